Context: an optimization exercise on an open-source flow, tuned for small area, a short achievable clock period and few clock cycles. The choices shown serve that exercise and are no tape-out recipe.
Only simulation tests tie the RTL to the original design; equivalence was not proved.
The runs stand in the order in which they began. Some may have run side by side, so a run need not build on the results above it, and the first need not be the original design.
Some runs may be left out. An edit can pass the tests and still lose a function that they never use.
No activity file was given, so power comes from the tool's default toggle rates.

**flow/run.sh**
```bash
#!/bin/bash
# synth_recipe.tcl (not shown) runs the flow's synth.tcl, then flattens the netlist and writes it again
# the make line also repeats each setting of config.mk as NAME=value (left out here)
make -C /OpenROAD-flow-scripts/flow DESIGN_CONFIG=/design/flow/config.mk WORK_HOME=/design/flow/orfs CLKGATE_MAP_FILE= SYNTH_SCRIPT=/design/flow/synth_recipe.tcl finish
```
**flow/config.mk**
```make
export PLATFORM = sky130hd
export DESIGN_NAME = pddcss_core
export DESIGN_NICKNAME = pddcss_core
export VERILOG_FILES = /design/flow/design.v
export SDC_FILE = /design/flow/constraint.sdc
export NUM_CORES = 4
export LEC_CHECK = 0
export ABC_AREA = 1
export ABC_CLOCK_PERIOD_IN_PS = 11000
export CAP_MARGIN = 20
export CORE_MARGIN = 2
export CORE_UTILIZATION = 40
export SLEW_MARGIN = 20
```
**flow/constraint.sdc**
```tcl
create_clock -name core_clock -period 48.0 [get_ports {clk}]
set_input_delay 9.6000 -clock core_clock [delete_from_list [all_inputs] [get_ports {clk}]]
set_output_delay 9.6000 -clock core_clock [all_outputs]
set_load 0.01 [all_outputs]
```
**flow/design.v**
```verilog
module add_pfx #(
    parameter W = 32
) (
    input  wire [W-1:0] a,
    input  wire [W-1:0] b,
    input  wire         ci,
    output wire [W-1:0] s,
    output wire         co
);
    localparam L = (W <= 2) ? 1 : (W <= 4) ? 2 : (W <= 8) ? 3 : (W <= 16) ? 4 : (W <= 32) ? 5 : 6;
    wire [W-1:0] g0 = a & b;
    wire [W-1:0] p0 = a ^ b;
    wire [W-1:0] G [0:L];
    wire [W-1:0] P [0:L];
    assign G[0] = {g0[W-1:1], g0[0] | (p0[0] & ci)};
    assign P[0] = p0;
    genvar l, i;
    generate
        for (l = 0; l < L; l = l + 1) begin : lv
            for (i = 0; i < W; i = i + 1) begin : bt
                if (((i >> l) & 1) == 1) begin : op
                    assign G[l+1][i] = G[l][i] | (P[l][i] & G[l][((i >> l) << l) - 1]);
                    assign P[l+1][i] = P[l][i] & P[l][((i >> l) << l) - 1];
                end else begin : pass
                    assign G[l+1][i] = G[l][i];
                    assign P[l+1][i] = P[l][i];
                end
            end
        end
    endgenerate
    assign s  = p0 ^ {G[L][W-2:0], ci};
    assign co = G[L][W-1];
endmodule
module inc_pfx #(
    parameter W = 24
) (
    input  wire [W-1:0] a,
    input  wire         ci,
    output wire [W-1:0] s,
    output wire         co
);
    localparam L = (W <= 2) ? 1 : (W <= 4) ? 2 : (W <= 8) ? 3 : (W <= 16) ? 4 : (W <= 32) ? 5 : 6;
    wire [W-1:0] P [0:L];
    assign P[0] = a;
    genvar l, i;
    generate
        for (l = 0; l < L; l = l + 1) begin : lv
            for (i = 0; i < W; i = i + 1) begin : bt
                if (((i >> l) & 1) == 1) begin : op
                    assign P[l+1][i] = P[l][i] & P[l][((i >> l) << l) - 1];
                end else begin : pass
                    assign P[l+1][i] = P[l][i];
                end
            end
        end
    endgenerate
    assign s  = a ^ ({P[L][W-2:0], 1'b1} & {W{ci}});
    assign co = ci & P[L][W-1];
endmodule
module add_rc #(
    parameter W = 32
) (
    input  wire [W-1:0] a,
    input  wire [W-1:0] b,
    input  wire         ci,
    output wire [W-1:0] s,
    output wire         co
);
    wire [W:0] c;
    assign c[0] = ci;
    genvar i;
    generate
        for (i = 0; i < W; i = i + 1) begin : bt
            assign s[i]   = a[i] ^ b[i] ^ c[i];
            assign c[i+1] = (a[i] & b[i]) | (a[i] & c[i]) | (b[i] & c[i]);
        end
    endgenerate
    assign co = c[W];
endmodule
module cmp_u #(
    parameter W = 32
) (
    input  wire [W-1:0] a,
    input  wire [W-1:0] b,
    output wire         lt,
    output wire         eq
);
    localparam N = (W <= 2) ? 2 : (W <= 4) ? 4 : (W <= 8) ? 8 : (W <= 16) ? 16 : (W <= 32) ? 32 : 64;
    reg [N-1:0] l, e;
    integer i, s;
    always @* begin
        for (i = 0; i < N; i = i + 1) begin
            if (i < W) begin
                l[i] = ~a[i] & b[i];
                e[i] = ~(a[i] ^ b[i]);
            end else begin
                l[i] = 1'b0;
                e[i] = 1'b1;
            end
        end
        for (s = 1; s < N; s = s * 2)
            for (i = 0; i < N; i = i + 2 * s) begin
                l[i] = l[i+s] | (e[i+s] & l[i]);
                e[i] = e[i+s] & e[i];
            end
    end
    assign lt = l[0];
    assign eq = e[0];
endmodule
module fp32_lt (
    input  wire [31:0] a,
    input  wire [31:0] b,
    output wire        lt
);
    wire mlt, meq;
    cmp_u #(31) u_c (.a(a[30:0]), .b(b[30:0]), .lt(mlt), .eq(meq));
    wire both0 = (a[30:0] == 31'd0) && (b[30:0] == 31'd0);
    assign lt = both0 ? 1'b0 :
                (a[31] != b[31]) ? a[31] :
                !a[31] ? mlt : !(mlt | meq);
endmodule
module fp32_clamp (
    input  wire [31:0] x,
    input  wire [31:0] lo,
    input  wire [31:0] hi,
    output wire [31:0] y
);
    wire below, above;
    fp32_lt u_lo (.a(x),  .b(lo), .lt(below));
    fp32_lt u_hi (.a(hi), .b(x),  .lt(above));
    assign y = below ? lo : (above ? hi : x);
endmodule
module fp32_step_mul (
    input  wire [30:0] step,
    input  wire [1:0]  n,
    output reg  [30:0] y
);
    wire        sub = (step[30:23] == 8'd0);
    wire [23:0] m   = {!sub, step[22:0]};
    wire [23:0] p3;                        
    wire        p3c;
    add_pfx #(24) u_p3 (.a(m), .b({m[22:0], 1'b0}), .ci(1'b0), .s(p3[23:0]), .co(p3c));
    wire [25:0] p = {p3c & m[23], p3c ^ m[23], p3[23:0]};
    reg  [23:0] sig;
    reg         rnd;
    reg  [1:0]  eadd;
    reg  [23:0] sr;
    reg         c;
    reg  [8:0]  ef;
    wire [23:0] sr_w;
    wire        c_w;
    inc_pfx #(24) u_inc (.a(sig), .ci(rnd), .s(sr_w), .co(c_w));
    always @* begin
        if (p[25]) begin
            sig = p[25:2]; rnd = p[1] & (p[0] | p[2]); eadd = 2'd2;
        end else if (p[24]) begin
            sig = p[24:1]; rnd = p[0] & p[1]; eadd = 2'd1;
        end else begin
            sig = p[23:0]; rnd = 1'b0; eadd = 2'd0;
        end
        sr = sr_w;
        c  = c_w;
        if (sr[23] | c) ef = {1'b0, sub ? 8'd1 : step[30:23]} + {7'd0, eadd} + {8'd0, c};
        else            ef = 9'd0;
        case (n)
            2'd2: begin
                if (sub)                       y = {step[29:0], 1'b0};
                else if (step[30:23] == 8'hFE) y = 31'h7F800000;
                else                           y = {step[30:23] + 8'd1, step[22:0]};
            end
            2'd3: y = (ef >= 9'd255) ? 31'h7F800000 : {ef[7:0], sr[22:0]};
            default: y = step;
        endcase
    end
endmodule
module fp32_add_s1 (
    input  wire [31:0] a,
    input  wire [31:0] b,
    output wire [27:0] r,         
    output wire [7:0]  ex,
    output wire        sx,
    output wire        b_inf
);
    assign b_inf = (b[30:23] == 8'hFF);
    wire blt, beq;
    cmp_u #(31) u_c (.a(a[30:0]), .b(b[30:0]), .lt(blt), .eq(beq));
    wire        swap = blt;                      
    wire [30:0] x = swap ? b[30:0] : a[30:0];
    wire [30:0] z = swap ? a[30:0] : b[30:0];
    assign sx = swap ? b[31] : a[31];
    wire        sub = a[31] ^ b[31];
    wire        xn = (x[30:23] != 8'd0);
    wire        zn = (z[30:23] != 8'd0);
    wire [23:0] mx = {xn, x[22:0]};
    wire [23:0] mz = {zn, z[22:0]};
    assign ex = xn ? x[30:23] : 8'd1;
    wire [7:0]  ez = zn ? z[30:23] : 8'd1;
    wire [7:0]  d;
    wire        dco;
    add_pfx #(8) u_d (.a(ex), .b(~ez), .ci(1'b1), .s(d), .co(dco));
    wire [4:0]  ds = (d[7:5] != 3'd0) ? 5'd31 : d[4:0];
    reg  [4:0] tz;
    integer i;
    always @* begin
        tz = 5'd31;
        for (i = 23; i >= 0; i = i - 1)
            if (mz[i]) tz = i[4:0] + 5'd3;
    end
    wire st = (ds > tz);
    wire [26:0] zsh = {mz, 3'b000} >> ds;
    wire [26:0] zs  = {zsh[26:1], zsh[0] | st};
    wire [27:0] ya  = {1'b0, mx, 3'b000};
    wire [27:0] yb  = {1'b0, zs} ^ {28{sub}};
    wire        rco;
    add_pfx #(28) u_r (.a(ya), .b(yb), .ci(sub), .s(r), .co(rco));
endmodule
module fp32_add_s2 (
    input  wire [27:0] r,
    input  wire [7:0]  ex,
    input  wire        sx,
    input  wire        b_inf,
    input  wire        sb,
    output reg  [31:0] y
);
    reg  [4:0]  lz;
    reg  [4:0]  sh;
    reg  [26:0] rn;
    reg  [23:0] sig;
    reg         g, s, rnd, c;
    reg  [7:0]  e;
    reg  [22:0] fr;
    reg  [8:0]  ef;
    wire [22:0] fr_w;
    wire        c_w;
    inc_pfx #(23) u_inc (.a(sig[22:0]), .ci(rnd), .s(fr_w), .co(c_w));
    integer     i;
    always @* begin
        lz = 5'd27;
        for (i = 0; i < 27; i = i + 1)
            if (r[i]) lz = 5'd26 - i[4:0];
        sh = ({3'd0, lz} > ex - 8'd1) ? (ex[4:0] - 5'd1) : lz;
        rn = r[26:0] << sh;
        if (r[27]) begin
            sig = r[27:4]; g = r[3]; s = |r[2:0]; e = ex + 8'd1;
        end else begin
            sig = rn[26:3]; g = rn[2]; s = rn[1] | rn[0]; e = ex - {3'd0, sh};
        end
        rnd = g & (s | sig[0]);
        fr = fr_w;
        c  = c_w;
        ef = {1'b0, sig[23] ? e : 8'd0} + {8'd0, c};
        if (b_inf)                y = {sb, 8'hFF, 23'd0};
        else if (r == 28'd0)      y = 32'd0;
        else if (ef >= 9'd255)    y = {sx, 8'hFF, 23'd0};
        else                      y = {sx, ef[7:0], fr};
    end
endmodule
module pddcss_core (
    input  wire        clk,
    input  wire        rst,             
    input  wire [31:0] cfg_init,
    input  wire [31:0] cfg_min,
    input  wire [31:0] cfg_max,
    input  wire [31:0] cfg_fine,
    input  wire [31:0] cfg_coarse,
    input  wire [31:0] cfg_timeout_ms,
    input  wire        cfg_dir_rev,
    input  wire        cmd_valid,
    output wire        cmd_ready,
    input  wire [31:0] cmd_data,
    output reg         rsp_valid,
    output reg  [1:0]  rsp_status,      
    output reg         rsp_ret_valid,
    output wire [31:0] rsp_ret,
    output reg  [8:0]  rsp_events,
    output reg  [1:0]  rsp_skip_op,
    output wire [31:0] rsp_value,
    output wire        rsp_confirmed,
    output wire        rsp_fine,
    output wire        rsp_pstate,
    output wire        rsp_run_flag,
    output wire [4:0]  rsp_flags
);
    localparam [1:0] DIR_ZERO = 2'b00, DIR_POS = 2'b01, DIR_NEG = 2'b11;
    reg        rdy;                      
    reg        cv;                       
    reg [31:0] cr;
    reg        cok;                      
    reg [1:0]  ph;                       
    reg [1:0]  ini;                      
    reg        dead;                     
    reg [31:0] time_ms;
    reg        dir_rev;
    reg [1:0]  last_phase;
    reg [1:0]  step_seq;
    reg [1:0]  step_dir;
    reg [1:0]  last_dir;
    reg [31:0] last_detent_time;
    reg [31:0] count;                    
    reg        count_z;
    reg [2:0]  pressed;
    reg [31:0] last_db_time [0:2];
    reg        woke;
    reg [2:0]  mm_valid;
    reg [31:0] mm_start [0:2];
    reg [10:0] fifo [0:2];               
    reg [31:0] value;
    reg [31:0] orig;
    reg        confirmed;
    reg        use_fine;
    reg [30:0] cur_step;                 
    reg [31:0] last_adj;
    reg        pstate;                   
    reg        suspended;                
    reg        run_flag;
    reg [4:0]  flags;
    reg [27:0] p_r;
    reg [7:0]  p_ex;
    reg        p_sx, p_binf, p_sb, p_conf, p_neg;
    reg        ret_cnt, ret_val, ret_step;
    reg [4:0]  ret_small;
    assign cmd_ready     = rdy;
    assign rsp_value     = value;
    assign rsp_confirmed = confirmed;
    assign rsp_fine      = use_fine;
    assign rsp_pstate    = pstate;
    assign rsp_run_flag  = run_flag;
    assign rsp_flags     = flags;
    assign rsp_ret = ({32{ret_cnt}} & count) | ({32{ret_val}} & value) |
                     {1'b0, {31{ret_step}} & cur_step} | {27'd0, ret_small};
    wire suspend_pending = pstate & ~suspended;
    wire cfg_bad_v = (cfg_init[30:23] == 8'hFF) || (cfg_min[30:23] == 8'hFF) ||
                     (cfg_max[30:23] == 8'hFF) ||
                     (cfg_fine[30:23] == 8'hFF) || cfg_fine[31] || (cfg_fine[30:0] == 31'd0) ||
                     (cfg_coarse[30:23] == 8'hFF) || cfg_coarse[31] || (cfg_coarse[30:0] == 31'd0);
    wire [7:0] i_op = cmd_data[31:24];
    wire i_zn  = (cmd_data[23:0] == 24'd0);
    wire i_znk = (cmd_data[22:0] == 23'd0);
    wire i_zb  = (cmd_data[22:18] == 5'd0) && (cmd_data[15:9] == 7'd0) &&
                 (cmd_data[7:0] == 8'd0) && (cmd_data[17:16] != 2'd3);
    reg i_ok;
    always @* begin
        case (i_op)
            8'h01:                               i_ok = (cmd_data[23:2] == 22'd0);
            8'h03:                               i_ok = (cmd_data[23:1] == 23'd0);
            8'h02, 8'h23, 8'h24, 8'h25, 8'h26, 8'h30: i_ok = i_zn;
            8'h10, 8'h12:                        i_ok = i_zb && !cmd_data[23];
            8'h11:                               i_ok = i_zb;
            8'h20, 8'h21, 8'h22, 8'h31, 8'h32:   i_ok = i_znk;
            8'h40:                               i_ok = (cmd_data[23:5] == 19'd0);
            8'h50:                               i_ok = !cmd_data[23];
            default:                             i_ok = 1'b0;
        endcase
    end
    wire ex = cv;                        
    wire [7:0] op  = cr[31:24];
    wire       k   = cr[23];
    wire [1:0] btn = cr[17:16];
    wire       lvl = cr[8];
    wire o_phase  = op == 8'h01, o_enc_read = op == 8'h02, o_set_dir = op == 8'h03;
    wire o_bedge  = op == 8'h10, o_bserv = op == 8'h11, o_bcheck = op == 8'h12;
    wire o_rotate = op == 8'h20, o_confirm = op == 8'h21, o_toggle = op == 8'h22;
    wire o_check_to = op == 8'h23, o_get_val = op == 8'h24, o_is_conf = op == 8'h25;
    wire o_get_step = op == 8'h26, o_suspend = op == 8'h30, o_wake = op == 8'h31;
    wire o_reconcile = op == 8'h32, o_flags = op == 8'h40, o_tick = op == 8'h50;
    wire b0 = (btn == 2'd0), b1 = (btn == 2'd1), b2 = (btn == 2'd2);
    wire [31:0] stamp =
        ({32{o_phase}}             & last_detent_time) |
        ({32{o_bserv & b0}}        & last_db_time[0]) |
        ({32{o_bserv & b1}}        & last_db_time[1]) |
        ({32{(o_bserv & b2) | o_suspend}} & last_db_time[2]) |
        ({32{o_bcheck & b0}}       & mm_start[0]) |
        ({32{o_bcheck & b1}}       & mm_start[1]) |
        ({32{o_bcheck & b2}}       & mm_start[2]) |
        ({32{o_check_to}}          & last_adj);
    wire [31:0] el;
    wire        el_co;
    add_pfx #(32) u_el (.a(time_ms), .b(~stamp), .ci(1'b1), .s(el), .co(el_co));
    wire bounce_win = (el[31:3] == 29'd0) && !(el[2] && (el[1] || el[0]));           
    wire db_ok      = (el[31:5] != 27'd0) || (el[4] && el[3] && el[2] && el[1]);      
    wire mm_over    = (el[31:10] != 22'd0) ||                                         
                      (el[9:5] == 5'b11111 && (el[4] || (el[3] && el[2:0] != 3'd0)));
    wire grace_ok   = (el[31:6] != 26'd0) || (el[5] && el[4] && (el[3] || el[2] || el[1]));  
    wire to_lt;
    wire to_eq;
    cmp_u #(32) u_to (.a(cfg_timeout_ms), .b(el), .lt(to_lt), .eq(to_eq));
    wire adj_over = to_lt;                                                            
    wire        cnt_neg = count[31];
    wire        cnt_big = cnt_neg ? (count[30:2] != {29{1'b1}} || count[1:0] == 2'd0)
                                  : (count[30:2] != 29'd0);
    wire [1:0]  cnt_lo  = cnt_neg ? (~count[1:0] + 2'd1) : count[1:0];
    wire [1:0]  dmag    = cnt_big ? 2'd1 : cnt_lo;
    wire        d_zero  = count_z || (count == 32'd0);
    function [1:0] table_delta(input [1:0] from, input [1:0] to);
        case ({from, to})
            4'b0001, 4'b0111, 4'b1110, 4'b1000: table_delta = DIR_POS;
            4'b0010, 4'b1011, 4'b1101, 4'b0100: table_delta = DIR_NEG;
            default:                            table_delta = DIR_ZERO;
        endcase
    endfunction
    wire [31:0] cnt_base = count_z ? 32'd0 : count;
    reg        n_dead;
    reg        n_dir_rev;
    reg [1:0]  n_last_phase, n_step_seq, n_step_dir, n_last_dir;
    reg        ld_detent_time, clr_detent_time;
    reg        cnt_step, cnt_dec;
    reg        n_count_z;
    reg [2:0]  n_pressed, n_mm_valid;
    reg        ld_db, ld_mm;
    reg        n_woke;
    reg        fifo_push, fifo_pop;
    reg        ld_orig, ld_adj, ld_value_orig, fp_go, do_tick;
    reg        n_confirmed, n_use_fine;
    reg        n_pstate, n_suspended, n_run_flag;
    reg [4:0]  n_flags;
    reg [1:0]  r_status;
    reg        r_ret_valid, r_ret_cnt, r_ret_val, r_ret_step;
    reg [4:0]  r_ret_small;
    reg [8:0]  r_events;
    reg [1:0]  r_skip_op;
    reg        held;
    reg [1:0]  cur, dlt;
    reg [1:0]  seq;
    reg        msg, accept;
    wire [2:0] bsel = {b2, b1, b0};
    always @* begin
        n_dead = dead;
        n_dir_rev = dir_rev;
        n_last_phase = last_phase;
        n_step_seq = step_seq;
        n_step_dir = step_dir;
        n_last_dir = last_dir;
        ld_detent_time = 1'b0;
        clr_detent_time = 1'b0;
        cnt_step = 1'b0;
        cnt_dec = 1'b0;
        n_count_z = count_z;
        n_pressed = pressed;
        n_mm_valid = mm_valid;
        ld_db = 1'b0;
        ld_mm = 1'b0;
        n_woke = woke;
        fifo_push = 1'b0;
        fifo_pop = 1'b0;
        ld_orig = 1'b0;
        ld_adj = 1'b0;
        ld_value_orig = 1'b0;
        fp_go = 1'b0;
        do_tick = 1'b0;
        n_confirmed = confirmed;
        n_use_fine = use_fine;
        n_pstate = pstate;
        n_suspended = suspended;
        n_run_flag = run_flag;
        n_flags = flags;
        r_status = 2'd0;
        r_ret_valid = 1'b0;
        r_ret_cnt = 1'b0;
        r_ret_val = 1'b0;
        r_ret_step = 1'b0;
        r_ret_small = 5'd0;
        r_events = 9'd0;
        r_skip_op = 2'd0;
        cur = 2'd0;
        dlt = 2'd0;
        seq = 2'd0;
        msg = 1'b0;
        accept = 1'b0;
        held = 1'b0;
        if (suspended && !o_tick && !o_wake) held = 1'b1;
        if (o_bserv && ((|(bsel & {fifo[2] == 11'd1, fifo[1] == 11'd1, fifo[0] == 11'd1})) ||
                        (b2 && suspend_pending))) held = 1'b1;
        if (o_suspend && !(suspend_pending && grace_ok)) held = 1'b1;
        if (o_wake && !suspended) held = 1'b1;
        if (dead || !cok) begin
            r_status = 2'd2;
            n_dead = 1'b1;
        end else if (held) begin
            r_status = 2'd1;
        end else begin
            if (o_phase) begin
                cur = dir_rev ? {cr[0], cr[1]} : cr[1:0];
                dlt = table_delta(last_phase, cur);
                if (cur == last_phase) begin
                end else if (dlt == DIR_ZERO) begin
                    n_last_phase = cur;
                end else if (last_dir != DIR_ZERO && dlt != last_dir && bounce_win) begin
                end else begin
                    n_last_phase = cur;
                    seq = step_seq;
                    if (step_dir != DIR_ZERO && dlt != step_dir) seq = 2'd0;
                    n_step_dir = dlt;
                    if (seq == 2'd3) begin
                        cnt_step = 1'b1;
                        cnt_dec = dlt[1];
                        n_count_z = 1'b0;
                        n_last_dir = dlt;
                        ld_detent_time = 1'b1;
                        n_flags[0] = 1'b1;
                    end
                    n_step_seq = seq + 2'd1;
                end
            end
            if (o_enc_read) begin
                r_ret_valid = 1'b1;
                r_ret_cnt = !count_z;
                n_count_z = 1'b1;
            end
            if (o_set_dir) begin
                n_dir_rev = cr[0];
                n_last_phase = 2'd0;
                n_step_seq = 2'd0;
                n_step_dir = DIR_ZERO;
                n_last_dir = DIR_ZERO;
                clr_detent_time = 1'b1;
                n_count_z = 1'b1;
            end
            if (o_bedge) fifo_push = 1'b1;
            if (o_bserv) begin
                msg = |(bsel & {fifo[2][0], fifo[1][0], fifo[0][0]});
                fifo_pop = 1'b1;
                accept = ((|(bsel & pressed)) != msg) && db_ok && lvl == msg;
                if (accept) begin
                    n_pressed = (pressed & ~bsel) | (bsel & {3{msg}});
                    ld_db = 1'b1;
                    n_mm_valid = mm_valid & ~bsel;
                    if (msg) begin
                        r_events[2] = 1'b1;
                        if (b0) begin
                            n_flags[1] = 1'b1;
                            if (k) begin r_events[1] = 1'b1; r_skip_op = 2'd1; end
                            else if (!confirmed) begin n_confirmed = 1'b1; r_events[0] = 1'b1; n_flags[3] = 1'b1; end
                        end else if (b1) begin
                            n_flags[2] = 1'b1;
                            if (k) begin r_events[1] = 1'b1; r_skip_op = 2'd2; end
                            else begin n_use_fine = !use_fine; r_events[0] = 1'b1; n_flags[3] = 1'b1; end
                        end
                    end else begin
                        r_events[3] = 1'b1;
                        if (b2) begin
                            if (woke) begin
                                n_woke = 1'b0;
                                if (k) begin r_events[1] = 1'b1; r_skip_op = 2'd3; end
                                else n_run_flag = 1'b1;
                            end else if (!pstate) begin
                                n_pstate = 1'b1;
                                r_events[5] = 1'b1;
                                n_flags[4] = 1'b1;
                                if (k) begin r_events[1] = 1'b1; r_skip_op = 2'd3; end
                                else n_run_flag = 1'b0;
                            end
                        end
                    end
                end
            end
            if (o_bcheck) begin
                if ((|(bsel & pressed)) && !lvl) begin
                    if (!(|(bsel & mm_valid))) begin
                        n_mm_valid = mm_valid | bsel;
                        ld_mm = 1'b1;
                    end else if (mm_over) begin
                        n_pressed = pressed & ~bsel;
                        n_mm_valid = mm_valid & ~bsel;
                        if (b2) n_woke = 1'b0;
                        r_events[4] = 1'b1;
                    end
                end else begin
                    n_mm_valid = mm_valid & ~bsel;
                end
            end
            if (o_rotate) begin
                n_count_z = 1'b1;
                if (!d_zero) begin
                    if (k) begin r_events[1] = 1'b1; r_skip_op = 2'd0; end
                    else begin
                        fp_go = 1'b1;
                        if (confirmed) begin
                            ld_orig = 1'b1;
                            n_confirmed = 1'b0;
                        end
                        ld_adj = 1'b1;
                    end
                end
            end
            if (o_confirm) begin
                if (k) begin r_events[1] = 1'b1; r_skip_op = 2'd1; end
                else if (!confirmed) begin n_confirmed = 1'b1; r_events[0] = 1'b1; n_flags[3] = 1'b1; end
            end
            if (o_toggle) begin
                if (k) begin r_events[1] = 1'b1; r_skip_op = 2'd2; end
                else begin n_use_fine = !use_fine; r_events[0] = 1'b1; n_flags[3] = 1'b1; end
            end
            if (o_check_to) begin
                if (!confirmed && adj_over) begin
                    ld_value_orig = 1'b1;
                    n_confirmed = 1'b1;
                    r_events[0] = 1'b1;
                    n_flags[3] = 1'b1;
                end
            end
            if (o_get_val) begin
                r_ret_valid = 1'b1;
                r_ret_val = 1'b1;
            end
            if (o_is_conf) begin
                r_ret_valid = 1'b1;
                r_ret_small = {4'd0, confirmed};
            end
            if (o_get_step) begin
                r_ret_valid = 1'b1;
                r_ret_step = 1'b1;
            end
            if (o_suspend) begin
                n_suspended = 1'b1;
                r_events[6] = 1'b1;
                r_events[7] = 1'b1;
            end
            if (o_wake) begin
                n_suspended = 1'b0;
                n_pstate = 1'b0;
                n_pressed[2] = 1'b1;
                n_woke = 1'b1;
                r_events[8] = 1'b1;
                if (k) begin r_events[1] = 1'b1; r_skip_op = 2'd3; end
                else n_run_flag = 1'b1;
                r_events[5] = 1'b1;
                n_flags[4] = 1'b1;
            end
            if (o_reconcile) begin
                if (k) begin r_events[1] = 1'b1; r_skip_op = 2'd3; end
                else n_run_flag = !pstate;
            end
            if (o_flags) begin
                r_ret_valid = 1'b1;
                r_ret_small = flags & cr[4:0];
                n_flags = flags & ~cr[4:0];
            end
            if (o_tick) do_tick = 1'b1;
        end
    end
    wire ex_rot = ex && fp_go;
    wire [30:0] step2 = (cur_step[30:23] == 8'd0) ? {cur_step[29:0], 1'b0} :
                        (cur_step[30:23] == 8'hFE) ? 31'h7F800000 :
                        {cur_step[30:23] + 8'd1, cur_step[22:0]};
    wire        d3 = (dmag == 2'd3);
    wire        pass_a = ex_rot & d3;         
    wire        pass_b1 = (ph == 2'd2);       
    wire [31:0] s1_a = pass_a ? {1'b0, cur_step} : value;
    wire [31:0] s1_b = pass_a ? {1'b0, step2} :
                       pass_b1 ? {p_neg, count[30:0]} :
                       {cnt_neg, (dmag == 2'd2) ? step2 : cur_step};
    wire [27:0] s1_r;
    wire [7:0]  s1_ex;
    wire        s1_sx, s1_binf;
    fp32_add_s1 u_s1 (.a(s1_a), .b(s1_b), .r(s1_r), .ex(s1_ex),
                      .sx(s1_sx), .b_inf(s1_binf));
    wire [31:0] sum;
    fp32_add_s2 u_s2 (.r(p_r), .ex(p_ex), .sx(p_sx), .b_inf(p_binf), .sb(p_sb), .y(sum));
    wire [31:0] cx = (ini == 2'd1) ? cfg_min : (ini == 2'd2) ? cfg_init : sum;
    wire below, above;
    fp32_lt u_lo (.a(cx),      .b(cfg_min), .lt(below));
    fp32_lt u_hi (.a(cfg_max), .b(cx),      .lt(above));
    wire [31:0] clamped = below ? cfg_min : (above ? cfg_max : cx);
    wire sp_changed = p_conf || (below ? (cfg_min != value) :
                                 above ? (cfg_max != value) : (sum != value));
    wire [31:0] time_sum;
    wire        time_co;
    add_pfx #(32) u_time (.a(time_ms), .b({9'd0, cr[22:0]}), .ci(1'b0), .s(time_sum), .co(time_co));
    wire [31:0] cnt_x = cnt_base ^ {32{cnt_dec}};
    reg  [31:0] cnt_inc;
    reg         cc;
    integer     j;
    always @* begin
        cc = 1'b1;
        for (j = 0; j < 32; j = j + 1) begin
            cnt_inc[j] = cnt_x[j] ^ cc;
            cc = cc & cnt_x[j];
        end
    end
    wire [31:0] cnt_next = cnt_inc ^ {32{cnt_dec}};
    function [10:0] push_fifo(input [10:0] f, input l);
        integer q;
        reg above;
        begin
            above = 1'b0;
            push_fifo = f;
            for (q = 10; q >= 0; q = q - 1) begin
                if (!above && f[q]) begin
                    push_fifo[q] = l;
                    if (q < 10) push_fifo[q + 1] = 1'b1;
                end
                above = above | f[q];
            end
        end
    endfunction
    wire acc = cmd_valid && rdy;
    wire wr  = ex && !fp_go;             
    wire s2  = (ph == 2'd3);             
    integer b;
    always @(posedge clk) begin
        cr  <= cmd_data;
        cok <= i_ok;
        p_r <= s1_r;
        p_ex <= s1_ex;
        p_sx <= s1_sx;
        p_binf <= s1_binf;
        p_sb <= s1_b[31];
        if (ex) begin
            p_conf <= confirmed;
            p_neg <= cnt_neg;
        end
        if (rst) begin
            rdy <= 1'b0;
            cv <= 1'b0;
            ph <= 2'd0;
            ini <= 2'd1;
            dead <= cfg_bad_v;
            time_ms <= 32'd0;
            dir_rev <= cfg_dir_rev;
            last_phase <= 2'd0;
            step_seq <= 2'd0;
            step_dir <= DIR_ZERO;
            last_dir <= DIR_ZERO;
            last_detent_time <= 32'd0;
            count_z <= 1'b1;
            pressed <= 3'd0;
            mm_valid <= 3'd0;
            woke <= 1'b0;
            for (b = 0; b < 3; b = b + 1) begin
                last_db_time[b] <= 32'd0;
                fifo[b] <= 11'd1;
            end
            confirmed <= 1'b1;
            use_fine <= 1'b1;
            cur_step <= cfg_fine[30:0];
            last_adj <= 32'd0;
            pstate <= 1'b0;
            suspended <= 1'b0;
            run_flag <= 1'b1;
            flags <= 5'd0;
            rsp_valid <= 1'b0;
        end else begin
            rdy <= !(acc && cmd_data[31:24] == 8'h20) && !(ex && fp_go && d3) && (ph != 2'd1);
            cv  <= acc;
            ph  <= (ex && fp_go) ? (d3 ? 2'd1 : 2'd3) : (ph == 2'd1) ? 2'd2 : (ph == 2'd2) ? 2'd3 : 2'd0;
            ini <= (ini == 2'd1) ? 2'd2 : 2'd0;
            rsp_valid <= wr || s2;
            if (ini == 2'd1) dead <= dead | above;
            if (ini == 2'd2) begin
                value <= clamped;
                orig <= clamped;
            end
            if (ph == 2'd1) count <= sum;
            if (ex) begin
                dead <= n_dead;
                if (do_tick) time_ms <= time_sum;
                dir_rev <= n_dir_rev;
                last_phase <= n_last_phase;
                step_seq <= n_step_seq;
                step_dir <= n_step_dir;
                last_dir <= n_last_dir;
                if (ld_detent_time) last_detent_time <= time_ms;
                if (clr_detent_time) last_detent_time <= 32'd0;
                if (cnt_step) count <= cnt_next;
                count_z <= n_count_z;
                pressed <= n_pressed;
                mm_valid <= n_mm_valid;
                woke <= n_woke;
                for (b = 0; b < 3; b = b + 1) begin
                    if (bsel[b]) begin
                        if (ld_db) last_db_time[b] <= time_ms;
                        if (ld_mm) mm_start[b] <= time_ms;
                        if (fifo_push && !fifo[b][10]) fifo[b] <= push_fifo(fifo[b], lvl);
                        if (fifo_pop) fifo[b] <= {1'b0, fifo[b][10:1]};
                    end
                end
                if (ld_value_orig) value <= orig;
                if (ld_orig) orig <= value;
                confirmed <= n_confirmed;
                use_fine <= n_use_fine;
                cur_step <= n_use_fine ? cfg_fine[30:0] : cfg_coarse[30:0];
                if (ld_adj) last_adj <= time_ms;
                pstate <= n_pstate;
                suspended <= n_suspended;
                run_flag <= n_run_flag;
                flags <= n_flags;
            end
            if (s2) begin
                value <= clamped;
                if (sp_changed) flags[3] <= 1'b1;
            end
            if (wr) begin
                rsp_status <= r_status;
                rsp_ret_valid <= r_ret_valid;
                ret_cnt <= r_ret_cnt;
                ret_val <= r_ret_val;
                ret_step <= r_ret_step;
                ret_small <= r_ret_small;
                rsp_events <= r_events;
                rsp_skip_op <= r_skip_op;
            end
            if (s2) begin
                rsp_status <= 2'd0;
                rsp_ret_valid <= 1'b0;
                ret_cnt <= 1'b0;
                ret_val <= 1'b0;
                ret_step <= 1'b0;
                ret_small <= 5'd0;
                rsp_events <= {8'd0, sp_changed};
                rsp_skip_op <= 2'd0;
            end
        end
    end
endmodule
```
==> results of run 1 <==
power breakdown:
part / internal, uW / leakage (uW) / total (uW) / switching, uW
sequential: 546 / 0.00506 / 593 / 47.2
combinational: 442 / 0.0161 / 1520 / 1080
clock: 309 / 0.00110 / 527 / 218
total: 1300 / 0.0223 / 2640 / 1340
Yosys cell counts (7+ instances only):
cell	count	area [um^2]
fa_1	16	320
o21a_1	15	113
nand3_1	324	1620
or2_2	14	87.6
buf_6	12	135
nor3_1	93	465
ha_1	272	3400
mux2_2	15	169
o22ai_1	24	150
a211oi_1	45	338
o21ai_1	66	330
dfxtp_1	330	6610
o21ai_2	19	166
a21oi_1	458	2290
a22o_1	8	70.1
a221oi_1	48	420
inv_2	27	101
clkbuf_8	10	138
a21o_1	10	75.1
o21ai_0	614	3070
xnor2_1	26	228
xor2_1	116	1020
o211ai_1	92	691
o221ai_1	20	175
o21bai_1	10	75.1
nor2_4	9	101
nor4_1	63	394
a32o_1	19	190
edfxtp_1	248	7450
mux2i_1	20	200
nand4_1	95	594
a31oi_1	38	238
clkinv_1	14	52.6
buf_2	24	120
a21oi_2	7	61.3
inv_1	696	2610
o31ai_1	7	52.6
buf_1	19	71.3
nand2_1	1510	5670
buf_4	10	75.1
nand2_2	35	219
a22oi_1	54	405
clkbuf_1	230	863
nor2_2	15	93.8
nor2_1	470	1760
worst reg2reg max path, delay by kind of cell, from the launching register on:
kind,cells,cell delay (ns)
flip-flops,1,0.37
AND/OR/NAND/NOR,42,8.21
AO/OA/AOI/OAI,14,2.62
XOR/XNOR,4,0.99
buffers and inverters,11,2.99
adder cells (fa/ha/maj),6,2.09
state kept, by name (all words and copies together) (netlist names), 8 cells and up:
register and count:
cur_step 31, cr 32, rsp_events 8, count 32
last_detent_time 32, last_adj 32, orig 32, mm_start 96
p_ex 8, last_db_time 96, fifo 33, time_ms 32
value 32, p_r 28
worst max-delay path by stage:
stage	start	end	depth (start not counted)
after floorplan	rst	run_flag$_SDFFE_PP1P_	5
after global placement	cr[24]$_DFF_P_	p_r[27]$_DFF_P_	78
after detailed placement	cr[24]$_DFF_P_	p_r[27]$_DFF_P_	84
after CTS	cr[24]$_DFF_P_	p_r[27]$_DFF_P_	85
after global routing	cr[24]$_DFF_P_	p_r[27]$_DFF_P_	77
final	cr[24]$_DFF_P_	p_r[27]$_DFF_P_	77
area by class of cell:
type | instances | area (um^2) | share of cell area (%)
well taps | 1488 | 1860 | 3.66
multi-input cells | 4721 | 26200 | 51.5
repair buffers | 378 | 3650 | 7.17
diodes | 3 | 7.51 | 0.0148
flip-flops and latches | 578 | 14100 | 27.7
clock inverters | 31 | 312 | 0.613
inverters | 744 | 2840 | 5.58
clock buffers | 90 | 1950 | 3.84
stage by stage:
step	setup WS [ns]	area, um^2	total power, uW	hold WS, ns
2_1_floorplan	34.28	44400	1590	0.437
3_3_place_gp	31.31	48500	2070	0.452
3_5_place_dp	30.94	48500	2070	0.454
6_report	30.59	50800	2640	0.467
4_1_cts	30.87	50800	2610	0.465
5_1_grt	28.87	50800	2810	0.476
cell families after synthesis:
logic type,after synthesis,synth area share [%]
AO/OA/AOI/OAI,1592,21.0
adder cells (fa/ha/maj),288,8.39
AND/OR/NAND/NOR,2659,25.5
multiplexers,35,0.832
flip-flops,578,31.7
buffers and inverters,1052,9.60
XOR/XNOR,147,2.99
layer usage:
metal | track usage (%) | up-vias
li1 | - | 21900
met1 | 40.4 | 21500
met2 | 50.2 | 2062
met5 | 0 | -
met3 | 4.23 | 409
met4 | 19.8 | 4
==> flow_summary.toml, run 1 <==
[hold_path]
min_from = "step_seq[1]$_SDFFE_PP0P_"
hold_class = "flip-flop to flip-flop"
holdPathStages = 2
holdPathEnd = "step_seq[1]$_SDFFE_PP0P_"

[logic_synthesis]
ys_seq_area_share_pct = 31.7
avgSynthCellArea_um2 = 6.99
ys.flop_type = "dfxtp_1"
synth_cells = 6351
synth_nets = 6867
yosys_warnings = 12
synth.distinct_cells = 91
syn_area_um2 = 44400
synth_edf_count = 248
ys_ff_latch = 578
async_flop_share_pct = 0

[floorplanning]
die_width_um = 337
core-area_um2 = 110000
start_util_pct = 40.2
die_h_um = 337
row_count = 122
die-area_um2 = 114000
ios = 317

[global_route]
antenna_found_initial = 7
grt_pass1_wl_um = 270000
track_usage_pct = 31.6
grt_max_degree = 100
grt_pass1_vias = 42200
grt-ovfl-total = 0

[critical_path]
cp_common_cell = "nand2_1"
crit_family = "simple AND/OR/NAND/NOR gates"
worstRegToRegCells = 77
reg2reg_slack_ns = 30.59
crit_path_start_kind = "flip-flop"
endpoint_kind = "flip-flop"
worstReg2RegStart = "cr[24]$_DFF_P_"
slowest_delay_ns = 0.83
slowest_stage = "inv_1"
cp.arrival_ns = 17.93
critPathMaxFanout = 88
cp.required_ns = 48.52
critical_path_buf_inv_count = 11
crit_type = "flip-flop to flip-flop"
rr_endpoint = "p_r[27]$_DFF_P_"

[power_and_ir_drop]
peakVddDrop_mv = 0.0374
power_density_nw_per_um2 = 52.0
p_leak_uw = 0.0223

[clocking]
clock_path_buffers = 3
cts-resized-gates = 0
cts_hold_repair.buffers = 0
numCtsBuffers = 67
cts.sinks = 578
cts_tree = "done"
path_clk_slew_ns = 0.06
insertion_delay_ns = 0.64
cts-htree-levels = 3
postCtsSetupBuffers = 0
cts_root_buffer = "clkbuf_16"

[detailed_routing]
num_vias = 45900
wl_per_cell_um = 23.0
drt_iter0_markers = 4731
drt-pass1-iter-count = 8
viasPerCell = 5.72
remaining_drc_errors = 0
drt-total-wl_um = 185000
wl_met3_um = 14100
drt-met1-wl_um = 75000
route.top_layer_used = "met5"
wl_met2_um = 82300
ant_nets = 0

[placed_design]
io_buffers = 316
dp_hpwl_um = 141000
gp_congestion = 1.02
dp.cells = 7908

[sta]
tightest_slew_ns = 1.10
fmax_mhz = 57.4
min_period_ns = 17.41
skew_ns = 0.0305
finalCritPeriodShare_pct = 36.3
setup_tns_ns = 0
final_max_slew_viol_count = 0
rsz0062_at_grt = "false"
slew-limit-headroom_pct = 26.4
setup_viol = 0
hold_viol_final = 0

[layout]
most-common-layout-cells = "1508 x nand2_1, 693 x inv_1, 612 x o21ai_0"
final_cells = 8033
synthToLayoutAreaGrowth_pct = 14.5
nFillCells = 11200
final_nets = 7006
final_common_cell = "nand2_1"
finish.utilization_pct = 46.0
post_route_cells_drive_above_1_share_pct = 5.66

[outcome]
status = "timing/DRC/antenna clean"

[flow_run]
maxCapViolations = 0
Testbench counts, summed over its fixed seeds: cycles 33,993.
==> run 2, diff against run 1 <==
--- a/flow/design.v
+++ b/flow/design.v
@@ -288,4 +288,6 @@
     reg        cok;                      
+    reg        c_rot;                    
     reg [1:0]  ph;                       
     reg [1:0]  ini;                      
+    reg [31:0] cmin, cmax, ctmo;         
     reg        dead;                     
@@ -385,3 +387,3 @@
     wire to_eq;
-    cmp_u #(32) u_to (.a(cfg_timeout_ms), .b(el), .lt(to_lt), .eq(to_eq));
+    cmp_u #(32) u_to (.a(ctmo), .b(el), .lt(to_lt), .eq(to_eq));
     wire adj_over = to_lt;                                                            
@@ -400,3 +402,2 @@
     endfunction
-    wire [31:0] cnt_base = count_z ? 32'd0 : count;
     reg        n_dead;
@@ -645,4 +646,4 @@
     wire        d3 = (dmag == 2'd3);
-    wire        pass_a = ex_rot & d3;         
     wire        pass_b1 = (ph == 2'd2);       
+    wire        pass_a = c_rot & d3 & !pass_b1;   
     wire [31:0] s1_a = pass_a ? {1'b0, cur_step} : value;
@@ -658,15 +659,16 @@
     fp32_add_s2 u_s2 (.r(p_r), .ex(p_ex), .sx(p_sx), .b_inf(p_binf), .sb(p_sb), .y(sum));
-    wire [31:0] cx = (ini == 2'd1) ? cfg_min : (ini == 2'd2) ? cfg_init : sum;
+    wire [31:0] cx = (ini == 2'd1) ? cmin : (ini == 2'd2) ? value : sum;
     wire below, above;
-    fp32_lt u_lo (.a(cx),      .b(cfg_min), .lt(below));
-    fp32_lt u_hi (.a(cfg_max), .b(cx),      .lt(above));
-    wire [31:0] clamped = below ? cfg_min : (above ? cfg_max : cx);
-    wire sp_changed = p_conf || (below ? (cfg_min != value) :
-                                 above ? (cfg_max != value) : (sum != value));
-    wire [31:0] time_sum;
-    wire        time_co;
-    add_pfx #(32) u_time (.a(time_ms), .b({9'd0, cr[22:0]}), .ci(1'b0), .s(time_sum), .co(time_co));
-    wire [31:0] cnt_x = cnt_base ^ {32{cnt_dec}};
-    reg  [31:0] cnt_inc;
-    reg         cc;
+    fp32_lt u_lo (.a(cx),   .b(cmin), .lt(below));
+    fp32_lt u_hi (.a(cmax), .b(cx),   .lt(above));
+    wire [31:0] clamped = below ? cmin : (above ? cmax : cx);
+    wire sp_changed = p_conf || (below ? (cmin != value) :
+                                 above ? (cmax != value) : (sum != value));
+    wire [22:0] time_lo;
+    wire        time_c23;
+    add_rc #(23) u_time (.a(time_ms[22:0]), .b(cr[22:0]), .ci(1'b0), .s(time_lo), .co(time_c23));
+    wire [8:0]  time_hi1 = time_ms[31:23] + 9'd1;
+    wire [31:0] time_sum = {time_c23 ? time_hi1 : time_ms[31:23], time_lo};
+    reg  [31:0] cnt_inc, cnt_dcr;
+    reg         cc, cb;
     integer     j;
@@ -674,8 +676,12 @@
         cc = 1'b1;
+        cb = 1'b1;
         for (j = 0; j < 32; j = j + 1) begin
-            cnt_inc[j] = cnt_x[j] ^ cc;
-            cc = cc & cnt_x[j];
+            cnt_inc[j] = count[j] ^ cc;
+            cc = cc & count[j];
+            cnt_dcr[j] = count[j] ^ cb;
+            cb = cb & !count[j];
         end
     end
-    wire [31:0] cnt_next = cnt_inc ^ {32{cnt_dec}};
+    wire [31:0] cnt_next = count_z ? (cnt_dec ? 32'hFFFFFFFF : 32'd1) :
+                           (cnt_dec ? cnt_dcr : cnt_inc);
     function [10:0] push_fifo(input [10:0] f, input l);
@@ -702,2 +708,3 @@
         cok <= i_ok;
+        c_rot <= (i_op == 8'h20);
         p_r <= s1_r;
@@ -711,3 +718,7 @@
         end
+        cmin <= cfg_min;
+        cmax <= cfg_max;
+        ctmo <= cfg_timeout_ms;
         if (rst) begin
+            value <= cfg_init;
             rdy <= 1'b0;
@@ -717,3 +728,2 @@
             dead <= cfg_bad_v;
-            time_ms <= 32'd0;
             dir_rev <= cfg_dir_rev;
@@ -723,3 +733,2 @@
             last_dir <= DIR_ZERO;
-            last_detent_time <= 32'd0;
             count_z <= 1'b1;
@@ -729,3 +738,3 @@
             for (b = 0; b < 3; b = b + 1) begin
-                last_db_time[b] <= 32'd0;
+                last_db_time[b] <= time_ms;
                 fifo[b] <= 11'd1;
@@ -735,3 +744,2 @@
             cur_step <= cfg_fine[30:0];
-            last_adj <= 32'd0;
             pstate <= 1'b0;
@@ -762,3 +770,2 @@
                 if (ld_detent_time) last_detent_time <= time_ms;
-                if (clr_detent_time) last_detent_time <= 32'd0;
                 if (cnt_step) count <= cnt_next;
--- a/flow/config.mk
+++ b/flow/config.mk
@@ -11,3 +11,3 @@
 export CORE_MARGIN = 2
-export CORE_UTILIZATION = 40
+export CORE_UTILIZATION = 60
 export SLEW_MARGIN = 20
==> run 2 against run 1 <==
Effect of this change: clock-buffer cell count increased by 6; first-iteration DRC count increased by 30%; clock skew increased by 0.031 ns; critical endpoint unchanged; still clean; largest power group unchanged; sequential power increased by 16%; routed wire length decreased by 12%; largest cell class unchanged; worst setup slack improved by 4.2 ns.
==> flow_summary.toml, run 2 <==
[hold_path]
min_from = "step_dir[0]$_SDFFE_PP0P_"
hold_class = "flip-flop to flip-flop"
holdPathStages = 2
holdPathEnd = "step_dir[0]$_SDFFE_PP0P_"

[logic_synthesis]
synth_top_area_share_pct = 27.3
async_flop_share_pct = 0
synth_cells = 5893
synth.most_common_cell = "nand2_1"
avgSynthCellArea_um2 = 7.61
synth_edf_count = 408
yosys.area.top_type = "edfxtp_1"
synth_nets = 6376
syn_area_um2 = 44900
synth_top_cells_by_count = "1453 x nand2_1, 720 x inv_1, 424 x nand3_1"
ys_ff_latch = 675
ys.flop_type = "edfxtp_1"
yosys-top-cells-area = "edfxtp_1 27%, nand2_1 12%, dfxtp_1 12%, ha_1 6.2%, inv_1 6.0%"
ys_seq_area_share_pct = 39.2
synth.distinct_cells = 80
yosys_warnings = 12

[critical_path]
crit_path_start_kind = "flip-flop"
cp.required_ns = 48.52
worstReg2RegStart = "count[21]$_DFFE_PN_"
slowest_delay_ns = 0.88
reg2reg_slack_ns = 34.77
cp.arrival_ns = 13.75
critPathMaxFanout = 53
worstRegToRegCells = 57
crit_family = "compound AO/OA/AOI/OAI gates"
crit_type = "flip-flop to flip-flop"
slowest_stage = "nand2_1"
cp_common_cell = "nand2_1"
endpoint_kind = "flip-flop"
rr_endpoint = "p_r[27]$_DFF_P_"
critical_path_buf_inv_count = 8

[layout]
synthToLayoutAreaGrowth_pct = 14.0
final_common_cell = "nand2_1"
design_area_um2 = 51100
most-common-layout-cells = "1451 x nand2_1, 719 x inv_1, 424 x nand3_1"
post_route_cells_drive_above_1_share_pct = 5.29
final_nets = 6570
largestRegisters = "last_db_time (96), mm_start (96), fifo (33)"

[sta]
finalCritPeriodShare_pct = 27.6
min_period_ns = 13.23
fin_ws_ns = 34.77
hold_viol_final = 0
final_max_slew_viol_count = 0
setup_viol = 0
rsz0062_at_grt = "false"
fmax_mhz = 75.6
skew_ns = 0.0620
holdWs_ns = 0.477
setup_tns_ns = 0
slew-limit-headroom_pct = 25.4
tightest_slew_ns = 1.12

[power_and_ir_drop]
clockPowerShare_pct = 21.8
switching_share_pct = 48.0
p_leak_uw = 0.0216
fin_total_pwr_uw = 2690
peakVddDrop_mv = 0.0471
pwr-share-comb_pct = 52.5
power_switching_uw = 1290
p_int_uw = 1400
pwr-share-seq_pct = 25.7
power_density_nw_per_um2 = 52.6

[floorplanning]
core-area_um2 = 74200
row_count = 100
start_util_pct = 60.5
die-area_um2 = 77000
ios = 317
die_width_um = 277
die_h_um = 277

[clocking]
cts_root_buffer = "clkbuf_16"
cts.sinks = 675
cts-htree-levels = 3
cts_hold_repair.buffers = 0
numCtsBuffers = 72
cts-resized-gates = 0
clock_path_buffers = 3
insertion_delay_ns = 0.66
postCtsSetupBuffers = 0
cts_tree = "done"
path_clk_slew_ns = 0.07

[placed_design]
postPlaceCellArea_um2 = 48600
gp_congestion = 1.05
dp_hpwl_um = 121000
post-place-ws_ns = 35.24
io_buffers = 316

[detailed_routing]
remaining_drc_errors = 0
viasPerCell = 6.24
wl_per_cell_um = 22.8
drt-pass1-iter-count = 9
drt_iter0_markers = 6149
drt-total-wl_um = 162000
ant_nets = 0
num_vias = 44400

[global_route]
track_usage_pct = 41.2
grt_pass1_vias = 41300
antenna_found_initial = 5
grt_max_degree = 96
grt_pass1_wl_um = 244000
grt-ovfl-total = 0

[flow_run]
maxCapViolations = 0

[outcome]
status = "timing/DRC/antenna clean"
[run 2: routing by layer]
layer | vias up | wire length, um | GRT usage (%)
met1 | 20400 | 60600 | 52.4
met5 | - | 25 | 0
li1 | 20600 | - | -
met4 | 4 | 12000 | 26.6
met2 | 2827 | 70600 | 63.4
met3 | 564 | 19100 | 9.10
[run 2: metrics by stage]
step	util [%]	std cells
after floorplan	-	5893
after global placement	65.5	6982
after detailed placement	65.5	6982
after CTS	68.9	7115
after global routing	68.9	7115
final	68.9	7119
[run 2: cells by family after synthesis]
kind of cell | after synthesis | share of synthesized area, %
and+or+nand+nor | 2674 | 25.8
DFF | 675 | 39.2
xor gates and xnor gates | 90 | 1.77
AOI/OAI and AO/OA | 1182 | 16.4
adders and majority gates | 256 | 7.70
buffers and inverters | 1011 | 8.99
muxes | 5 | 0.112
[run 2: worst max-delay path by stage]
stage                             start                       end  slack (ns)  cells after the start
floorplan                           rst  mm_start[0][0]$_DFFE_PP_       35.41                      3
global placement    count[22]$_DFFE_PN_           p_r[27]$_DFF_P_       35.50                     57
detailed placement  count[22]$_DFFE_PN_           p_r[27]$_DFF_P_       35.24                     57
CTS                 count[21]$_DFFE_PN_           p_r[27]$_DFF_P_       35.24                     57
global route        count[16]$_DFFE_PN_           p_r[27]$_DFF_P_       33.47                     57
finish              count[21]$_DFFE_PN_           p_r[27]$_DFF_P_       34.77                     57
[run 2: area by class of cell]
type | instances | area, um^2
Clock buffer | 96 | 2020
Sequential cell | 675 | 17600
Tap cell | 969 | 1210
Multi-Input combinational cell | 4207 | 23400
Inverter | 765 | 2880
Clock inverter | 37 | 531
Fill cell | 6189 | 23100
Antenna cell | 4 | 10.0
Timing Repair Buffer | 366 | 3530
[run 2: power groups by stage]
stage / Combinational [uW] / Sequential, uW / Clock, uW
floorplan: 950 / 683 / 0
global placement: 1340 / 698 / 0
detailed placement: 1350 / 699 / 0
CTS: 1360 / 687 / 589
global route: 1540 / 691 / 610
finish: 1410 / 690 / 587
[run 2: tightest hold or removal path, cell delays in order, from the launching register on]
cell and delay (ns):
dfxtp_1 0.33, inv_1 0.05, a21oi_1 0.05
Testbench counts for the RTL of run 2, summed over its fixed seeds: cycles 33,993.
==> run 3, diff against run 2 <==
--- a/flow/config.mk
+++ b/flow/config.mk
@@ -9,5 +9,5 @@
 export ABC_CLOCK_PERIOD_IN_PS = 11000
-export CAP_MARGIN = 20
+export CAP_MARGIN = 50
 export CORE_MARGIN = 2
 export CORE_UTILIZATION = 60
-export SLEW_MARGIN = 20
+export SLEW_MARGIN = 70
==> run 3 against run 2 <==
Effect of this change: clock-buffer cell count shrank 6; clock skew increased by 0.018 ns; via count is 0.91% higher; power up 1.6%; hold slack got worse by 0.0087 ns; design area is 2.4% higher; clock power grew 0.7%; critical path depth is 54 lower; largest cell class unchanged; area after synthesis stayed put.
==> flow_summary.toml, run 3 <==
[outcome]
status = "timing/DRC/antenna clean"

[floorplanning]
core-area_um2 = 74200
die-area_um2 = 77000
start_util_pct = 60.5
ios = 317
die_h_um = 277
die_width_um = 277
row_count = 100

[logic_synthesis]
synth_top_area_share_pct = 27.3
yosys.area.top_type = "edfxtp_1"
async_flop_share_pct = 0
yosys-top-cells-area = "edfxtp_1 27%, nand2_1 12%, dfxtp_1 12%, ha_1 6.2%, inv_1 6.0%"
avgSynthCellArea_um2 = 7.61
synth.distinct_cells = 80
synth_top_cells_by_count = "1453 x nand2_1, 720 x inv_1, 424 x nand3_1"
yosys_warnings = 12
ys.flop_type = "edfxtp_1"
ys_seq_area_share_pct = 39.2
synth_cells = 5893
synth_edf_count = 408
synth.most_common_cell = "nand2_1"
synth_nets = 6376
ys_ff_latch = 675
syn_area_um2 = 44900

[clocking]
clock_path_buffers = 3
insertion_delay_ns = 0.68
cts.sinks = 675
cts_tree = "done"
path_clk_slew_ns = 0.06
numCtsBuffers = 73
cts-resized-gates = 0
cts_hold_repair.buffers = 0
cts_root_buffer = "clkbuf_16"
postCtsSetupBuffers = 0
cts-htree-levels = 3

[sta]
setup_tns_ns = 0
skew_ns = 0.0801
finalCritPeriodShare_pct = 25.7
setup_viol = 0
hold_viol_final = 0
fmax_mhz = 81.1
min_period_ns = 12.33
final_max_slew_viol_count = 0
rsz0062_at_grt = "false"
tightest_slew_ns = 0.528
slew-limit-headroom_pct = 64.7

[critical_path]
crit_path_start_kind = "flip-flop"
endpoint_kind = "primary output"
critical_path_buf_inv_count = 2
crit_type = "flip-flop to primary output"
slowest_stage = "clkdlybuf4s50_1"
cp.arrival_ns = 2.73
slowest_delay_ns = 0.73
critPathMaxFanout = 5
cp_cell_sequence = "clkinv_1 -> o221ai_1 -> clkdlybuf4s50_1"
cp.required_ns = 38.40
crit_family = "buffers and inverters"

[global_route]
track_usage_pct = 41.4
grt_pass1_wl_um = 245000
antenna_found_initial = 5
grt-ovfl-total = 0
grt_pass1_vias = 41400
grt_max_degree = 83

[flow_run]
maxCapViolations = 0

[detailed_routing]
ant_nets = 0
wl_per_cell_um = 23.0
num_vias = 44800
viasPerCell = 6.27
drt_iter0_markers = 6121
remaining_drc_errors = 0
drt-pass1-iter-count = 8
drt-total-wl_um = 164000

[layout]
most-common-layout-cells = "1441 x nand2_1, 702 x inv_1, 423 x nand3_1"
synthToLayoutAreaGrowth_pct = 16.7
final_common_cell = "nand2_1"
post_route_cells_drive_above_1_share_pct = 8.02
largestRegisters = "last_db_time (96), mm_start (96), fifo (33)"
design_area_um2 = 52400
final_cells = 7154
final_nets = 6605

[placed_design]
dp.cells = 7003
dp_hpwl_um = 122000
io_buffers = 316
postPlaceCellArea_um2 = 49500
gp_congestion = 1.05

[hold_path]
hold_class = "flip-flop to flip-flop"

[power_and_ir_drop]
p_leak_uw = 0.0221
peakVddDrop_mv = 0.0459
power_density_nw_per_um2 = 52.2
fin_total_pwr_uw = 2730
## run 3: kinds of logic after synthesis
family          after synthesis  synth area share [%]
compound gates             1182                  16.4
xor+xnor                     90                  1.77
fa+ha+maj                   256                  7.70
buf+inv                    1011                  8.99
flops                       675                  39.2
mux                           5                 0.112
simple gates               2674                  25.8
## run 3: final timing paths
kind | slack (ns) | cells after the start | start | endpoint
hold / removal | 0.47 | 2 | step_dir[0]$_SDFFE_PP0P_ | step_dir[0]$_SDFFE_PP0P_
setup reg to reg | 36.57 | 54 | count[21]$_DFFE_PN_ | p_r[17]$_DFF_P_
hold reg to reg | 0.47 | 2 | step_dir[0]$_SDFFE_PP0P_ | step_dir[0]$_SDFFE_PP0P_
setup / recovery | 35.67 | 3 | value[0]$_DFF_P_ | rsp_ret[0]
## run 3: stage by stage
| step | setup slack, ns | hold WS, ns | utilization [%] |
|---|---|---|---|
| 2_1_floorplan | 35.41 | 0.428 | - |
| 3_3_place_gp | 35.50 | 0.441 | 65.5 |
| 3_5_place_dp | 36.27 | 0.457 | 66.7 |
| 4_1_cts | 35.86 | 0.466 | 70.1 |
| 5_1_grt | 35.55 | 0.489 | 70.6 |
| 6_report | 35.67 | 0.468 | 70.6 |
## run 3: routing by layer
metal	global-route usage, %	share of wire, %	up-vias
met5	0	0.016	-
met4	26.0	7.2	4
met3	8.69	12	585
met2	64.4	44	2853
met1	52.8	37	20700
li1	-	-	20700
## run 3: area by class of cell
cell class                 count  area, um^2
timing repair buffer         400        4000
clock buffer                  90        1960
sequential                   675       17600
antenna                        2        5.00
inverter                     765        2940
fill                        5997       21800
multi-input combinational   4207       24100
tap                          969        1210
clock inverter                46         583
## run 3: where the power goes
group          total, uW  switching (uW)  internal, uW
Combinational       1450            1020           434
Sequential           692            43.1           649
Clock                591             251           340
Total               2730            1310          1420
## run 3: worst min-delay path: stages (launching register included)
cell     delay (ns)
dfxtp_1        0.32
inv_1          0.05
a21oi_1        0.05
==> run 4, diff against run 3 <==
--- a/flow/design.v
+++ b/flow/design.v
@@ -79,2 +79,49 @@
 endmodule
+module add_cs #(
+    parameter W = 23,
+    parameter K = 12
+) (
+    input  wire [W-1:0] a,
+    input  wire [W-1:0] b,
+    input  wire         ci,
+    output wire [W-1:0] s,
+    output wire         co
+);
+    wire         cl, c0, c1;
+    wire [W-K-1:0] s0, s1;
+    add_rc #(K)   u_l  (.a(a[K-1:0]), .b(b[K-1:0]), .ci(ci),   .s(s[K-1:0]), .co(cl));
+    add_rc #(W-K) u_h0 (.a(a[W-1:K]), .b(b[W-1:K]), .ci(1'b0), .s(s0), .co(c0));
+    add_rc #(W-K) u_h1 (.a(a[W-1:K]), .b(b[W-1:K]), .ci(1'b1), .s(s1), .co(c1));
+    assign s[W-1:K] = cl ? s1 : s0;
+    assign co = cl ? c1 : c0;
+endmodule
+module lzc32 (
+    input  wire [31:0] x,
+    output wire [4:0]  n
+);
+    wire [15:0] v1;  wire [15:0] c1;
+    wire [7:0]  v2;  wire [15:0] c2;
+    wire [3:0]  v3;  wire [11:0] c3;
+    wire [1:0]  v4;  wire [7:0]  c4;
+    genvar i;
+    generate
+        for (i = 0; i < 16; i = i + 1) begin : l1
+            assign v1[i] = x[2*i+1] | x[2*i];
+            assign c1[i] = !x[2*i+1];
+        end
+        for (i = 0; i < 8; i = i + 1) begin : l2
+            assign v2[i] = v1[2*i+1] | v1[2*i];
+            assign c2[2*i+1:2*i] = v1[2*i+1] ? {1'b0, c1[2*i+1]} : {1'b1, c1[2*i]};
+        end
+        for (i = 0; i < 4; i = i + 1) begin : l3
+            assign v3[i] = v2[2*i+1] | v2[2*i];
+            assign c3[3*i+2:3*i] = v2[2*i+1] ? {1'b0, c2[4*i+3:4*i+2]} : {1'b1, c2[4*i+1:4*i]};
+        end
+        for (i = 0; i < 2; i = i + 1) begin : l4
+            assign v4[i] = v3[2*i+1] | v3[2*i];
+            assign c4[4*i+3:4*i] = v3[2*i+1] ? {1'b0, c3[6*i+5:6*i+3]} : {1'b1, c3[6*i+2:6*i]};
+        end
+    endgenerate
+    assign n = v4[1] ? {1'b0, c4[7:4]} : {1'b1, c4[3:0]};
+endmodule
 module cmp_u #(
@@ -112,3 +159,4 @@
     input  wire [31:0] b,
-    output wire        lt
+    output wire        lt,
+    output wire        beq        
 );
@@ -117,2 +165,3 @@
     wire both0 = (a[30:0] == 31'd0) && (b[30:0] == 31'd0);
+    assign beq = meq && (a[31] == b[31]);
     assign lt = both0 ? 1'b0 :
@@ -127,5 +176,5 @@
 );
-    wire below, above;
-    fp32_lt u_lo (.a(x),  .b(lo), .lt(below));
-    fp32_lt u_hi (.a(hi), .b(x),  .lt(above));
+    wire below, above, e_lo, e_hi;
+    fp32_lt u_lo (.a(x),  .b(lo), .lt(below), .beq(e_lo));
+    fp32_lt u_hi (.a(hi), .b(x),  .lt(above), .beq(e_hi));
     assign y = below ? lo : (above ? hi : x);
@@ -196,6 +245,11 @@
     assign ex = xn ? x[30:23] : 8'd1;
-    wire [7:0]  ez = zn ? z[30:23] : 8'd1;
-    wire [7:0]  d;
-    wire        dco;
-    add_pfx #(8) u_d (.a(ex), .b(~ez), .ci(1'b1), .s(d), .co(dco));
+    wire        an = (a[30:23] != 8'd0);
+    wire        bn = (b[30:23] != 8'd0);
+    wire [7:0]  ea = an ? a[30:23] : 8'd1;
+    wire [7:0]  eb = bn ? b[30:23] : 8'd1;
+    wire [7:0]  dab, dba;
+    wire        dco1, dco2;
+    add_pfx #(8) u_dab (.a(ea), .b(~eb), .ci(1'b1), .s(dab), .co(dco1));
+    add_pfx #(8) u_dba (.a(eb), .b(~ea), .ci(1'b1), .s(dba), .co(dco2));
+    wire [7:0]  d = swap ? dba : dab;
     wire [4:0]  ds = (d[7:5] != 3'd0) ? 5'd31 : d[4:0];
@@ -236,7 +290,10 @@
     integer     i;
+    wire [7:0]  lim = ex - 8'd1;
+    wire [26:0] lmask = (lim < 8'd27) ? (27'h4000000 >> lim[4:0]) : 27'd0;
+    wire [26:0] rm = r[26:0] | lmask;
+    wire [4:0]  lz_w;
+    lzc32 u_lzc (.x({rm, 5'b11111}), .n(lz_w));
     always @* begin
-        lz = 5'd27;
-        for (i = 0; i < 27; i = i + 1)
-            if (r[i]) lz = 5'd26 - i[4:0];
-        sh = ({3'd0, lz} > ex - 8'd1) ? (ex[4:0] - 5'd1) : lz;
+        lz = lz_w;
+        sh = lz;
         rn = r[26:0] << sh;
@@ -292,2 +349,4 @@
     reg [31:0] cmin, cmax, ctmo;         
+    reg        mmeq;                     
+    reg        vmin, vmax, omin, omax;   
     reg        dead;                     
@@ -357,3 +416,2 @@
     wire ex = cv;                        
-    wire [7:0] op  = cr[31:24];
     wire       k   = cr[23];
@@ -361,9 +419,6 @@
     wire       lvl = cr[8];
-    wire o_phase  = op == 8'h01, o_enc_read = op == 8'h02, o_set_dir = op == 8'h03;
-    wire o_bedge  = op == 8'h10, o_bserv = op == 8'h11, o_bcheck = op == 8'h12;
-    wire o_rotate = op == 8'h20, o_confirm = op == 8'h21, o_toggle = op == 8'h22;
-    wire o_check_to = op == 8'h23, o_get_val = op == 8'h24, o_is_conf = op == 8'h25;
-    wire o_get_step = op == 8'h26, o_suspend = op == 8'h30, o_wake = op == 8'h31;
-    wire o_reconcile = op == 8'h32, o_flags = op == 8'h40, o_tick = op == 8'h50;
-    wire b0 = (btn == 2'd0), b1 = (btn == 2'd1), b2 = (btn == 2'd2);
+    reg o_phase, o_enc_read, o_set_dir, o_bedge, o_bserv, o_bcheck, o_rotate, o_confirm,
+        o_toggle, o_check_to, o_get_val, o_is_conf, o_get_step, o_suspend, o_wake,
+        o_reconcile, o_flags, o_tick;
+    reg b0, b1, b2;
     wire [31:0] stamp =
@@ -660,11 +715,12 @@
     wire [31:0] cx = (ini == 2'd1) ? cmin : (ini == 2'd2) ? value : sum;
-    wire below, above;
-    fp32_lt u_lo (.a(cx),   .b(cmin), .lt(below));
-    fp32_lt u_hi (.a(cmax), .b(cx),   .lt(above));
+    wire below, above, e_lo, e_hi;
+    fp32_lt u_lo (.a(cx),   .b(cmin), .lt(below), .beq(e_lo));
+    fp32_lt u_hi (.a(cmax), .b(cx),   .lt(above), .beq(e_hi));
     wire [31:0] clamped = below ? cmin : (above ? cmax : cx);
-    wire sp_changed = p_conf || (below ? (cmin != value) :
-                                 above ? (cmax != value) : (sum != value));
+    wire c_min = below | (above ? mmeq : e_lo);
+    wire c_max = above | (below ? mmeq : e_hi);
+    wire sp_changed = p_conf || (below ? !vmin : above ? !vmax : (sum != value));
     wire [22:0] time_lo;
     wire        time_c23;
-    add_rc #(23) u_time (.a(time_ms[22:0]), .b(cr[22:0]), .ci(1'b0), .s(time_lo), .co(time_c23));
+    add_cs #(23, 12) u_time (.a(time_ms[22:0]), .b(cr[22:0]), .ci(1'b0), .s(time_lo), .co(time_c23));
     wire [8:0]  time_hi1 = time_ms[31:23] + 9'd1;
@@ -709,2 +765,23 @@
         c_rot <= (i_op == 8'h20);
+        o_phase <= (i_op == 8'h01);
+        o_enc_read <= (i_op == 8'h02);
+        o_set_dir <= (i_op == 8'h03);
+        o_bedge <= (i_op == 8'h10);
+        o_bserv <= (i_op == 8'h11);
+        o_bcheck <= (i_op == 8'h12);
+        o_rotate <= (i_op == 8'h20);
+        o_confirm <= (i_op == 8'h21);
+        o_toggle <= (i_op == 8'h22);
+        o_check_to <= (i_op == 8'h23);
+        o_get_val <= (i_op == 8'h24);
+        o_is_conf <= (i_op == 8'h25);
+        o_get_step <= (i_op == 8'h26);
+        o_suspend <= (i_op == 8'h30);
+        o_wake <= (i_op == 8'h31);
+        o_reconcile <= (i_op == 8'h32);
+        o_flags <= (i_op == 8'h40);
+        o_tick <= (i_op == 8'h50);
+        b0 <= (cmd_data[17:16] == 2'd0);
+        b1 <= (cmd_data[17:16] == 2'd1);
+        b2 <= (cmd_data[17:16] == 2'd2);
         p_r <= s1_r;
@@ -755,3 +832,6 @@
             rsp_valid <= wr || s2;
-            if (ini == 2'd1) dead <= dead | above;
+            if (ini == 2'd1) begin
+                dead <= dead | above;
+                mmeq <= e_hi;
+            end
             if (ini == 2'd2) begin
@@ -759,2 +839,6 @@
                 orig <= clamped;
+                vmin <= c_min;
+                vmax <= c_max;
+                omin <= c_min;
+                omax <= c_max;
             end
@@ -783,4 +867,12 @@
                 end
-                if (ld_value_orig) value <= orig;
-                if (ld_orig) orig <= value;
+                if (ld_value_orig) begin
+                    value <= orig;
+                    vmin <= omin;
+                    vmax <= omax;
+                end
+                if (ld_orig) begin
+                    orig <= value;
+                    omin <= vmin;
+                    omax <= vmax;
+                end
                 confirmed <= n_confirmed;
@@ -796,2 +888,4 @@
                 value <= clamped;
+                vmin <= c_min;
+                vmax <= c_max;
                 if (sp_changed) flags[3] <= 1'b1;
==> run 4 against run 3 <==
Effect of this change: hold slack improved by 0.00088 ns; global-route usage fell by 2.9 points; cell count up 4.3%.
==> flow_summary.toml, run 4 <==
[outcome]
status = "timing/DRC/antenna clean"

[floorplanning]
die_width_um = 281
core-area_um2 = 75900
die_h_um = 281
ios = 317
die-area_um2 = 79000
start_util_pct = 60.6
row_count = 101

[clocking]
numCtsBuffers = 75
cts_hold_repair.buffers = 0
postCtsSetupBuffers = 0
cts-htree-levels = 3
cts.sinks = 692
cts-resized-gates = 0
cts_tree = "done"
path_clk_slew_ns = 0.06
insertion_delay_ns = 0.65
clock_path_buffers = 3
cts_root_buffer = "clkbuf_16"

[sta]
hold_viol_final = 0
setup_tns_ns = 0
setup_viol = 0
final_max_slew_viol_count = 0
min_period_ns = 12.18
rsz0062_at_grt = "false"
finalCritPeriodShare_pct = 25.4
skew_ns = 0.0255
holdWs_ns = 0.469
slew-limit-headroom_pct = 66.2
fmax_mhz = 82.1
tightest_slew_ns = 0.506

[critical_path]
endpoint_kind = "primary output"
slowest_delay_ns = 0.65
crit_path_start_kind = "flip-flop"
crit_type = "flip-flop to primary output"
cp-startpoint = "ret_cnt$_SDFFCE_PP0P_"
critical_path_buf_inv_count = 2
cp_cell_sequence = "inv_4 -> o221ai_1 -> clkdlybuf4s50_1"
crit_family = "buffers and inverters"
rr_endpoint = "vmin$_DFFE_PN_"
endpoint = "rsp_ret[27]"
cp.required_ns = 38.40
reg2reg_slack_ns = 37.50
cp.depth = 3
slowest_stage = "clkdlybuf4s50_1"
worstRegToRegCells = 59
worstReg2RegStart = "p_ex[2]$_SDFF_PP0_"
critPathMaxFanout = 25
cp.arrival_ns = 2.58

[logic_synthesis]
ys.flop_type = "edfxtp_1"
synth_compound_area_share_pct = 15.9
synth_top_cells_by_count = "1400 x nand2_1, 746 x inv_1, 546 x nor2_1"
async_flop_share_pct = 0
synth_edf_count = 413
ys_ff_latch = 692
synth.mux.area_fraction_pct = 0.239
synth_comb_area_leader = "simple AND/OR/NAND/NOR gates"
synth_top_area_share_pct = 26.9
ys_seq_area_share_pct = 39.1
synth_fa_ha_area_share_pct = 7.47
synth_cells = 6121
yosys.area.top_type = "edfxtp_1"
yosys-top-cells-area = "edfxtp_1 27%, dfxtp_1 12%, nand2_1 11%, ha_1 6.4%, inv_1 6.1%"
synth.distinct_cells = 76
synth.most_common_cell = "nand2_1"
synth_nets = 6609
synth-xor-area-share_pct = 2.43
synthSimpleGateAreaFrac_pct = 26.0
avgSynthCellArea_um2 = 7.52
yosys_warnings = 12
syn_area_um2 = 46000

[flow_run]
maxCapViolations = 0

[detailed_routing]
num_vias = 45100
remaining_drc_errors = 0
wl_per_cell_um = 20.9
drt_iter0_markers = 5963
drt-total-wl_um = 156000
ant_nets = 0
drt-pass1-iter-count = 8
viasPerCell = 6.05

[global_route]
track_usage_pct = 38.5
grt_use_met3_pct = 6.95
grt_use_met1_pct = 54.0
grt_pass1_wl_um = 236000
grt-ovfl-total = 0
grt_pass1_vias = 41100
grt_max_degree = 69
grt.met2_usage_pct = 58.3
busiest_layer = "met2"
antenna_found_initial = 1

[power_and_ir_drop]
pwr-share-seq_pct = 29.2
power_density_nw_per_um2 = 45.7
switching_share_pct = 44.5
clockPowerShare_pct = 24.5
pwr-share-comb_pct = 46.3
power_switching_uw = 1090
p_int_uw = 1360
peakVddDrop_mv = 0.0359
p_leak_uw = 0.0230

[layout]
diodes = 0
post_route_cells_drive_above_1_share_pct = 7.26
largestRegisters = "last_db_time (96), mm_start (96), fifo (33)"
synthToLayoutAreaGrowth_pct = 16.1
most-common-layout-cells = "1393 x nand2_1, 732 x inv_1, 526 x nor2_1"
final_common_cell = "nand2_1"
final_nets = 6862

[placed_design]
io_buffers = 316
gp_congestion = 1.02
dp_hpwl_um = 116000

[hold_path]
hold_class = "flip-flop to flip-flop"
holdPathStages = 2
-- run 4: changes by cell type after synthesis, moves of 35 or more --
cell      delta
a211oi_1    -38
nand2_1     -53
nor2_1     +151
o21ai_1     -61
nor3_1      -35
xor2_1      +36
o211ai_1    -69
buf_2       -36
a21oi_1    +125
o21ai_0    +120
-- run 4: per-stage QoR --
stage	setup slack (ns)	area, um^2	std cells	power, uW	util [%]
5_1_grt	35.78	53400	7464	2580	70.4
3_3_place_gp	35.13	49800	7273	1760	65.6
3_5_place_dp	36.10	50500	7306	1800	66.5
4_1_cts	35.87	53100	7443	2400	69.9
6_report	35.82	53400	7464	2440	70.4
2_1_floorplan	32.81	46000	6121	1460	-
-- run 4: worst min path at each step --
| stage | startpoint | to | slack [ns] |
|---|---|---|---|
| final | step_seq[1]$_SDFFE_PP0P_ | step_seq[1]$_SDFFE_PP0P_ | 0.47 |
| after global routing | step_seq[1]$_SDFFE_PP0P_ | step_seq[1]$_SDFFE_PP0P_ | 0.51 |
| after CTS | step_seq[1]$_SDFFE_PP0P_ | step_seq[1]$_SDFFE_PP0P_ | 0.47 |
| after floorplan | step_seq[1]$_SDFFE_PP0P_ | step_seq[1]$_SDFFE_PP0P_ | 0.44 |
| after global placement | step_seq[1]$_SDFFE_PP0P_ | step_seq[1]$_SDFFE_PP0P_ | 0.45 |
| after detailed placement | step_seq[1]$_SDFFE_PP0P_ | step_seq[1]$_SDFFE_PP0P_ | 0.46 |
-- run 4: routing by layer --
metal | part of all wire [%] | vias up | routed length [um]
met4 | 4.7 | 2 | 7340
met5 | 0.0083 | - | 13
li1 | - | 21300 | -
met1 | 41 | 20800 | 64400
met3 | 11 | 403 | 16400
met2 | 43 | 2553 | 67700
-- run 4: area by class of cell --
class | count | area (um^2)
clock inverters | 45 | 494
well taps | 1030 | 1290
clock buffers | 92 | 2030
repair buffers | 426 | 4190
inverters | 771 | 2930
fillers | 6332 | 22500
multi-input cells | 4408 | 24500
flip-flops and latches | 692 | 18000
-- run 4: cell families after synthesis --
kind of cell / count (synthesis)
muxes: 11
buffers and inverters: 1021
xor gates and xnor gates: 128
and+or+nand+nor: 2767
adders and majority gates: 260
AOI/OAI and AO/OA: 1242
DFF: 692
-- run 4: power by group through the flow --
stage / clock [uW] / sequential, uW / combinational [uW]
CTS: 601 / 710 / 1080
floorplan: 0 / 699 / 761
global route: 624 / 714 / 1240
global placement: 0 / 723 / 1040
detailed placement: 0 / 722 / 1080
finish: 599 / 713 / 1130
-- run 4: worst register-to-register path, delay by kind of cell, from the launching register on --
kind	cells	cell delay [ns]
fa+ha+maj	3	0.80
buf+inv	7	0.95
compound gates	6	1.35
simple gates	43	6.57
flops	1	0.55
Testbench counts for the RTL of run 4, summed over its fixed seeds: cycles 33,993.
==> run 5, diff against run 4 <==
--- a/flow/config.mk
+++ b/flow/config.mk
@@ -9,5 +9,5 @@
 export ABC_CLOCK_PERIOD_IN_PS = 11000
-export CAP_MARGIN = 50
+export CAP_MARGIN = 80
 export CORE_MARGIN = 2
-export CORE_UTILIZATION = 60
-export SLEW_MARGIN = 70
+export CORE_UTILIZATION = 50
+export SLEW_MARGIN = 90
==> run 5 against run 4 <==
Effect of this change: the run now fails in clock tree synthesis (4_1_cts); area after synthesis stayed put; synthesized cell count unchanged.
==> flow_summary.toml, run 5 <==
[clocking]
cts.sinks = 692
numCtsBuffers = 80
postCtsSetupBuffers = 0
cts_root_buffer = "clkbuf_16"
cts_hold_repair.buffers = 0
cts-htree-levels = 3
cts-resized-gates = 0
clock_path_buffers = 3

[placed_design]
gp_congestion = 0.981
dp.cells = 9989
dp_hpwl_um = 256000
postPlaceCellArea_um2 = 87000
io_buffers = 316

[floorplanning]
die_width_um = 307
die_h_um = 307
ios = 317
row_count = 111
start_util_pct = 50.3

[logic_synthesis]
avgSynthCellArea_um2 = 7.52
synth.distinct_cells = 76
ys_seq_area_share_pct = 39.1
syn_area_um2 = 46000
synth.mux.area_fraction_pct = 0.239
synth_fa_ha_area_share_pct = 7.47
ys_ff_latch = 692
synth_compound_area_share_pct = 15.9
async_flop_share_pct = 0
synth_nets = 6609
ys.flop_type = "edfxtp_1"
yosys.area.top_type = "edfxtp_1"
synth_top_cells_by_count = "1400 x nand2_1, 746 x inv_1, 546 x nor2_1"
synth_top_area_share_pct = 26.9
synth-xor-area-share_pct = 2.43
synth.most_common_cell = "nand2_1"
yosys-top-cells-area = "edfxtp_1 27%, dfxtp_1 12%, nand2_1 11%, ha_1 6.4%, inv_1 6.1%"
synthSimpleGateAreaFrac_pct = 26.0
synth_comb_area_leader = "simple AND/OR/NAND/NOR gates"
yosys_warnings = 12
synth_edf_count = 413
synth_cells = 6121

[outcome]
haltStage = "clock tree synthesis (4_1_cts)"
firstError = "[ERROR DPL-0033] detailed placement checks failed during check placement."
status = "did not finish"
run 5: power groups by stage:
stage	Sequential [uW]	Combinational [uW]	Clock [uW]
2_1_floorplan	699	761	0
3_3_place_gp	724	1070	0
3_5_place_dp	739	2350	0
run 5: worst min path at each step:
stage / endpoint / depth (start not counted)
after global placement: step_seq[1]$_SDFFE_PP0P_ / 2
after detailed placement: p_conf$_DFFE_PP_ / 0
after floorplan: step_seq[1]$_SDFFE_PP0P_ / 2
run 5: cells by family after synthesis:
group / Yosys count
flip-flops: 692
adder cells (fa/ha/maj): 260
multiplexers: 11
AO/OA/AOI/OAI: 1242
buffers and inverters: 1021
AND/OR/NAND/NOR: 2767
XOR/XNOR: 128
run 5: metrics by stage:
step	total power (uW)	setup slack (ns)
3_5_place_dp	3090	19.05
2_1_floorplan	1460	32.81
3_3_place_gp	1790	35.81
==> run 6, diff against run 5 <==
--- a/flow/design.v
+++ b/flow/design.v
@@ -347,2 +347,5 @@
     reg [1:0]  ph;                       
+    reg        spec_ok;                  
+    reg [30:0] step3;                    
+    reg        s3v;
     reg [1:0]  ini;                      
@@ -481,2 +484,3 @@
     wire [2:0] bsel = {b2, b1, b0};
+    wire [10:0] fsel = ({11{b0}} & fifo[0]) | ({11{b1}} & fifo[1]) | ({11{b2}} & fifo[2]);
     always @* begin
@@ -526,3 +530,3 @@
         if (suspended && !o_tick && !o_wake) held = 1'b1;
-        if (o_bserv && ((|(bsel & {fifo[2] == 11'd1, fifo[1] == 11'd1, fifo[0] == 11'd1})) ||
+        if (o_bserv && ((fsel == 11'd1) ||
                         (b2 && suspend_pending))) held = 1'b1;
@@ -575,3 +579,3 @@
             if (o_bserv) begin
-                msg = |(bsel & {fifo[2][0], fifo[1][0], fifo[0][0]});
+                msg = fsel[0];
                 fifo_pop = 1'b1;
@@ -700,3 +704,3 @@
                         {cur_step[30:23] + 8'd1, cur_step[22:0]};
-    wire        d3 = (dmag == 2'd3);
+    wire        d3 = (dmag == 2'd3) && !s3v;    
     wire        pass_b1 = (ph == 2'd2);       
@@ -705,3 +709,4 @@
     wire [31:0] s1_b = pass_a ? {1'b0, step2} :
-                       pass_b1 ? {p_neg, count[30:0]} :
+                       pass_b1 ? {p_neg, step3} :
+                       (dmag == 2'd3) ? {cnt_neg, step3} :
                        {cnt_neg, (dmag == 2'd2) ? step2 : cur_step};
@@ -721,3 +726,4 @@
     wire c_max = above | (below ? mmeq : e_hi);
-    wire sp_changed = p_conf || (below ? !vmin : above ? !vmax : (sum != value));
+    wire sp_conf = (ph == 2'd3) ? p_conf : confirmed;
+    wire sp_changed = sp_conf || (below ? !vmin : above ? !vmax : (sum != value));
     wire [22:0] time_lo;
@@ -757,5 +763,9 @@
     endfunction
+    wire [10:0] fnew = fifo_pop ? {1'b0, fsel[10:1]} : push_fifo(fsel, lvl);
     wire acc = cmd_valid && rdy;
     wire wr  = ex && !fp_go;             
-    wire s2  = (ph == 2'd3);             
+    wire fast = ex && fp_go && spec_ok && !d3;    
+    wire s2  = (ph == 2'd3) || fast;     
+    wire hz  = (ex && (cnt_step || (n_count_z != count_z) || ld_value_orig ||
+                       (n_use_fine != use_fine) || fp_go)) || (ph != 2'd0) || (ini != 2'd0);
     integer b;
@@ -801,2 +811,4 @@
             rdy <= 1'b0;
+            spec_ok <= 1'b0;
+            s3v <= 1'b0;
             cv <= 1'b0;
@@ -827,5 +839,6 @@
         end else begin
-            rdy <= !(acc && cmd_data[31:24] == 8'h20) && !(ex && fp_go && d3) && (ph != 2'd1);
+            rdy <= !(acc && cmd_data[31:24] == 8'h20 && (hz || d3)) && !(ex && fp_go && d3) && (ph != 2'd1);
+            spec_ok <= !hz;
             cv  <= acc;
-            ph  <= (ex && fp_go) ? (d3 ? 2'd1 : 2'd3) : (ph == 2'd1) ? 2'd2 : (ph == 2'd2) ? 2'd3 : 2'd0;
+            ph  <= (ex && fp_go && !fast) ? (d3 ? 2'd1 : 2'd3) : (ph == 2'd1) ? 2'd2 : (ph == 2'd2) ? 2'd3 : 2'd0;
             ini <= (ini == 2'd1) ? 2'd2 : 2'd0;
@@ -844,3 +857,7 @@
             end
-            if (ph == 2'd1) count <= sum;
+            if (ph == 2'd1) begin
+                step3 <= sum[30:0];
+                s3v <= 1'b1;
+            end
+            if (ex && n_use_fine != use_fine) s3v <= 1'b0;
             if (ex) begin
@@ -863,4 +880,3 @@
                         if (ld_mm) mm_start[b] <= time_ms;
-                        if (fifo_push && !fifo[b][10]) fifo[b] <= push_fifo(fifo[b], lvl);
-                        if (fifo_pop) fifo[b] <= {1'b0, fifo[b][10:1]};
+                        if ((fifo_push && !fsel[10]) || fifo_pop) fifo[b] <= fnew;
                     end
--- a/flow/config.mk
+++ b/flow/config.mk
@@ -9,5 +9,5 @@
 export ABC_CLOCK_PERIOD_IN_PS = 11000
-export CAP_MARGIN = 80
+export CAP_MARGIN = 50
 export CORE_MARGIN = 2
-export CORE_UTILIZATION = 50
-export SLEW_MARGIN = 90
+export CORE_UTILIZATION = 60
+export SLEW_MARGIN = 70
==> run 6 against run 5 <==
Effect of this change: synthesized cell count is 0.23% lower; the run now finishes clean; area after synthesis is 0.64% higher.
==> flow_summary.toml, run 6 <==
[critical_path]
endpoint_kind = "primary output"
worstRegToRegCells = 55
worstReg2RegStart = "p_ex[0]$_SDFF_PP1_"
cp.required_ns = 38.40
cp-startpoint = "ret_cnt$_SDFFCE_PP0P_"
crit_type = "flip-flop to primary output"
crit_path_start_kind = "flip-flop"
critPathMaxFanout = 26
endpoint = "rsp_ret[30]"
cp.arrival_ns = 2.65
rr_endpoint = "orig[17]$_DFFE_PN_"
reg2reg_slack_ns = 37.47

[flow_run]
maxCapViolations = 0

[layout]
most-common-layout-cells = "1439 x nand2_1, 741 x inv_1, 553 x nor2_1"
largestRegisters = "last_db_time (96), mm_start (96), fifo (33)"
ff_latch_area_um2 = 19000
design_area_um2 = 54000
synthToLayoutAreaGrowth_pct = 16.5
final_nets = 6863
nFillCells = 6296
post_route_cells_drive_above_1_share_pct = 7.24
final_cells = 7470
multiInputGateArea_um2 = 24000
final_common_cell = "nand2_1"

[floorplanning]
die-area_um2 = 79500
core-area_um2 = 76200
ios = 317
die_h_um = 282
die_width_um = 282
start_util_pct = 60.8
row_count = 101

[detailed_routing]
drt_iter0_markers = 6835
wl_per_cell_um = 21.8
ant_nets = 0
remaining_drc_errors = 0
viasPerCell = 6.12
drt-pass1-iter-count = 10
drt-total-wl_um = 163000
num_vias = 45700

[placed_design]
dp_hpwl_um = 121000
gp_congestion = 1.02
io_buffers = 316
postPlaceCellArea_um2 = 51200
dp.cells = 7310
post-place-ws_ns = 36.09

[logic_synthesis]
synth.distinct_cells = 73
synth_top_cells_by_count = "1449 x nand2_1, 758 x inv_1, 566 x nor2_1"
yosys.area.top_type = "edfxtp_1"
avgSynthCellArea_um2 = 7.59
ys.flop_type = "edfxtp_1"
synth_edf_count = 444
synth.most_common_cell = "nand2_1"
synth_cells = 6107
yosys_warnings = 12
synth_nets = 6596
ys_ff_latch = 725
syn_area_um2 = 46300
yosys-top-cells-area = "edfxtp_1 29%, dfxtp_1 12%, nand2_1 12%, ha_1 6.4%, inv_1 6.1%"
ys_seq_area_share_pct = 40.9
async_flop_share_pct = 0
synth_top_area_share_pct = 28.8

[clocking]
path_clk_slew_ns = 0.06
cts_hold_repair.buffers = 0
clock_path_buffers = 3
cts.sinks = 725
insertion_delay_ns = 0.66
numCtsBuffers = 77
postCtsSetupBuffers = 0
cts_tree = "done"
cts_root_buffer = "clkbuf_16"
cts-resized-gates = 0
cts-htree-levels = 3

[hold_path]
hold_class = "flip-flop to flip-flop"
min_from = "fifo[0][0]$_SDFFE_PP1P_"

[power_and_ir_drop]
peakVddDrop_mv = 0.0310
power_density_nw_per_um2 = 46.1
p_leak_uw = 0.0236

[sta]
final_max_slew_viol_count = 0
fmax_mhz = 81.7
slew-limit-headroom_pct = 66.6
tightest_slew_ns = 0.501
fin_ws_ns = 35.75
setup_tns_ns = 0
hold_viol_final = 0
setup_viol = 0
finalCritPeriodShare_pct = 25.5
min_period_ns = 12.25
rsz0062_at_grt = "false"
skew_ns = 0.0271

[global_route]
grt_pass1_wl_um = 243000
grt_max_degree = 64
grt-ovfl-total = 0
grt_pass1_vias = 41400
antenna_found_initial = 3
track_usage_pct = 40.2

[outcome]
status = "timing/DRC/antenna clean"
==> run 6: cell count changes after synthesis, sizes merged, moves of 8 or more <==
cell	delta
a22oi	-30
o21ai	-118
dlygate4sd1	-11
a21oi	-31
or2	-10
nand3	+61
o22ai	+31
nor2	+26
nand2	+48
edfxtp	+31
a221oi	-10
clkbuf	+8
a2bb2oi	-12
inv	+15
==> run 6: kinds of logic after synthesis <==
kind of cell    Yosys count  share of synthesized area, %
simple gates           2909                          27.2
compound gates         1041                          13.1
buf+inv                1033                          8.66
flops                   725                          40.9
fa+ha+maj               261                          7.45
xor+xnor                133                          2.53
mux                       5                         0.108
==> run 6: worst min-delay path by stage <==
stage / slack (ns) / to / cells after the start
6_report: 0.46 / fifo[0][0]$_SDFFE_PP1P_ / 2
5_1_grt: 0.50 / fifo[2][0]$_SDFFE_PP1P_ / 2
4_1_cts: 0.46 / fifo[0][0]$_SDFFE_PP1P_ / 2
3_5_place_dp: 0.45 / fifo[0][0]$_SDFFE_PP1P_ / 2
3_3_place_gp: 0.45 / fifo[1][0]$_SDFFE_PP1P_ / 2
2_1_floorplan: 0.43 / fifo[1][0]$_SDFFE_PP1P_ / 2
==> run 6: cell type report <==
type	instances	area share, %
multi-input combinational	4349	44.4
sequential	725	35.1
timing repair buffer	431	7.84
inverter	790	5.57
clock buffer	109	3.96
tap	1030	2.39
clock inverter	33	0.679
antenna	3	0.0139
==> run 6: routing by layer <==
| layer | up-vias | track usage [%] | wire (um) |
|---|---|---|---|
| met5 | - | 0 | 0 |
| met4 | 0 | 17.4 | 7750 |
| met3 | 425 | 9.84 | 21400 |
| met2 | 2977 | 58.5 | 68500 |
| met1 | 21100 | 56.7 | 65400 |
| li1 | 21200 | - | - |
==> run 6: metrics by stage <==
step	total power, uW	utilization [%]	hold slack, ns
6_report	2490	70.9	0.462
5_1_grt	2630	70.9	0.498
4_1_cts	2440	70.5	0.465
3_5_place_dp	1850	67.2	0.448
3_3_place_gp	1820	66.0	0.447
2_1_floorplan	1520	-	0.433
==> run 6: power breakdown <==
part           leakage, uW  internal [uW]  switching, uW
sequential         0.00654            704           49.1
combinational       0.0158            355            783
clock              0.00122            341            260
total               0.0236           1400           1090
==> run 6: critical path: stages, from the launching register on <==
cell,delay (ns)
edfxtp_1,0.56
clkinv_4,0.33
o221ai_1,0.30
buf_1,0.23
clkdlybuf4s50_1,0.58
Testbench counts for the RTL of run 6, summed over its fixed seeds: cycles 32,774.
==> run 7, diff against run 6 <==
--- a/flow/design.v
+++ b/flow/design.v
@@ -330,3 +330,3 @@
     output reg         rsp_ret_valid,
-    output wire [31:0] rsp_ret,
+    output reg  [31:0] rsp_ret,
     output reg  [8:0]  rsp_events,
@@ -383,4 +383,2 @@
     reg        p_sx, p_binf, p_sb, p_conf, p_neg;
-    reg        ret_cnt, ret_val, ret_step;
-    reg [4:0]  ret_small;
     assign cmd_ready     = rdy;
@@ -392,4 +390,2 @@
     assign rsp_flags     = flags;
-    assign rsp_ret = ({32{ret_cnt}} & count) | ({32{ret_val}} & value) |
-                     {1'b0, {31{ret_step}} & cur_step} | {27'd0, ret_small};
     wire suspend_pending = pstate & ~suspended;
@@ -485,2 +481,4 @@
     wire [10:0] fsel = ({11{b0}} & fifo[0]) | ({11{b1}} & fifo[1]) | ({11{b2}} & fifo[2]);
+    wire [31:0] r_ret = ({32{r_ret_cnt}} & count) | ({32{r_ret_val}} & value) |
+                        {1'b0, {31{r_ret_step}} & cur_step} | {27'd0, r_ret_small};
     always @* begin
@@ -911,6 +909,3 @@
                 rsp_ret_valid <= r_ret_valid;
-                ret_cnt <= r_ret_cnt;
-                ret_val <= r_ret_val;
-                ret_step <= r_ret_step;
-                ret_small <= r_ret_small;
+                rsp_ret <= r_ret;
                 rsp_events <= r_events;
@@ -921,6 +916,3 @@
                 rsp_ret_valid <= 1'b0;
-                ret_cnt <= 1'b0;
-                ret_val <= 1'b0;
-                ret_step <= 1'b0;
-                ret_small <= 5'd0;
+                rsp_ret <= 32'd0;
                 rsp_events <= {8'd0, sp_changed};
==> run 7 against run 6 <==
Effect of this change: clock-buffer cell count up 11; register-to-register slack worse by 0.52 ns; synthesized cell count up 1.3%; critical path depth down 3; combinational power about the same; area after synthesis up 2.6%; critical path type unchanged; critical endpoint is now rsp_value[24]; highest routed layer is now met5.
==> flow_summary.toml, run 7 <==
[hold_path]
hold_class = "flip-flop to flip-flop"

[logic_synthesis]
ys.flop_type = "edfxtp_1"
synth.distinct_cells = 76
synth_nets = 6678
async_flop_share_pct = 0
yosys.area.top_type = "edfxtp_1"
synth_top_cells_by_count = "1376 x nand2_1, 791 x inv_1, 573 x nor2_1"
syn_area_um2 = 47600
yosys-top-cells-area = "edfxtp_1 30%, dfxtp_1 12%, nand2_1 11%, inv_1 6.2%, ha_1 6.2%"
synth_cells = 6189
synth_edf_count = 468
synth.most_common_cell = "nand2_1"
avgSynthCellArea_um2 = 7.69
ys_seq_area_share_pct = 41.4
ys_ff_latch = 749
yosys_warnings = 12
synth_top_area_share_pct = 29.5

[sta]
setup_viol = 0
setup_tns_ns = 0
fmax_mhz = 86.4
tightest_slew_ns = 0.544
holdWs_ns = 0.468
hold_viol_final = 0
finalCritPeriodShare_pct = 24.1
rsz0062_at_grt = "false"
final_max_slew_viol_count = 0
skew_ns = 0.0641
min_period_ns = 11.58
slew-limit-headroom_pct = 63.3

[detailed_routing]
viasPerCell = 6.10
remaining_drc_errors = 0
ant_nets = 0
drt-total-wl_um = 169000
drt_iter0_markers = 6454
drt-pass1-iter-count = 7
wl_per_cell_um = 22.2
num_vias = 46300

[floorplanning]
start_util_pct = 60.4
die_width_um = 286
row_count = 103
ios = 317
core-area_um2 = 78700
die_h_um = 286
die-area_um2 = 81500

[clocking]
path_clk_slew_ns = 0.07
cts-resized-gates = 0
clock_path_buffers = 3
postCtsSetupBuffers = 0
cts.sinks = 749
insertion_delay_ns = 0.67
cts-htree-levels = 3
cts_tree = "done"
cts_root_buffer = "clkbuf_16"
numCtsBuffers = 82
cts_hold_repair.buffers = 0

[global_route]
grt_max_degree = 76
grt_pass1_vias = 42300
antenna_found_initial = 2
grt_pass1_wl_um = 252000
grt-ovfl-total = 0
track_usage_pct = 40.2

[critical_path]
endpoint_kind = "primary output"
critPathMaxFanout = 6
cp.required_ns = 38.40
critical_path_buf_inv_count = 1
crit_type = "flip-flop to primary output"
cp.arrival_ns = 1.98
cp_cell_sequence = "clkdlybuf4s50_1"
slowest_stage = "clkdlybuf4s50_1"
crit_path_start_kind = "flip-flop"
crit_family = "buffers and inverters"
slowest_delay_ns = 0.70

[flow_run]
maxCapViolations = 0

[outcome]
status = "timing/DRC/antenna clean"

[layout]
diodes = 0
post_route_cells_drive_above_1_share_pct = 8.01
nFillCells = 6345
final_common_cell = "nand2_1"
final_nets = 6958
synthToLayoutAreaGrowth_pct = 17.1
largestRegisters = "last_db_time (96), mm_start (96), fifo (33)"
most-common-layout-cells = "1365 x nand2_1, 774 x inv_1, 562 x nor2_1"

[power_and_ir_drop]
peakVddDrop_mv = 0.0338
power_density_nw_per_um2 = 46.4
p_leak_uw = 0.0243

[placed_design]
dp_hpwl_um = 126000
gp_congestion = 1.04
io_buffers = 316
## run 7: area by class of cell
| type | instances | area [um^2] | share of cell area, % |
|---|---|---|---|
| multi-input cells | 4363 | 24300 | 43.6 |
| clock buffers | 120 | 2460 | 4.42 |
| well taps | 1050 | 1310 | 2.36 |
| clock inverters | 33 | 369 | 0.663 |
| repair buffers | 446 | 4460 | 8.00 |
| inverters | 827 | 3130 | 5.62 |
| flip-flops and latches | 749 | 19700 | 35.3 |
## run 7: metrics by stage
step	total power, uW	cell area, um^2	setup WS [ns]	cells	util [%]
2_1_floorplan	1530	47600	33.11	6189	-
3_3_place_gp	1850	51500	35.40	7364	65.4
3_5_place_dp	1880	52500	36.36	7415	66.6
4_1_cts	2540	55300	36.46	7568	70.2
5_1_grt	2720	55700	36.22	7588	70.8
6_report	2590	55700	36.42	7588	70.8
## run 7: worst paths after layout
kind | start | end | slack, ns | cells after the start
worst max-delay path | value[24]$_DFF_P_ | rsp_value[24] | 36.42 | 1
worst min-delay path | rdy$_SDFF_PP0_ | cv$_SDFF_PP0_ | 0.47 | 2
worst max register to register | p_ex[3]$_SDFF_PP0_ | orig[8]$_DFFE_PN_ | 36.95 | 56
worst min register to register | rdy$_SDFF_PP0_ | cv$_SDFF_PP0_ | 0.47 | 2
## run 7: metal layers
layer  share of wire [%]  GRT usage (%)  vias up
met5              0.0077              0        -
met4                 4.7           16.5        2
met3                  13           8.47      438
met2                  42           59.4     2996
met1                  41           57.5    21300
li1                    -              -    21500
## run 7: cells by family (layout without fill, tap and decap cells)
logic type | Yosys count | in the layout | synth area share [%]
simple gates | 2892 | 2892 | 26.7
mux | 7 | 7 | 0.147
compound gates | 1070 | 1070 | 13.2
flops | 749 | 749 | 41.4
xor+xnor | 133 | 133 | 2.49
buf+inv | 1077 | 1426 | 8.87
fa+ha+maj | 261 | 261 | 7.26
## run 7: power breakdown
part	internal, uW	switching, uW	total, uW
Clock	378	280	659
Sequential	727	50.3	777
Combinational	351	798	1150
Total	1460	1130	2590
Testbench counts for the RTL of run 7, summed over its fixed seeds: cycles 32,774.
==> run 8, diff against run 7 <==
--- a/flow/design.v
+++ b/flow/design.v
@@ -906,9 +906,2 @@
             end
-            if (wr) begin
-                rsp_status <= r_status;
-                rsp_ret_valid <= r_ret_valid;
-                rsp_ret <= r_ret;
-                rsp_events <= r_events;
-                rsp_skip_op <= r_skip_op;
-            end
             if (s2) begin
@@ -919,2 +912,8 @@
                 rsp_skip_op <= 2'd0;
+            end else begin
+                rsp_status <= r_status;
+                rsp_ret_valid <= r_ret_valid;
+                rsp_ret <= r_ret;
+                rsp_events <= r_events;
+                rsp_skip_op <= r_skip_op;
             end
--- a/flow/config.mk
+++ b/flow/config.mk
@@ -12,2 +12,3 @@
 export CORE_UTILIZATION = 60
+export CTS_BUF_LIST = sky130_fd_sc_hd__clkbuf_8
 export SLEW_MARGIN = 70
==> run 8 against run 7 <==
Effect of this change: still clean; combinational power barely moved; global-route usage fell by 0.46 points; core utilization fell by 0.091 points; sequential cell count did not move; worst setup slack got worse by 0.081 ns; highest routed layer unchanged; sequential power rose by 2%; first-iteration DRC count fell by 1.8%; largest cell class unchanged; critical endpoint is now rsp_value[1].
==> flow_summary.toml, run 8 <==
[layout]
multiInputGateArea_um2 = 24000
most-common-layout-cells = "1477 x nand2_1, 737 x inv_1, 557 x nor2_1"
design_area_um2 = 54700
synthToLayoutAreaGrowth_pct = 16.6
final_common_cell = "nand2_1"
final_nets = 6923
ff_latch_area_um2 = 19700
largestRegisters = "last_db_time (96), mm_start (96), fifo (33)"
post_route_cells_drive_above_1_share_pct = 8.43
nFillCells = 6345

[clocking]
numCtsBuffers = 130
cts_tree = "done"
clock_path_buffers = 3
cts-htree-levels = 4
cts_hold_repair.buffers = 0
postCtsSetupBuffers = 0
path_clk_slew_ns = 0.06
insertion_delay_ns = 0.81
cts.sinks = 749
cts_root_buffer = "clkbuf_8"
cts-resized-gates = 0

[logic_synthesis]
syn_area_um2 = 47000
synth_nets = 6603
ys.flop_type = "edfxtp_1"
synth_top_cells_by_count = "1489 x nand2_1, 709 x inv_1, 575 x nor2_1"
synth_top_area_share_pct = 29.9
async_flop_share_pct = 0
yosys.area.top_type = "edfxtp_1"
ys_seq_area_share_pct = 41.9
yosys-top-cells-area = "edfxtp_1 30%, dfxtp_1 12%, nand2_1 12%, ha_1 6.3%, inv_1 5.7%"
synth_cells = 6114
avgSynthCellArea_um2 = 7.68
synth.most_common_cell = "nand2_1"
yosys_warnings = 12
ys_ff_latch = 749
synth_edf_count = 468
synth.distinct_cells = 67

[floorplanning]
start_util_pct = 60.6
die-area_um2 = 80500
row_count = 102
ios = 317
die_h_um = 284
die_width_um = 284
core-area_um2 = 77500

[sta]
setup_viol = 0
final_max_slew_viol_count = 0
finalCritPeriodShare_pct = 24.3
setup_tns_ns = 0
slew-limit-headroom_pct = 66.0
fmax_mhz = 85.8
tightest_slew_ns = 0.504
min_period_ns = 11.66
skew_ns = 0.0416
rsz0062_at_grt = "false"
hold_viol_final = 0

[hold_path]
hold_class = "flip-flop to flip-flop"
holdPathStages = 2

[detailed_routing]
drt-pass1-iter-count = 7
wl_per_cell_um = 21.7
remaining_drc_errors = 0
drt-total-wl_um = 164000
num_vias = 45900
viasPerCell = 6.06
drt_iter0_markers = 6339
ant_nets = 0

[critical_path]
slowest_delay_ns = 0.64
cp.required_ns = 38.40
cp_cell_sequence = "clkdlybuf4s50_1"
critPathMaxFanout = 6
crit_family = "buffers and inverters"
cp.arrival_ns = 2.06
critical_path_buf_inv_count = 1
worstRegToRegCells = 57
reg2reg_slack_ns = 37.66
crit_path_start_kind = "flip-flop"
slowest_stage = "clkdlybuf4s50_1"
endpoint_kind = "primary output"
crit_type = "flip-flop to primary output"
cp.depth = 1

[placed_design]
gp_congestion = 1.01
postPlaceCellArea_um2 = 51800
io_buffers = 316
dp_hpwl_um = 122000

[outcome]
status = "timing/DRC/antenna clean"

[global_route]
grt_pass1_wl_um = 247000
grt_pass1_vias = 42500
antenna_found_initial = 4
grt-ovfl-total = 0
grt_max_degree = 69
track_usage_pct = 39.7

[flow_run]
maxCapViolations = 0

[power_and_ir_drop]
power_density_nw_per_um2 = 46.1
p_leak_uw = 0.0239
peakVddDrop_mv = 0.0332
-- run 8: changes by cell type after synthesis, sizes merged, moves of 6 or more --
cell,before,now
nor2,605,598
inv,815,734
o21a,10,18
o22ai,71,63
o211ai,28,18
a211oi,18,12
nand3,549,516
a31oi,40,83
nand4,140,124
a21oi,356,325
o21ai,370,363
nor3,81,70
a22oi,55,36
nand2,1397,1505
-- run 8: metal layers --
layer	vias up	global-route usage, %	part of all wire [%]
met2	2914	58.6	43
met5	-	0	0.0067
met4	2	15.1	3.8
li1	21400	-	-
met3	383	10.1	13
met1	21300	56.1	40
-- run 8: cells by family (layout without fill, tap and decap cells) --
kind of cell | Yosys count | in the layout | share of synthesized area, %
multiplexers | 5 | 5 | 0.107
AND/OR/NAND/NOR | 2933 | 2933 | 27.0
AO/OA/AOI/OAI | 1038 | 1038 | 12.8
XOR/XNOR | 134 | 134 | 2.50
other | 0 | 1 | 0
buffers and inverters | 994 | 1415 | 8.26
flip-flops | 749 | 749 | 41.9
adder cells (fa/ha/maj) | 261 | 261 | 7.35
-- run 8: layout make-up --
type	instances	share of cell area [%]
Multi-Input combinational cell	4371	43.8
Clock buffer	143	3.60
Clock inverter	90	1.21
Inverter	746	5.18
Antenna cell	1	0.00457
Sequential cell	749	36.0
Timing Repair Buffer	436	7.82
Tap cell	1040	2.38
-- run 8: metrics by stage --
step / hold slack (ns) / total power, uW / setup WS [ns] / cells / utilization, %
6_report: 0.455 / 2520 / 36.34 / 7576 / 70.7
5_1_grt: 0.469 / 2660 / 36.32 / 7576 / 70.7
4_1_cts: 0.452 / 2480 / 36.33 / 7555 / 70.2
3_5_place_dp: 0.443 / 1880 / 36.29 / 7322 / 66.8
3_3_place_gp: 0.437 / 1860 / 35.58 / 7288 / 65.8
2_1_floorplan: 0.427 / 1550 / 31.23 / 6114 / -
-- run 8: path summary, 6_finish.rpt --
path	startpoint	end
setup / recovery	value[1]$_DFF_P_	rsp_value[1]
hold reg to reg	step_seq[0]$_SDFFE_PP0P_	step_seq[0]$_SDFFE_PP0P_
hold / removal	step_seq[0]$_SDFFE_PP0P_	step_seq[0]$_SDFFE_PP0P_
setup reg to reg	p_ex[3]$_SDFF_PP0_	rsp_events[0]$_DFFE_PN_
-- run 8: where the power goes --
group	switching, uW	internal, uW
sequential	62.2	729
combinational	777	359
clock	276	320
Testbench counts for the RTL of run 8, summed over its fixed seeds: cycles 32,774.
==> run 9, diff against run 8 <==
--- a/flow/config.mk
+++ b/flow/config.mk
@@ -12,3 +12,2 @@
 export CORE_UTILIZATION = 60
-export CTS_BUF_LIST = sky130_fd_sc_hd__clkbuf_8
-export SLEW_MARGIN = 70
+export SLEW_MARGIN = 80
==> run 9 against run 8 <==
Effect of this change: sequential cell count stayed put; critical path depth stayed put; via count is 4.1% higher; routed wire length is 5.9% higher; combinational power is 9.6% higher; clock skew is 0.013 ns lower; hold slack worse by 0.0027 ns; register-to-register slack worse by 0.03 ns; clock power is 9.7% higher; fmax is 2.1% higher.
==> flow_summary.toml, run 9 <==
[outcome]
status = "timing/DRC/antenna clean"

[sta]
min_period_ns = 11.42
finalCritPeriodShare_pct = 23.8
fin_ws_ns = 36.58
final_max_slew_viol_count = 0
slew-limit-headroom_pct = 66.5
hold_viol_final = 0
setup_tns_ns = 0
rsz0062_at_grt = "false"
fmax_mhz = 87.6
setup_viol = 0
skew_ns = 0.0287
tightest_slew_ns = 0.502

[global_route]
grt_pass1_wl_um = 258000
antenna_found_initial = 5
grt_max_degree = 65
track_usage_pct = 41.2
grt-ovfl-total = 0
grt_pass1_vias = 44200

[logic_synthesis]
synth_top_area_share_pct = 29.9
synth.distinct_cells = 67
ys_seq_area_share_pct = 41.9
yosys-top-cells-area = "edfxtp_1 30%, dfxtp_1 12%, nand2_1 12%, ha_1 6.3%, inv_1 5.7%"
synth_nets = 6603
synth.mux.area_fraction_pct = 0.107
synth_edf_count = 468
ys.flop_type = "edfxtp_1"
yosys_warnings = 12
yosys.area.top_type = "edfxtp_1"
synth_fa_ha_area_share_pct = 7.35
synth_top_cells_by_count = "1489 x nand2_1, 709 x inv_1, 575 x nor2_1"
synth_cells = 6114
synth-xor-area-share_pct = 2.50
synth_comb_area_leader = "simple AND/OR/NAND/NOR gates"
avgSynthCellArea_um2 = 7.68
syn_area_um2 = 47000
synthSimpleGateAreaFrac_pct = 27.0
synth.most_common_cell = "nand2_1"
async_flop_share_pct = 0
synth_compound_area_share_pct = 12.8
ys_ff_latch = 749

[layout]
synthToLayoutAreaGrowth_pct = 26.2
nFillCells = 5595
diodes = 0
largestRegisters = "last_db_time (96), mm_start (96), fifo (33)"
final_nets = 7080
multiInputGateArea_um2 = 26100
design_area_um2 = 59200
post_route_cells_drive_above_1_share_pct = 14.2
ff_latch_area_um2 = 19800
final_common_cell = "nand2_1"
most-common-layout-cells = "1470 x nand2_1, 681 x inv_1, 533 x nor2_1"

[floorplanning]
die_width_um = 284
die-area_um2 = 80500
start_util_pct = 60.6
die_h_um = 284
ios = 317
row_count = 102
core-area_um2 = 77500

[placed_design]
io_buffers = 316
gp_congestion = 1.01
post-place-ws_ns = 36.16
dp_hpwl_um = 130000
postPlaceCellArea_um2 = 55500

[clocking]
cts-htree-levels = 3
cts_hold_repair.buffers = 0
postCtsSetupBuffers = 0
cts_root_buffer = "clkbuf_16"
clock_path_buffers = 3
cts.sinks = 749
insertion_delay_ns = 0.66
numCtsBuffers = 81
cts-resized-gates = 0
path_clk_slew_ns = 0.07
cts_tree = "done"

[power_and_ir_drop]
peakVddDrop_mv = 0.0309
fin_total_pwr_uw = 2690
p_leak_uw = 0.0254
power_density_nw_per_um2 = 45.5

[detailed_routing]
wl_per_cell_um = 22.6
viasPerCell = 6.21
ant_nets = 0
drt-pass1-iter-count = 8
drt-total-wl_um = 174000
drt_iter0_markers = 6949
remaining_drc_errors = 0
num_vias = 47800

[critical_path]
endpoint_kind = "primary output"
endpoint = "rsp_value[28]"
cp.arrival_ns = 1.82
critPathMaxFanout = 7
worstRegToRegCells = 56
cp.depth = 1
cp.required_ns = 38.40
reg2reg_slack_ns = 37.63
crit_family = "buffers and inverters"
crit_path_start_kind = "flip-flop"
rr_endpoint = "rsp_events[0]$_DFFE_PN_"
worstReg2RegStart = "p_ex[0]$_SDFF_PP1_"
crit_type = "flip-flop to primary output"
slowest_stage = "clkdlybuf4s50_1"
slowest_delay_ns = 0.66
cp-startpoint = "value[28]$_DFF_P_"
critical_path_buf_inv_count = 1
cp_cell_sequence = "clkdlybuf4s50_1"

[flow_run]
maxCapViolations = 0

[hold_path]
hold_class = "flip-flop to flip-flop"
## run 9: layout make-up
cell class              count  share of cell area [%]
clock buffers             110                    3.80
clock inverters            40                   0.830
inverters                 746                    4.89
multi-input cells        4371                    44.0
flip-flops and latches    749                    33.4
well taps                1040                    2.20
repair buffers            642                    10.9
## run 9: worst min path at each step
stage                               endpoint                      from  slack (ns)  depth (start not counted)
CTS                 step_seq[0]$_SDFFE_PP0P_  step_seq[0]$_SDFFE_PP0P_        0.45                          2
global route        step_seq[0]$_SDFFE_PP0P_  step_seq[0]$_SDFFE_PP0P_        0.47                          2
detailed placement  step_seq[0]$_SDFFE_PP0P_  step_seq[0]$_SDFFE_PP0P_        0.44                          2
floorplan           step_seq[0]$_SDFFE_PP0P_  step_seq[0]$_SDFFE_PP0P_        0.43                          2
finish              step_seq[0]$_SDFFE_PP0P_  step_seq[0]$_SDFFE_PP0P_        0.45                          2
global placement    step_seq[0]$_SDFFE_PP0P_  step_seq[0]$_SDFFE_PP0P_        0.44                          2
## run 9: power by group
| part | switching [uW] | total, uW | internal [uW] | leakage (uW) |
|---|---|---|---|---|
| combinational | 838 | 1250 | 410 | 0.0173 |
| clock | 274 | 654 | 380 | 0.00133 |
| sequential | 61.0 | 792 | 731 | 0.00675 |
## run 9: layer usage
| layer | share of wire [%] | vias to the layer above | track usage, % |
|---|---|---|---|
| met5 | 0.048 | - | 0 |
| met4 | 5.0 | 10 | 17.5 |
| met3 | 13 | 596 | 9.25 |
| met2 | 43 | 3212 | 61.8 |
| met1 | 39 | 22300 | 57.5 |
| li1 | - | 21700 | - |
## run 9: kinds of logic after synthesis
family	after synthesis
AOI/OAI and AO/OA	1038
xor gates and xnor gates	134
adders and majority gates	261
buffers and inverters	994
DFF	749
muxes	5
and+or+nand+nor	2933
## run 9: through the flow
stage	std cells	util (%)	hold slack, ns
floorplan	6114	-	0.427
global placement	7288	65.8	0.437
CTS	7671	75.2	0.454
finish	7698	76.5	0.452
global route	7698	76.5	0.475
detailed placement	7521	71.7	0.444
==> run 10, diff against run 9 <==
--- a/flow/config.mk
+++ b/flow/config.mk
@@ -12,2 +12,2 @@
 export CORE_UTILIZATION = 60
-export SLEW_MARGIN = 80
+export SLEW_MARGIN = 60
==> run 10 against run 9 <==
Effect of this change: routed wire length fell by 5.4%; clock-buffer cell count grew 8; core utilization is 6.6 points lower; clock skew is 0.0029 ns lower; clock power rose by 1%; sequential power hardly changed.
==> flow_summary.toml, run 10 <==
[outcome]
status = "timing/DRC/antenna clean"

[global_route]
grt_max_degree = 99
grt_pass1_wl_um = 248000
busiest_layer = "met2"
grt_pass1_vias = 42000
grt-ovfl-total = 0
grt_use_met3_pct = 9.10
grt_use_met1_pct = 56.7
track_usage_pct = 39.8
antenna_found_initial = 2
grt.met2_usage_pct = 58.5

[sta]
finalCritPeriodShare_pct = 24.4
rsz0062_at_grt = "false"
tightest_slew_ns = 0.634
min_period_ns = 11.71
hold_viol_final = 0
skew_ns = 0.0259
fmax_mhz = 85.4
slew-limit-headroom_pct = 57.4
setup_viol = 0
setup_tns_ns = 0
final_max_slew_viol_count = 0

[clocking]
postCtsSetupBuffers = 0
insertion_delay_ns = 0.66
path_clk_slew_ns = 0.06
cts-resized-gates = 0
cts_tree = "done"
cts-htree-levels = 3
cts_hold_repair.buffers = 0
cts_root_buffer = "clkbuf_16"
cts.sinks = 749
numCtsBuffers = 81
clock_path_buffers = 3

[logic_synthesis]
ys_ff_latch = 749
synth_compound_area_share_pct = 12.8
yosys_warnings = 12
synth.distinct_cells = 67
synth_fa_ha_area_share_pct = 7.35
synth_cells = 6114
synth_top_area_share_pct = 29.9
synth.mux.area_fraction_pct = 0.107
ys.flop_type = "edfxtp_1"
synth_top_cells_by_count = "1489 x nand2_1, 709 x inv_1, 575 x nor2_1"
synth_nets = 6603
async_flop_share_pct = 0
avgSynthCellArea_um2 = 7.68
syn_area_um2 = 47000
yosys.area.top_type = "edfxtp_1"
yosys-top-cells-area = "edfxtp_1 30%, dfxtp_1 12%, nand2_1 12%, ha_1 6.3%, inv_1 5.7%"
synth.most_common_cell = "nand2_1"
synthSimpleGateAreaFrac_pct = 27.0
ys_seq_area_share_pct = 41.9
synth-xor-area-share_pct = 2.50
synth_edf_count = 468
synth_comb_area_leader = "simple AND/OR/NAND/NOR gates"

[detailed_routing]
viasPerCell = 6.14
drt_iter0_markers = 6167
wl_per_cell_um = 22.1
ant_nets = 0
drt-pass1-iter-count = 8
drt-total-wl_um = 165000
remaining_drc_errors = 0
num_vias = 45700

[layout]
final_nets = 6830
largestRegisters = "last_db_time (96), mm_start (96), fifo (33)"
final_common_cell = "nand2_1"
nFillCells = 6464
synthToLayoutAreaGrowth_pct = 15.3
post_route_cells_drive_above_1_share_pct = 6.08
diodes = 0
most-common-layout-cells = "1479 x nand2_1, 698 x inv_1, 561 x nor2_1"
finish.utilization_pct = 69.9

[critical_path]
slowest_delay_ns = 0.78
crit_family = "buffers and inverters"
slowest_stage = "clkdlybuf4s50_1"
worstRegToRegCells = 54
critPathMaxFanout = 7
cp.required_ns = 38.40
endpoint_kind = "primary output"
crit_type = "flip-flop to primary output"
cp.arrival_ns = 2.11
critical_path_buf_inv_count = 1
crit_path_start_kind = "flip-flop"
cp_cell_sequence = "clkdlybuf4s50_1"
cp.depth = 1

[power_and_ir_drop]
power_switching_uw = 1110
power_density_nw_per_um2 = 47.6
peakVddDrop_mv = 0.0320
pwr-share-comb_pct = 43.5
p_leak_uw = 0.0235
p_int_uw = 1470
clockPowerShare_pct = 25.7
switching_share_pct = 43.1
pwr-share-seq_pct = 30.8

[floorplanning]
ios = 317
die-area_um2 = 80500
die_width_um = 284
row_count = 102
start_util_pct = 60.6
core-area_um2 = 77500
die_h_um = 284

[placed_design]
gp_congestion = 1.01
io_buffers = 316
dp_hpwl_um = 121000

[hold_path]
holdPathStages = 2
hold_class = "flip-flop to flip-flop"

[flow_run]
maxCapViolations = 0
[run 10: cell types whose count changed in the layout (fill, tap and decap cells not counted), sizes merged, moves of 8 or more]
cell,before,now
buf,253,74
clkdlybuf4s18,21,0
clkdlybuf4s15,15,0
clkdlybuf4s50,325,315
clkbuf,129,121
clkdlybuf4s25,8,0
[run 10: kinds of logic after synthesis]
| group | after synthesis |
|---|---|
| compound gates | 1038 |
| xor+xnor | 134 |
| fa+ha+maj | 261 |
| buf+inv | 994 |
| flops | 749 |
| mux | 5 |
| simple gates | 2933 |
[run 10: worst min-delay path: cells and delay by family (launching register included)]
kind,cells,cell delay (ns)
flip-flops,1,0.30
AO/OA/AOI/OAI,1,0.05
buffers and inverters,1,0.06
[run 10: area by class of cell]
class                   instances  area, um^2  area share (%)
clock inverters                34         427           0.788
repair buffers                392        3820            7.06
clock buffers                 118        2420            4.46
well taps                    1040        1300            2.40
inverters                     746        2820            5.20
multi-input cells            4371       23700            43.7
flip-flops and latches        749       19700            36.4
[run 10: worst paths after layout]
path	startpoint	to	slack, ns
max reg2reg	p_ex[2]$_SDFF_PP0_	vmin$_DFFE_PN_	36.97
min	step_seq[0]$_SDFFE_PP0P_	step_seq[0]$_SDFFE_PP0P_	0.45
min reg2reg	step_seq[0]$_SDFFE_PP0P_	step_seq[0]$_SDFFE_PP0P_	0.45
max	value[31]$_DFF_P_	rsp_value[31]	36.29
[run 10: power groups by stage]
stage,Clock (uW),Sequential [uW],Combinational (uW)
floorplan,0,767,786
global placement,0,801,1060
detailed placement,0,799,1070
CTS,665,786,1080
global route,690,790,1230
finish,663,792,1120
[run 10: metrics by stage]
step | power, uW | hold WS (ns) | instances | setup slack (ns) | instance area, um^2
after global routing | 2720 | 0.468 | 7450 | 36.11 | 54100
after CTS | 2530 | 0.451 | 7445 | 36.34 | 54000
final | 2580 | 0.449 | 7450 | 36.29 | 54100
after detailed placement | 1870 | 0.442 | 7293 | 35.78 | 51200
after floorplan | 1550 | 0.427 | 6114 | 31.23 | 47000
after global placement | 1860 | 0.437 | 7288 | 35.58 | 51000
[run 10: per-layer routing]
layer  vias to the layer above  share of wire (%)
met1                     21200                 40
met3                       426                 13
met2                      2920                 42
met4                         2                4.2
li1                      21200                  -
met5                         -             0.0073
==> run 11, diff against run 10 <==
--- a/flow/config.mk
+++ b/flow/config.mk
@@ -12,2 +12,4 @@
 export CORE_UTILIZATION = 60
-export SLEW_MARGIN = 60
+export CTS_CLUSTER_DIAMETER = 100
+export CTS_CLUSTER_SIZE = 20
+export SLEW_MARGIN = 70
==> run 11 against run 10 <==
Effect of this change: non-clock buffer count increased by 44; power decreased by 9.5%; design area decreased by 1.3%; sequential share of layout area increased by 0.51 points; highest routed layer unchanged; clock-buffer cell count decreased by 42; critical path depth unchanged; largest power group unchanged; clock power decreased by 39%; largest cell class unchanged; via count decreased by 0.70%; clock skew increased by 0.015 ns; still clean on timing, DRC and antenna.
==> flow_summary.toml, run 11 <==
[critical_path]
reg2reg_slack_ns = 37.64
rr_endpoint = "orig[1]$_DFFE_PN_"
crit_family = "buffers and inverters"
endpoint_kind = "primary output"
critPathMaxFanout = 7
critical_path_buf_inv_count = 1
cp.arrival_ns = 1.91
slowest_delay_ns = 0.71
crit_path_start_kind = "flip-flop"
cp.depth = 1
cp_cell_sequence = "clkdlybuf4s50_1"
slowest_stage = "clkdlybuf4s50_1"
cp.required_ns = 38.40
crit_type = "flip-flop to primary output"
worstReg2RegStart = "p_ex[3]$_SDFF_PP0_"
worstRegToRegCells = 56

[logic_synthesis]
async_flop_share_pct = 0
ys_ff_latch = 749
yosys_warnings = 12
synth_nets = 6603
yosys-top-cells-area = "edfxtp_1 30%, dfxtp_1 12%, nand2_1 12%, ha_1 6.3%, inv_1 5.7%"
avgSynthCellArea_um2 = 7.68
synth.distinct_cells = 67
ys_seq_area_share_pct = 41.9
synth_top_cells_by_count = "1489 x nand2_1, 709 x inv_1, 575 x nor2_1"
syn_area_um2 = 47000
ys.flop_type = "edfxtp_1"
synth.most_common_cell = "nand2_1"
yosys.area.top_type = "edfxtp_1"
synth_cells = 6114
synth_edf_count = 468
synth_top_area_share_pct = 29.9

[sta]
setup_tns_ns = 0
finalCritPeriodShare_pct = 24.0
fmax_mhz = 86.9
rsz0062_at_grt = "false"
skew_ns = 0.0408
min_period_ns = 11.51
slew-limit-headroom_pct = 66.6
final_max_slew_viol_count = 0
setup_viol = 0
hold_viol_final = 0
tightest_slew_ns = 0.498
fin_ws_ns = 36.49
holdWs_ns = 0.454

[detailed_routing]
ant_nets = 0
remaining_drc_errors = 0
wl_per_cell_um = 21.9
drt_iter0_markers = 6377
num_vias = 45400
drt-pass1-iter-count = 6
drt-total-wl_um = 163000
viasPerCell = 6.12

[clocking]
numCtsBuffers = 44
cts_root_buffer = "clkbuf_16"
cts-htree-levels = 2
path_clk_slew_ns = 0.10
cts.sinks = 749
postCtsSetupBuffers = 0
cts_hold_repair.buffers = 0
cts-resized-gates = 0
insertion_delay_ns = 0.64
cts_tree = "done"
clock_path_buffers = 3

[layout]
synthToLayoutAreaGrowth_pct = 13.8
largestRegisters = "last_db_time (96), mm_start (96), fifo (33)"
final_common_cell = "nand2_1"
diodes = 0
post_route_cells_drive_above_1_share_pct = 6.69
nFillCells = 6508
final_nets = 6837
ff_latch_area_um2 = 19700
most-common-layout-cells = "1477 x nand2_1, 694 x inv_1, 556 x nor2_1"
multiInputGateArea_um2 = 24000
final_cells = 7423

[power_and_ir_drop]
fin_total_pwr_uw = 2330
peakVddDrop_mv = 0.0301
p_leak_uw = 0.0230
power_density_nw_per_um2 = 43.6

[floorplanning]
start_util_pct = 60.6
core-area_um2 = 77500
die_h_um = 284
die-area_um2 = 80500
row_count = 102
ios = 317
die_width_um = 284

[global_route]
grt_pass1_wl_um = 245000
track_usage_pct = 39.2
antenna_found_initial = 3
grt_pass1_vias = 41500
grt_max_degree = 69
grt-ovfl-total = 0

[placed_design]
dp.cells = 7322
io_buffers = 316
gp_congestion = 1.01
post-place-ws_ns = 36.29
dp_hpwl_um = 122000

[hold_path]
holdPathStages = 2
hold_class = "flip-flop to flip-flop"
holdPathEnd = "step_seq[0]$_SDFFE_PP0P_"
min_from = "step_seq[0]$_SDFFE_PP0P_"

[flow_run]
maxCapViolations = 0

[outcome]
status = "timing/DRC/antenna clean"
-- run 11: cell counts after synthesis --
No cell type changed its count.
-- run 11: per-stage QoR --
step / area [um^2] / utilization (%)
2_1_floorplan: 47000 / -
3_3_place_gp: 51000 / 65.8
3_5_place_dp: 51800 / 66.8
4_1_cts: 53100 / 68.5
5_1_grt: 53400 / 69.0
6_report: 53400 / 69.0
-- run 11: area by class of cell --
class | instances | area share, %
Clock inverter | 5 | 0.136
Tap cell | 1040 | 2.44
Multi-Input combinational cell | 4371 | 44.9
Timing Repair Buffer | 436 | 8.02
Clock buffer | 76 | 2.34
Inverter | 746 | 5.30
Sequential cell | 749 | 36.9
-- run 11: worst max-delay path by stage --
| stage | start | endpoint | slack, ns |
|---|---|---|---|
| 3_3_place_gp | rst | orig[11]$_DFFE_PN_ | 35.58 |
| 2_1_floorplan | rst | count[0]$_SDFFCE_PP1P_ | 31.23 |
| 4_1_cts | value[25]$_DFF_P_ | rsp_value[25] | 36.50 |
| 5_1_grt | value[16]$_DFF_P_ | rsp_value[16] | 36.51 |
| 3_5_place_dp | rst | orig[11]$_DFFE_PN_ | 36.29 |
| 6_report | value[21]$_DFF_P_ | rsp_value[21] | 36.49 |
-- run 11: power by group --
| part | switching, uW | internal [uW] | leakage (uW) |
|---|---|---|---|
| logic | 778 | 359 | 0.0157 |
| registers | 62.3 | 728 | 0.00675 |
| clock network | 223 | 182 | 0.000632 |
| total | 1060 | 1270 | 0.0230 |
-- run 11: kinds of logic after synthesis --
| logic type | share of synthesized area (%) |
|---|---|
| and+or+nand+nor | 27.0 |
| AOI/OAI and AO/OA | 12.8 |
| buffers and inverters | 8.26 |
| DFF | 41.9 |
| adders and majority gates | 7.35 |
| xor gates and xnor gates | 2.50 |
| muxes | 0.107 |
-- run 11: metal layers --
metal / GRT usage, % / vias to the layer above / wire, um
met5: 0 / - / 13
met4: 13.7 / 2 / 6680
met3: 8.36 / 374 / 20900
met2: 58.2 / 2872 / 68800
met1: 56.6 / 21000 / 66500
li1: - / 21100 / -
==> run 12, diff against run 11 <==
--- a/flow/design.v
+++ b/flow/design.v
@@ -821,2 +821,4 @@
             count_z <= 1'b1;
+            count <= 32'd0;
+            time_ms <= 32'd0;
             pressed <= 3'd0;
@@ -825,3 +827,3 @@
             for (b = 0; b < 3; b = b + 1) begin
-                last_db_time[b] <= time_ms;
+                last_db_time[b] <= 32'd0;
                 fifo[b] <= 11'd1;
--- a/flow/config.mk
+++ b/flow/config.mk
@@ -12,4 +12,2 @@
 export CORE_UTILIZATION = 60
-export CTS_CLUSTER_DIAMETER = 100
-export CTS_CLUSTER_SIZE = 20
-export SLEW_MARGIN = 70
+export SLEW_MARGIN = 60
==> run 12 against run 11 <==
Effect of this change: critical path type unchanged; critical endpoint is now rsp_value[31]; cell count is 4.9% higher; sequential cell count stayed put; still clean on timing, DRC and antenna; largest cell class unchanged; critical path depth stayed put; combinational power barely moved; highest routed layer unchanged.
==> flow_summary.toml, run 12 <==
[clocking]
path_clk_slew_ns = 0.07
cts-htree-levels = 3
insertion_delay_ns = 0.65
clock_path_buffers = 3
cts_hold_repair.buffers = 0
cts_root_buffer = "clkbuf_16"
postCtsSetupBuffers = 0
numCtsBuffers = 82
cts_tree = "done"
cts.sinks = 749
cts-resized-gates = 0

[layout]
post_route_cells_drive_above_1_share_pct = 6.44
final_nets = 7155
diodes = 0
synthToLayoutAreaGrowth_pct = 15.0
most-common-layout-cells = "1396 x nand2_1, 786 x inv_1, 545 x nor2_1"
final_common_cell = "nand2_1"
largestRegisters = "last_db_time (96), mm_start (96), fifo (33)"

[logic_synthesis]
ys_seq_area_share_pct = 38.1
synth.distinct_cells = 76
synth_fa_ha_area_share_pct = 7.27
avgSynthCellArea_um2 = 7.32
yosys_warnings = 12
synth_nets = 6975
ys.flop_type = "dfxtp_1"
synth.mux.area_fraction_pct = 0.566
ys_ff_latch = 749
async_flop_share_pct = 0
synth_comb_area_leader = "simple AND/OR/NAND/NOR gates"
synth_top_cells_by_count = "1403 x nand2_1, 796 x inv_1, 558 x nor2_1"
synth_edf_count = 308
synth_compound_area_share_pct = 15.9
synth_top_area_share_pct = 19.5
synthSimpleGateAreaFrac_pct = 26.4
syn_area_um2 = 47500
yosys.area.top_type = "edfxtp_1"
synth-xor-area-share_pct = 2.47
yosys-top-cells-area = "edfxtp_1 19%, dfxtp_1 19%, nand2_1 11%, inv_1 6.3%, ha_1 6.2%"
synth.most_common_cell = "nand2_1"
synth_cells = 6486

[detailed_routing]
ant_nets = 0
wl_per_cell_um = 21.4
drt-total-wl_um = 167000
drt-pass1-iter-count = 7
num_vias = 47600
drt_iter0_markers = 6170
remaining_drc_errors = 0
viasPerCell = 6.11

[power_and_ir_drop]
peakVddDrop_mv = 0.0314
fin_total_pwr_uw = 2600
power_switching_uw = 1120
pwr-share-comb_pct = 44.6
power_density_nw_per_um2 = 47.5
p_leak_uw = 0.0239
pwr-share-seq_pct = 29.1
p_int_uw = 1480
switching_share_pct = 43.1
clockPowerShare_pct = 26.3

[critical_path]
crit_type = "flip-flop to primary output"
critPathMaxFanout = 7
slowest_stage = "clkdlybuf4s50_1"
critical_path_buf_inv_count = 1
slowest_delay_ns = 0.71
cp_cell_sequence = "clkdlybuf4s50_1"
endpoint_kind = "primary output"
cp.arrival_ns = 2.05
crit_path_start_kind = "flip-flop"
crit_family = "buffers and inverters"
cp.required_ns = 38.40

[placed_design]
gp_congestion = 1.06
dp_hpwl_um = 121000
post-place-ws_ns = 36.09
io_buffers = 316

[global_route]
track_usage_pct = 39.8
grt_pass1_vias = 43400
grt-ovfl-total = 0
grt_max_degree = 113
grt_pass1_wl_um = 254000
antenna_found_initial = 3

[sta]
min_period_ns = 11.65
skew_ns = 0.0318
holdWs_ns = 0.468
setup_viol = 0
tightest_slew_ns = 0.625
fin_ws_ns = 36.35
slew-limit-headroom_pct = 58.3
setup_tns_ns = 0
rsz0062_at_grt = "false"
fmax_mhz = 85.8
final_max_slew_viol_count = 0
finalCritPeriodShare_pct = 24.3
hold_viol_final = 0

[hold_path]
hold_class = "flip-flop to flip-flop"

[floorplanning]
ios = 317
die-area_um2 = 81400
die_h_um = 285
row_count = 103
start_util_pct = 60.4
die_width_um = 285
core-area_um2 = 78600

[outcome]
status = "timing/DRC/antenna clean"

[flow_run]
maxCapViolations = 0
[run 12: cell count changes after synthesis, moves of 24 or more]
cell / delta
clkbuf_1: +46
o21ai_0: +122
nand2_1: -86
o211ai_1: +24
dfxtp_1: +160
inv_1: +87
a21oi_1: +133
edfxtp_1: -160
[run 12: power groups by stage]
stage          clock, uW  sequential [uW]  combinational, uW
6_report             683              756               1160
4_1_cts              686              751               1110
3_3_place_gp           0              766               1080
5_1_grt              712              756               1280
3_5_place_dp           0              765               1100
2_1_floorplan          0              743                812
[run 12: through the flow]
step / cell area (um^2) / std cells / utilization, %
floorplan: 47500 / 6486 / -
global placement: 51300 / 7621 / 65.3
detailed placement: 51500 / 7627 / 65.6
CTS: 54400 / 7779 / 69.3
global route: 54600 / 7784 / 69.5
finish: 54600 / 7784 / 69.5
[run 12: final timing paths]
check                           start                  endpoint  slack, ns  depth (start not counted)
max                 value[31]$_DFF_P_             rsp_value[31]      36.35                          1
min          step_seq[1]$_SDFFE_PP0P_  step_seq[1]$_SDFFE_PP0P_       0.47                          2
max reg2reg        p_ex[3]$_SDFF_PP0_            vmin$_DFFE_PN_      36.82                         57
min reg2reg  step_seq[1]$_SDFFE_PP0P_  step_seq[1]$_SDFFE_PP0P_       0.47                          2
[run 12: routing by layer]
| layer | up-vias | global-route usage, % | wire length [um] |
|---|---|---|---|
| li1 | 22300 | - | - |
| met1 | 21800 | 57.1 | 68100 |
| met2 | 3042 | 59.5 | 70900 |
| met3 | 419 | 7.29 | 20600 |
| met4 | 4 | 15.2 | 7110 |
| met5 | - | 0 | 26 |
[run 12: area by class of cell]
cell class	count	area, um^2
inverter	819	3090
sequential	749	18100
clock buffer	107	2310
tap	1050	1310
clock inverter	45	592
fill	6742	24000
timing repair buffer	399	3920
multi-input combinational	4615	25300
[run 12: cells by family (layout without fill, tap and decap cells)]
group                      Yosys count  after routing
xor gates and xnor gates           132            132
adders and majority gates          261            261
AOI/OAI and AO/OA                 1324           1324
and+or+nand+nor                   2873           2873
muxes                               25             25
buffers and inverters             1122           1370
DFF                                749            749
[run 12: tightest hold or removal path: stages (launching register included)]
cell and delay, ns:
dfxtp_1 0.30, inv_1 0.06, a211oi_1 0.06
Testbench counts for the RTL of run 12, summed over its fixed seeds: cycles 32,774.
==> run 13, diff against run 12 <==
--- a/flow/config.mk
+++ b/flow/config.mk
@@ -12,2 +12,4 @@
 export CORE_UTILIZATION = 60
-export SLEW_MARGIN = 60
+export CTS_CLUSTER_DIAMETER = 100
+export CTS_CLUSTER_SIZE = 20
+export SLEW_MARGIN = 70
==> run 13 against run 12 <==
Effect of this change: via count is 0.19% lower; still clean; design area is 1.5% lower; sequential power hardly changed; register-to-register slack better by 0.03 ns; clock-buffer cell count is 34 lower; core utilization is 1.1 points lower; sequential cell count stayed put; critical path depth stayed put; largest cell class unchanged; power is 9.7% lower; hold slack better by 0.00084 ns; critical path type unchanged; cell count is 0.59% lower.
==> flow_summary.toml, run 13 <==
[outcome]
status = "timing/DRC/antenna clean"

[floorplanning]
start_util_pct = 60.4
die_h_um = 285
die-area_um2 = 81400
row_count = 103
core-area_um2 = 78600
ios = 317
die_width_um = 285

[power_and_ir_drop]
p_leak_uw = 0.0234
power_density_nw_per_um2 = 43.6
fin_total_pwr_uw = 2350
peakVddDrop_mv = 0.0285

[sta]
tightest_slew_ns = 0.472
finalCritPeriodShare_pct = 24.1
slew-limit-headroom_pct = 68.4
skew_ns = 0.0320
fmax_mhz = 86.6
hold_viol_final = 0
setup_viol = 0
final_max_slew_viol_count = 0
setup_tns_ns = 0
min_period_ns = 11.55
rsz0062_at_grt = "false"

[logic_synthesis]
async_flop_share_pct = 0
synth.most_common_cell = "nand2_1"
synth_comb_area_leader = "simple AND/OR/NAND/NOR gates"
synth.mux.area_fraction_pct = 0.566
avgSynthCellArea_um2 = 7.32
synth.distinct_cells = 76
synthSimpleGateAreaFrac_pct = 26.4
ys.flop_type = "dfxtp_1"
synth_top_cells_by_count = "1403 x nand2_1, 796 x inv_1, 558 x nor2_1"
yosys-top-cells-area = "edfxtp_1 19%, dfxtp_1 19%, nand2_1 11%, inv_1 6.3%, ha_1 6.2%"
synth_top_area_share_pct = 19.5
synth_compound_area_share_pct = 15.9
synth_fa_ha_area_share_pct = 7.27
ys_ff_latch = 749
synth_cells = 6486
yosys_warnings = 12
syn_area_um2 = 47500
synth_nets = 6975
synth-xor-area-share_pct = 2.47
ys_seq_area_share_pct = 38.1
yosys.area.top_type = "edfxtp_1"
synth_edf_count = 308

[clocking]
insertion_delay_ns = 0.65
numCtsBuffers = 45
clock_path_buffers = 3
path_clk_slew_ns = 0.09
cts-htree-levels = 2
cts_tree = "done"
cts_hold_repair.buffers = 0
cts_root_buffer = "clkbuf_16"
cts-resized-gates = 0
postCtsSetupBuffers = 0
cts.sinks = 749

[layout]
nFillCells = 6708
synthToLayoutAreaGrowth_pct = 13.3
most-common-layout-cells = "1393 x nand2_1, 779 x inv_1, 537 x nor2_1"
final_common_cell = "nand2_1"
multiInputGateArea_um2 = 25700
ff_latch_area_um2 = 18100
largestRegisters = "last_db_time (96), mm_start (96), fifo (33)"
final_nets = 7141
post_route_cells_drive_above_1_share_pct = 6.73
diodes = 0

[placed_design]
io_buffers = 316
gp_congestion = 1.06
dp_hpwl_um = 122000

[critical_path]
worstReg2RegStart = "p_ex[3]$_SDFF_PP0_"
crit_family = "buffers and inverters"
cp.arrival_ns = 1.95
slowest_stage = "clkdlybuf4s50_1"
critical_path_buf_inv_count = 1
endpoint_kind = "primary output"
slowest_delay_ns = 0.73
cp_cell_sequence = "clkdlybuf4s50_1"
crit_type = "flip-flop to primary output"
cp.required_ns = 38.40
crit_path_start_kind = "flip-flop"
cp-startpoint = "value[2]$_DFF_P_"
critPathMaxFanout = 8

[detailed_routing]
num_vias = 47500
viasPerCell = 6.14
drt_iter0_markers = 6197
drt-pass1-iter-count = 6
ant_nets = 0
remaining_drc_errors = 0
drt-total-wl_um = 165000
wl_per_cell_um = 21.4

[global_route]
grt_pass1_vias = 43000
antenna_found_initial = 1
track_usage_pct = 39.2
grt_max_degree = 98
grt_pass1_wl_um = 250000
grt-ovfl-total = 0

[flow_run]
maxCapViolations = 0

[hold_path]
min_from = "step_seq[1]$_SDFFE_PP0P_"
hold_class = "flip-flop to flip-flop"
-- run 13: cell counts after synthesis --
No cell type changed its count.
-- run 13: worst min-delay path, cell delays in order (launching register included) --
cell and delay (ns):
dfxtp_1 0.31, inv_1 0.06, a211oi_1 0.06
-- run 13: cells by family after synthesis --
group | Yosys count
AND/OR/NAND/NOR | 2873
flip-flops | 749
AO/OA/AOI/OAI | 1324
adder cells (fa/ha/maj) | 261
XOR/XNOR | 132
buffers and inverters | 1122
multiplexers | 25
-- run 13: metrics by stage --
| step | cell area, um^2 | cells | utilization (%) | hold slack (ns) | setup slack, ns |
|---|---|---|---|---|---|
| 2_1_floorplan | 47500 | 6486 | - | 0.437 | 34.86 |
| 3_3_place_gp | 51300 | 7621 | 65.3 | 0.454 | 36.15 |
| 3_5_place_dp | 52100 | 7646 | 66.3 | 0.452 | 36.42 |
| 4_1_cts | 53500 | 7729 | 68.0 | 0.470 | 36.46 |
| 5_1_grt | 53800 | 7738 | 68.4 | 0.509 | 36.17 |
| 6_report | 53800 | 7738 | 68.4 | 0.469 | 36.45 |
-- run 13: layout make-up --
class / instances / share of cell area (%)
repair buffers: 422 / 7.90
well taps: 1050 / 2.44
multi-input cells: 4615 / 47.7
clock inverters: 10 / 0.228
inverters: 819 / 5.77
flip-flops and latches: 749 / 33.6
clock buffers: 73 / 2.31
-- run 13: path summary, 6_finish.rpt --
path	to	slack, ns	cells after the start
worst max register to register	rsp_events[0]$_DFFE_PN_	36.85	61
worst min-delay path	step_seq[1]$_SDFFE_PP0P_	0.47	2
worst max-delay path	rsp_value[2]	36.45	1
worst min register to register	step_seq[1]$_SDFFE_PP0P_	0.47	2
-- run 13: metal layers --
layer	part of all wire [%]	up-vias	GRT usage [%]
met5	0	-	0
met4	4.4	0	15.2
met3	12	425	8.06
met2	42	2795	58.4
met1	41	22100	55.9
li1	-	22200	-
-- run 13: report_power, final --
part | switching, uW | internal, uW
clock | 231 | 187
combinational | 801 | 373
sequential | 49.4 | 705

==> afterwards: timing with drivers on the ports <==
How much do the figures lean on ideal ports? The routed layouts below were timed once more, with nothing changed but the port constraints.
Step 1 (the two cells are an assumption about what drives the block):
set clk [get_ports {clk}]
set_driving_cell -lib_cell sky130_fd_sc_hd__clkbuf_16 $clk
set_driving_cell -lib_cell sky130_fd_sc_hd__buf_2 [delete_from_list [all_inputs] $clk]
Step 2 moves the port delays by t, midway between the first and last clock arrival at a register: inputs arrive t later, outputs are due t later. That takes back most of the time a late clock gives input paths.
a / b / c = ideal / step 1 / step 2; a / b = the first two.
| run | shift t [ns] | setup slack, ns | worst setup path after step 2 | pins driven straight from the clock port |
|---|---|---|---|---|
| run 1 | 0.699 | 30.589 / 30.589 / 30.589 | register to register | 1 |
| run 2 | 0.697 | 34.773 / 34.773 / 34.773 | register to register | 1 |
| run 3 | 0.711 | 35.666 / 35.594 / 36.207 | input to register | 1 |
| run 4 | 0.710 | 35.818 / 35.741 / 36.178 | input to register | 1 |
| run 6 | 0.714 | 35.753 / 35.680 / 36.179 | input to register | 1 |
| run 7 | 0.719 | 36.421 / 36.344 / 36.338 | input to register | 1 |
| run 8 | 0.860 | 36.341 / 36.267 / 36.234 | input to register | 1 |
| run 9 | 0.716 | 36.580 / 36.508 / 36.139 | input to register | 1 |
| run 10 | 0.725 | 36.292 / 36.217 / 36.106 | input to register | 1 |
| run 11 | 0.696 | 36.489 / 36.417 / 36.233 | input to register | 1 |
| run 12 | 0.714 | 36.349 / 36.273 / 35.932 | input to register | 1 |
| run 13 | 0.703 | 36.448 / 36.375 / 36.335 | input to register | 1 |
After both steps setup and hold are still met in every run listed. The setup slack of run 9, which loses most, moves by -0.072 ns with the drivers and by -0.441 ns with both steps.
